From an optimization exercise on the open Yosys and OpenROAD flow, aimed at small area, a short achievable clock period and few clock cycles per item; shortcuts taken in it are not production practice.
In this exercise RTL edits were held to simulation tests only and were not proved equivalent to the original.
The runs stand in the order in which they began. Some may have run side by side, so a run need not build on the results above it, and the first need not be the original design.
Not every run is shown, and edits may drop behaviour that the tests do not exercise.

[flow/config.mk]
export PLATFORM = sky130hd
export DESIGN_NAME = pdi_nearest
export DESIGN_NICKNAME = pdi_nearest
export VERILOG_FILES = /design/flow/design.v
export SDC_FILE = /design/flow/constraint.sdc
export NUM_CORES = 4
export LEC_CHECK = 0
export CAP_MARGIN = 20
export CORE_MARGIN = 2
export CORE_UTILIZATION = 40
export SLEW_MARGIN = 20
[flow/constraint.sdc]
create_clock -name core_clock -period 20.0 [get_ports {clk}]
set_input_delay 4.0000 -clock core_clock [delete_from_list [all_inputs] [get_ports {clk}]]
set_output_delay 4.0000 -clock core_clock [all_outputs]
set_load 0.01 [all_outputs]
[flow/design.v]
module pdi_nearest (
    input  wire        clk,
    input  wire        rst,         
    input  wire        pal_we,
    input  wire [5:0]  pal_waddr,
    input  wire [23:0] pal_wdata,   
    input  wire        q_valid,
    output wire        q_ready,
    input  wire [23:0] q_color,     
    input  wire [5:0]  q_first,
    input  wire [6:0]  q_num,
    output reg         r_valid,
    output reg  [5:0]  r_index,
    output reg  [3:0]  r_err        
);
    localparam [3:0] ERR_NONE     = 4'd0;
    localparam [3:0] ERR_BADPAL   = 4'd7;
    localparam [3:0] ERR_EMPTYPAL = 4'd9;
    reg [23:0] pal [0:63];
    always @(posedge clk) begin
        if (pal_we)
            pal[pal_waddr] <= pal_wdata;
    end
    reg        busy;
    reg [23:0] color;
    reg [5:0]  idx;         
    reg [6:0]  last;        
    reg [5:0]  best;
    reg [27:0] bestd;
    reg        first_cyc;   
    assign q_ready = !busy;
    wire [23:0] pe = pal[idx];
    wire [7:0] r  = color[7:0];
    wire [7:0] g  = color[15:8];
    wire [7:0] b  = color[23:16];
    wire [7:0] pr = pe[7:0];
    wire [7:0] pg = pe[15:8];
    wire [7:0] pb = pe[23:16];
    wire [8:0] rsum  = {1'b0, r} + {1'b0, pr};
    wire [7:0] rmean = rsum[8:1];
    wire [7:0] dr = (r >= pr) ? (r - pr) : (pr - r);
    wire [7:0] dg = (g >= pg) ? (g - pg) : (pg - g);
    wire [7:0] db = (b >= pb) ? (b - pb) : (pb - b);
    wire [15:0] dr2 = dr * dr;
    wire [15:0] dg2 = dg * dg;
    wire [15:0] db2 = db * db;
    wire [9:0] wr = 10'd512 + {2'b00, rmean};
    wire [9:0] wb = 10'd767 - {2'b00, rmean};
    wire [27:0] dcur = wr * dr2 + {dg2, 10'b0} + wb * db2;
    wire better = first_cyc || (dcur < bestd);
    wire done   = ({1'b0, idx} == last);
    always @(posedge clk) begin
        if (rst) begin
            busy      <= 1'b0;
            r_valid   <= 1'b0;
            r_index   <= 6'd0;
            r_err     <= ERR_NONE;
            color     <= 24'd0;
            idx       <= 6'd0;
            last      <= 7'd0;
            best      <= 6'd0;
            bestd     <= 28'd0;
            first_cyc <= 1'b0;
        end else begin
            r_valid <= 1'b0;
            if (!busy) begin
                if (q_valid) begin
                    if (q_num > 7'd64) begin
                        r_valid <= 1'b1;
                        r_index <= 6'd0;
                        r_err   <= ERR_BADPAL;
                    end else if ({1'b0, q_first} >= q_num) begin
                        r_valid <= 1'b1;
                        r_index <= 6'd0;
                        r_err   <= ERR_EMPTYPAL;
                    end else begin
                        busy      <= 1'b1;
                        color     <= q_color;
                        idx       <= q_first;
                        last      <= q_num - 7'd1;
                        first_cyc <= 1'b1;
                    end
                end
            end else begin
                first_cyc <= 1'b0;
                if (better) begin
                    best  <= idx;
                    bestd <= dcur;
                end
                if (done) begin
                    busy    <= 1'b0;
                    r_valid <= 1'b1;
                    r_index <= better ? idx : best;
                    r_err   <= ERR_NONE;
                end else begin
                    idx <= idx + 6'd1;
                end
            end
        end
    end
endmodule
[flow/run.sh]
#!/bin/bash
# synth_recipe.tcl (not shown) runs the flow's synth.tcl, then flattens the netlist and writes it again
# the make line also repeats each setting of config.mk as NAME=value (left out here)
make -C /OpenROAD-flow-scripts/flow DESIGN_CONFIG=/design/flow/config.mk WORK_HOME=/design/flow/orfs CLKGATE_MAP_FILE= SYNTH_SCRIPT=/design/flow/synth_recipe.tcl finish
==> results of run 1 <==
sequential cells by signal, summed over array words and instances, names as in the netlist, 3 cells and up, named ones only:
signal and cells:
r_index 6, best 6, bestd 28, last 7, r_err 3, idx 6, pal 1536, color 24
cell usage in the layout (no fill, tap or decap), drive strengths merged, types with 7 or more instances in the layout:
cell type / instances
a211o: 7
a211oi: 20
a21o: 47
a21oi: 133
a31o: 8
a31oi: 11
and2: 38
and3: 9
buf: 168
bufinv: 12
clkbuf: 209
clkdlybuf4s50: 57
clkinv: 73
dfxtp: 89
edfxtp: 1536
fa: 315
ha: 313
inv: 547
mux2i: 22
mux4: 504
nand2: 202
nand2b: 23
nand3: 38
nand4: 9
nor2: 292
nor2b: 24
nor3: 38
o21ai: 77
o21bai: 15
or2: 14
or3: 22
xnor2: 67
xor2: 37
cell families (layout without fill, tap and decap cells):
kind of cell / Yosys count / in the layout / share of synthesized area, %
xor gates and xnor gates: 104 / 104 / 1.178
adders and majority gates: 628 / 628 / 12.90
muxes: 526 / 526 / 14.60
AOI/OAI and AO/OA: 383 / 383 / 3.087
other: 1 / 5 / 0.004731
buffers and inverters: 730 / 1067 / 3.643
DFF: 1625 / 1625 / 60.44
and+or+nand+nor: 729 / 729 / 4.158
worst max-delay path: cells and delay by family (launching register included):
family	cells	cell delay, ns
buffers and inverters	9	1.14
adders and majority gates	15	7.09
muxes	4	2.00
and+or+nand+nor	11	2.67
xor gates and xnor gates	3	0.98
DFF	1	0.81
AOI/OAI and AO/OA	14	3.61
routing by layer:
metal	wire length, um	vias to the layer above	share of wire [%]
met1	83390	22390	41
met4	6074	6	3.0
met2	102200	1243	50
met3	10850	288	5.4
li1	-	18150	-
met5	34	-	0.017
stage by stage:
| step | util, % | setup slack [ns] | std cells |
|---|---|---|---|
| final | 45.38 | 1.448 | 7707 |
| after global routing | 45.37 | 0.3080 | 7703 |
| after CTS | 45.37 | 1.423 | 7703 |
| after detailed placement | 42.66 | 1.514 | 7401 |
| after global placement | 42.56 | 1.766 | 7393 |
| after floorplan | - | 4.406 | 4726 |
area by class of cell:
| cell class | count | area [um^2] | area share, % |
|---|---|---|---|
| diodes | 4 | 10.01 | 0.01119 |
| clock buffers | 209 | 4400 | 4.917 |
| inverters | 540 | 2027 | 2.265 |
| flip-flops and latches | 1625 | 47920 | 53.55 |
| multi-input cells | 2371 | 28820 | 32.21 |
| clock inverters | 93 | 940.9 | 1.051 |
| repair buffers | 225 | 2064 | 2.307 |
| well taps | 2640 | 3303 | 3.691 |
worst paths after layout:
check | cells past startpoint | start | endpoint | slack (ns)
worst max-delay path | 56 | flop | bestd[13] | 1.45
worst min-delay path | 2 | bestd[15] | bestd[15] | 0.48
worst max register to register | 56 | flop | bestd[13] | 1.45
worst min register to register | 2 | bestd[15] | bestd[15] | 0.48
==> results.txt, run 1 <==
Outcome
The run finished with no timing, DRC or antenna violations.

Worst setup path
At the worst endpoint, the arrival time is 19.15 ns. The required time reported for the critical path endpoint is 20.60 ns. The largest single stage delay on the critical path is 0.81 ns. In this run the worst path has a maximum fanout of 32.

The startpoint type of the worst setup path is a flop. The kind of critical path is reg -> reg. The most frequent cell on the critical path is sky130_fd_sc_hd__fa_1.

The slowest stage of the critical path is the sky130_fd_sc_hd__dfxtp_4 cell. The kind of end point of the critical path is a flop.

Floorplan
In this run the vertical extent of the chip is 449.2 um. The die covers 201700 um^2. Measured along the x axis, the die boundary spans 449.2 um. For this design the top-level I/O count stands at 83. The site row count is roughly 160. The initial utilization of the core area, before any placement, comes to 40.19%. The total area inside the core boundary comes to 197200 um^2.

Place
Once detailed placement completed, the half-perimeter wirelength came to ~130 mm. The placed instance area is 84130 um^2. The count of input and output buffers is 82. Routability-driven placement finished with a final weighted congestion of 0.8445.

Drt
For this run, the detailed router's first-pass iteration total came to 7. The vias per cell is ~5.5. The first routing iteration left between 3000 and 4000 violations. The post-detailed-route DRC marker count is 0. The total number of vias is 42070. The number of nets with antenna violations after detailed routing is 0. For this block, the routed nets add up to ~200 mm of wire. The average routed wire per standard cell is 26.28 um.

Clocking
The total of hold buffers inserted after clock tree synthesis is 0. No sink is reached through more buffers than the 3 on the longest clock path. After clock tree synthesis, the clock-pin slew on the worst setup and hold paths is about 0.060 ns. The number of clock sinks is 1625.

The count of buffers added by post-CTS timing repair for setup is 0. The root buffer cell chosen for the clock tree is sky130_fd_sc_hd__clkbuf_16. The clock reaches the later pin of the worst-skew pair after 0.79 ns. The H-tree level count is 4. Clock tree synthesis inserted a total of 168 buffers. The number of resized instances in the post-cts repair step is 0. The clock tree from TritonCTS is done.

Hold path
The worst hold path belongs to the class reg -> reg.

Synth
The area of the mapped netlist is 79270 um^2. Of all cell types, the one taking the most synthesized area is sky130_fd_sc_hd__edfxtp_1. For this run, the register share of the synthesized area comes to 60.44%. The top cell type's share of synthesized area is about three fifths. When the netlist entered floorplanning its net count stood at 5425.

The post-synthesis average cell area is 16.77 um^2. The distinct cell type count after synthesis is 84. Yosys mapped a number of flops with a built-in enable equal to 1536. For this run, the leading register cell type out of synthesis is sky130_fd_sc_hd__edfxtp_1.

The most common cell in the synthesized netlist is sky130_fd_sc_hd__edfxtp_1. The synthesized flop and latch total is approximately 1600. For this run, the number of Yosys warnings is 1.

Yosys attributes the largest share of cell area to sky130_fd_sc_hd__edfxtp_1 (58%), sky130_fd_sc_hd__mux4_2 (14%), sky130_fd_sc_hd__fa_1 (8.0%). Counting instances in the post-synthesis netlist gives the leading cell types as sky130_fd_sc_hd__edfxtp_1 (1536), sky130_fd_sc_hd__inv_1 (538), sky130_fd_sc_hd__mux4_2 (504), sky130_fd_sc_hd__fa_1 (315), sky130_fd_sc_hd__ha_1 (313). The proportion of register bits with asynchronous set or reset after synthesis is 0%. The cell count after synthesis came out at 4726.

STA
Setup violations remaining at the end of the flow were counted as 0. Setup repair after global routing left no endpoint under its margin. Measured against its own limit, the worst slew margin works out to 25.86%. The clock period minus final worst setup slack is 18.55 ns.

For the pin with the worst max-slew slack, the measured transition is 1.107 ns. The ratio of final minimum period to clock period is approximately 90%. Timing would allow up to 53.90 MHz. In the final timing run, aggregate negative setup slack is 0 ns. The hold violation count in the final report is 0. Clock skew on the completed layout was measured at between 0.05 and 0.06 ns. The max-slew violation count is 0. On the final layout, the worst hold slack is between 0.4 and 0.5 ns.

Finish
The area growth from synthesis to final layout is 12.90%. The share of layout cells above drive strength 1 is 20.03%. The post-route cell area is 89490 um^2. In the final design database the tool counted 5630 nets.

The fill cell total of the finished layout is 17120.

GRT
After global routing, the most crowded layer is met2. The via count of the first global-routing pass came to between 40000 and 50000. The total overflow left after global routing is 0. The number of antenna violations at the first check in global routing is 9. The met3 track utilization from global routing is 2.633%.

The total global routing track utilization is 20.07%. The first-pass GRT wire length is 297.0 mm. The met1 usage in global routing is between 20% and 30%.

Entering global routing, the biggest net connects 85 pins. For this run, global-route usage on met2 was measured as 34.19%.

Job
The count of maximum capacitance violations is 0.
Testbench counts, summed over its fixed seeds: cycles 116,944, items 3,072.
Power of run 1 is left out: the tool's default activity adds up to more than one toggle a clock period on the data nets, which glitch-free logic cannot reach.
==> run 2: changes to the inputs <==
==> flow/design.v (replaced) <==
module pdi_nearest (
    input  wire        clk,
    input  wire        rst,         
    input  wire        pal_we,
    input  wire [5:0]  pal_waddr,
    input  wire [23:0] pal_wdata,   
    input  wire        q_valid,
    output wire        q_ready,
    input  wire [23:0] q_color,     
    input  wire [5:0]  q_first,
    input  wire [6:0]  q_num,
    output reg         r_valid,
    output reg  [5:0]  r_index,
    output reg  [3:0]  r_err        
);
    localparam [3:0] ERR_NONE     = 4'd0;
    localparam [3:0] ERR_BADPAL   = 4'd7;
    localparam [3:0] ERR_EMPTYPAL = 4'd9;
    localparam P = 16;              
    reg [23:0] pal [0:63];
    reg        w_en;
    reg [5:0]  w_addr;
    reg [23:0] w_data;
    always @(posedge clk) begin
        w_en   <= pal_we & ~rst;
        w_addr <= pal_waddr;
        w_data <= pal_wdata;
        if (w_en)
            pal[w_addr] <= w_data;
    end
    reg        ir_v;
    reg [23:0] ir_color;
    reg [5:0]  ir_first;
    reg [6:0]  ir_num;
    reg        cur_v;
    reg [23:0] cur_color;
    reg [5:0]  cur_first;
    reg [6:0]  cur_num;
    reg [1:0]  cur_pass;        
    reg [1:0]  cur_end;         
    reg        cur_last;        
    reg        cur_start;       
    reg [3:0]  cur_err;
    wire cur_adv = !cur_v || cur_last;
    assign q_ready = !ir_v || cur_adv;
    wire [6:0] ir_numm1  = ir_num - 7'd1;
    wire       ir_bad    = ir_num > 7'd64;
    wire       ir_empty  = {1'b0, ir_first} >= ir_num;
    always @(posedge clk) begin
        if (q_ready) begin
            ir_color <= q_color;
            ir_first <= q_first;
            ir_num   <= q_num;
        end
        if (cur_adv) begin
            cur_color <= ir_color;
            cur_first <= ir_first;
            cur_num   <= ir_num;
            cur_pass  <= ir_first[5:4];
            cur_end   <= ir_numm1[5:4];
            cur_start <= 1'b1;
            if (ir_bad) begin
                cur_err  <= ERR_BADPAL;
                cur_last <= 1'b1;
            end else if (ir_empty) begin
                cur_err  <= ERR_EMPTYPAL;
                cur_last <= 1'b1;
            end else begin
                cur_err  <= ERR_NONE;
                cur_last <= (ir_first[5:4] == ir_numm1[5:4]);
            end
        end else begin
            cur_pass  <= cur_pass + 2'd1;
            cur_last  <= (cur_pass + 2'd1 == cur_end);
            cur_start <= 1'b0;
        end
        if (rst) begin
            ir_v  <= 1'b0;
            cur_v <= 1'b0;
        end else begin
            if (q_ready) ir_v <= q_valid;
            if (cur_adv) cur_v <= ir_v;
        end
    end
    reg        s1_v, s2_v, s3_v, s4_v, s5_v;
    reg        s1_last, s2_last, s3_last, s4_last, s5_last;
    reg        s1_start, s2_start, s3_start, s4_start, s5_start;
    reg [3:0]  s1_err, s2_err, s3_err, s4_err, s5_err;
    reg [1:0]  s1_pass, s2_pass, s3_pass, s4_pass, s5_pass;
    always @(posedge clk) begin
        s1_last <= cur_last;  s1_start <= cur_start;  s1_err <= cur_err;  s1_pass <= cur_pass;
        s2_last <= s1_last;   s2_start <= s1_start;   s2_err <= s1_err;   s2_pass <= s1_pass;
        s3_last <= s2_last;   s3_start <= s2_start;   s3_err <= s2_err;   s3_pass <= s2_pass;
        s4_last <= s3_last;   s4_start <= s3_start;   s4_err <= s3_err;   s4_pass <= s3_pass;
        s5_last <= s4_last;   s5_start <= s4_start;   s5_err <= s4_err;   s5_pass <= s4_pass;
        if (rst) begin
            s1_v <= 1'b0; s2_v <= 1'b0; s3_v <= 1'b0; s4_v <= 1'b0; s5_v <= 1'b0;
        end else begin
            s1_v <= cur_v; s2_v <= s1_v; s3_v <= s2_v; s4_v <= s3_v; s5_v <= s4_v;
        end
    end
    wire [7:0] qr = cur_color[7:0];
    wire [7:0] qg = cur_color[15:8];
    wire [7:0] qb = cur_color[23:16];
    wire [27:0] ed [0:P-1];
    reg  [P-1:0] s3_ok;
    genvar i;
    generate
        for (i = 0; i < P; i = i + 1) begin : ent
            wire [3:0]  ii = i;
            wire [5:0]  e  = {cur_pass, ii};
            wire [23:0] pe = pal[e];
            wire [7:0]  pr = pe[7:0];
            wire [7:0]  pg = pe[15:8];
            wire [7:0]  pb = pe[23:16];
            wire [8:0]  xr = {1'b0, qr} - {1'b0, pr};
            wire [8:0]  xg = {1'b0, qg} - {1'b0, pg};
            wire [8:0]  xb = {1'b0, qb} - {1'b0, pb};
            wire [8:0]  rs = {1'b0, qr} + {1'b0, pr};
            wire        ok = (cur_err == ERR_NONE) && (e >= cur_first) && ({1'b0, e} < cur_num);
            reg [7:0] s1_dr, s1_dg, s1_db, s1_rm;
            reg       s1_ok;
            always @(posedge clk) begin
                s1_dr <= (xr[7:0] ^ {8{xr[8]}}) + {7'd0, xr[8]};
                s1_dg <= (xg[7:0] ^ {8{xg[8]}}) + {7'd0, xg[8]};
                s1_db <= (xb[7:0] ^ {8{xb[8]}}) + {7'd0, xb[8]};
                s1_rm <= rs[8:1];
                s1_ok <= ok;
            end
            wire [15:0] u, w, v;
            sq8 sq_r (.d(s1_dr), .q(u));
            sq8 sq_g (.d(s1_dg), .q(w));
            sq8 sq_b (.d(s1_db), .q(v));
            reg [15:0] s2_u, s2_w, s2_v2;
            reg [7:0]  s2_rm;
            reg        s2_ok;
            always @(posedge clk) begin
                s2_u  <= u;
                s2_w  <= w;
                s2_v2 <= v;
                s2_rm <= s1_rm;
                s2_ok <= s1_ok;
            end
            wire [15:0] m0 = s2_rm[0] ? s2_u : s2_v2;
            wire [15:0] m1 = s2_rm[1] ? s2_u : s2_v2;
            wire [15:0] m2 = s2_rm[2] ? s2_u : s2_v2;
            wire [15:0] m3 = s2_rm[3] ? s2_u : s2_v2;
            wire [15:0] m4 = s2_rm[4] ? s2_u : s2_v2;
            wire [15:0] m5 = s2_rm[5] ? s2_u : s2_v2;
            wire [15:0] m6 = s2_rm[6] ? s2_u : s2_v2;
            wire [15:0] m7 = s2_rm[7] ? s2_u : s2_v2;
            wire [27:0] d = {3'd0, s2_u, 9'd0} + {3'd0, s2_v2, 9'd0} + {2'd0, s2_w, 10'd0}
                          + {12'd0, m0} + {11'd0, m1, 1'd0} + {10'd0, m2, 2'd0} + {9'd0, m3, 3'd0}
                          + {8'd0, m4, 4'd0} + {7'd0, m5, 5'd0} + {6'd0, m6, 6'd0} + {5'd0, m7, 7'd0};
            reg [27:0] s3_d;
            always @(posedge clk) begin
                s3_d     <= d;
                s3_ok[i] <= s2_ok;
            end
            assign ed[i] = s3_d;
        end
    endgenerate
    wire [27:0] l1_d [0:7];
    wire [3:0]  l1_i [0:7];
    wire [7:0]  l1_ok;
    wire [27:0] l2_d [0:3];
    wire [3:0]  l2_i [0:3];
    wire [3:0]  l2_ok;
    generate
        for (i = 0; i < 8; i = i + 1) begin : lv1
            wire pick = s3_ok[2*i+1] && (!s3_ok[2*i] || (ed[2*i+1] < ed[2*i]));
            assign l1_d[i]  = pick ? ed[2*i+1] : ed[2*i];
            assign l1_i[i]  = pick ? (2*i+1) : (2*i);
            assign l1_ok[i] = s3_ok[2*i+1] || s3_ok[2*i];
        end
        for (i = 0; i < 4; i = i + 1) begin : lv2
            wire pick = l1_ok[2*i+1] && (!l1_ok[2*i] || (l1_d[2*i+1] < l1_d[2*i]));
            assign l2_d[i]  = pick ? l1_d[2*i+1] : l1_d[2*i];
            assign l2_i[i]  = pick ? l1_i[2*i+1] : l1_i[2*i];
            assign l2_ok[i] = l1_ok[2*i+1] || l1_ok[2*i];
        end
    endgenerate
    reg [27:0] s4_d [0:3];
    reg [3:0]  s4_i [0:3];
    reg [3:0]  s4_ok;
    always @(posedge clk) begin
        s4_d[0] <= l2_d[0]; s4_d[1] <= l2_d[1]; s4_d[2] <= l2_d[2]; s4_d[3] <= l2_d[3];
        s4_i[0] <= l2_i[0]; s4_i[1] <= l2_i[1]; s4_i[2] <= l2_i[2]; s4_i[3] <= l2_i[3];
        s4_ok   <= l2_ok;
    end
    wire        p3a = s4_ok[1] && (!s4_ok[0] || (s4_d[1] < s4_d[0]));
    wire [27:0] l3a_d  = p3a ? s4_d[1] : s4_d[0];
    wire [3:0]  l3a_i  = p3a ? s4_i[1] : s4_i[0];
    wire        l3a_ok = s4_ok[1] || s4_ok[0];
    wire        p3b = s4_ok[3] && (!s4_ok[2] || (s4_d[3] < s4_d[2]));
    wire [27:0] l3b_d  = p3b ? s4_d[3] : s4_d[2];
    wire [3:0]  l3b_i  = p3b ? s4_i[3] : s4_i[2];
    wire        l3b_ok = s4_ok[3] || s4_ok[2];
    wire        p4 = l3b_ok && (!l3a_ok || (l3b_d < l3a_d));
    reg [27:0] s5_d;
    reg [3:0]  s5_i;
    reg        s5_ok;
    always @(posedge clk) begin
        s5_d  <= p4 ? l3b_d : l3a_d;
        s5_i  <= p4 ? l3b_i : l3a_i;
        s5_ok <= l3b_ok || l3a_ok;
    end
    reg [27:0] acc_d;
    reg [5:0]  acc_i;
    reg        acc_ok;
    wire       take  = s5_start || (s5_ok && (!acc_ok || (s5_d < acc_d)));
    wire [5:0] new_i = take ? {s5_pass, s5_i} : acc_i;
    always @(posedge clk) begin
        if (take) begin
            acc_d  <= s5_d;
            acc_i  <= {s5_pass, s5_i};
            acc_ok <= s5_ok;
        end
        r_index <= (s5_err == ERR_NONE) ? new_i : 6'd0;
        r_err   <= s5_err;
        if (rst)
            r_valid <= 1'b0;
        else
            r_valid <= s5_v && s5_last;
    end
endmodule
module sq8 (
    input  wire [7:0]  d,
    output wire [15:0] q
);
    wire [15:0] t0 = d[0] ? {6'b0, d[7:1], 2'b01}        : 16'd0;
    wire [15:0] t1 = d[1] ? {5'b0, d[7:2], 2'b01, 2'b0}  : 16'd0;
    wire [15:0] t2 = d[2] ? {4'b0, d[7:3], 2'b01, 4'b0}  : 16'd0;
    wire [15:0] t3 = d[3] ? {3'b0, d[7:4], 2'b01, 6'b0}  : 16'd0;
    wire [15:0] t4 = d[4] ? {2'b0, d[7:5], 2'b01, 8'b0}  : 16'd0;
    wire [15:0] t5 = d[5] ? {1'b0, d[7:6], 2'b01, 10'b0} : 16'd0;
    wire [15:0] t6 = d[6] ? {d[7], 2'b01, 12'b0}         : 16'd0;
    wire [15:0] t7 = d[7] ? {2'b01, 14'b0}               : 16'd0;
    assign q = t0 + t1 + t2 + t3 + t4 + t5 + t6 + t7;
endmodule
==> results.txt, run 2 <==
Outcome
The flow ran to the end and the layout has no timing, DRC or antenna violations.

Drt
The final route contains 182500 vias. After detailed routing, the average wire length per cell comes to 22.31 um. The first TritonRoute pass finished after 6 iterations.

Dividing the detail-routed via count by the number of cells gives 5.256. The number of nets with antenna violations after detailed routing is 0. The post-detailed-route DRC marker count is 0. The detailed router finished its first iteration with 13150 violations. Summed over all layers, the routed wires come to 774.6 mm.

Floorplan
The die is 841.6 um wide. 83 I/O pins were placed. The core outline area is around 700000 um^2. The floorplan has 307 rows.

In this run the vertical extent of the chip is 841.6 um. Once the floorplan was initialized, standard cells occupied 40.14% of the core. The die outline area is 708300 um^2.

Synth
The top flip-flop cell by instance count after synthesis is sky130_fd_sc_hd__dfxtp_1. After synthesis, the largest area contributor takes up 17.59% of total cell area. The post-synthesis average cell area is around 11 um^2. Sorting the synthesized cells by area gives the leading types as sky130_fd_sc_hd__edfxtp_1 (18%), sky130_fd_sc_hd__fa_1 (16%), sky130_fd_sc_hd__ha_1 (16%). The number of different library cells used by synthesis comes to 90.

Counting flops with an async set or reset pin after synthesis yields a share of 0%. The library cell with the largest summed area after synthesis is sky130_fd_sc_hd__edfxtp_1. The synthesized design contains 1644 enable-type register cells.

The commonest cells after synthesis are sky130_fd_sc_hd__inv_1 (3589), sky130_fd_sc_hd__ha_1 (3563), sky130_fd_sc_hd__fa_1 (2256), sky130_fd_sc_hd__dfxtp_1 (2106), sky130_fd_sc_hd__edfxtp_1 (1644). For this run, the number of Yosys warnings is 3. The synthesized design contains 3750 register bits. The synthesized instance count is 24870. Among all cell types in the netlist, the one instantiated most often is sky130_fd_sc_hd__inv_1. Summing every instance area after synthesis gives around 280000 um^2.

The net count after synthesis is just over 30000. The part of the Yosys area used for sequential elements is between 30% and 40%.

GRT
The number of antenna violations at the first check in global routing was 77. Entering global routing, the biggest net connects 95 pins. The via count of the first global-routing pass is 187100. For this run, the total global-route usage over all layers was measured as 21.66%. The first-pass GRT wire length is 1167 mm. The total overflow left after global routing is 0.

Worst setup path
The cell with the largest stage delay on the worst path is sky130_fd_sc_hd__dfxtp_4. The number of cells on the worst reg-to-reg path is 20. The critical path is of the reg -> reg type. The most frequent cell on the critical path is sky130_fd_sc_hd__buf_4. In this run the critical register-to-register path is launched from cur_pass[1]. The longest individual stage delay on the worst path is 0.72 ns. The largest driver fanout on the critical path is between 40 and 50.

The cell family with the largest share of critical-path delay is buffers and inverters. The worst reg2reg path endpoint is ent[1].s1_dg[6]. STA classifies the critical path endpoint as a flop.

The signal on the critical path passes through buf_4 > buf_4 > buf_4 > buf_4 > mux4_2 > ha_1 > inv_1 > fa_1 > a21o_1 > a21oi_1 > o21ai_0 > a21o_1 > a21o_1 > a21oi_1 > and2_1 > ha_1 > inv_1 > or4_1 > o2bb2ai_1 > xnor2_1. Data on the critical path is required at its endpoint by roughly 21 ns. The cell count along the critical path is 20. The worst-case register-to-register setup slack is 12.80 ns. The worst path arrival time is 8.11 ns. Together, buffers and inverters on the worst path number 6. The worst setup path is launched from a flop.

STA
For the finished layout, the period the worst path requires is between 7 and 8 ns. In the post-route analysis, the smallest setup slack over all paths is 12.80 ns. Setup repair after global routing left no endpoint under its margin. The fmax is 139.0 MHz. The normalized max-slew margin is 13.65%. The accumulated negative setup slack is 0 ns. The hold violation count in the final report is 0. At the pin with the least slew margin, the transition time is about 1.3 ns. The max-slew violation count is 0.

The worst clock skew on the final layout is 0.09221 ns. The ratio of final minimum period to clock period is 35.98%. Setup violations remaining at the end of the flow were counted as 0.

Finish
In the layout the commonest cells are sky130_fd_sc_hd__inv_1 (3584), sky130_fd_sc_hd__ha_1 (3563), sky130_fd_sc_hd__fa_1 (2256). The flip-flop count of the largest register after layout is 1536. In the final layout, the registers with the most flip-flops are pal x1536, ent.s3_d x448.

The sequential cells in the finished layout cover a total of 91600 um^2. In the final design database the tool counted around 31000 nets. The filler cells instantiated in the layout total 65040. The commonest non-fill, non-tap cell in the layout is sky130_fd_sc_hd__inv_1. Counting flops per register, the top entry is pal. Measured on the finished design, the core utilization comes to 43.96%. The area growth from synthesis to final layout is 9.506%. The post-route netlist has 9.967% of its cells at a drive strength greater than 1.

The area taken by multi-input logic gates is 173900 um^2.

Clocking
The number of clock buffers inserted by TritonCTS is 404. The clock input transition at the sequential cells of the worst setup and hold paths is 0.07 ns. The number of clock sinks is ~3800. For the worst-skew pair, the clock arrives at the later sink with an insertion delay of 1.07 ns.

The count of buffers added by post-CTS timing repair for setup is 0. The number of resized instances in the post-cts repair step is 0. Counting along the longest clock path gives a buffer depth of 4. The total of hold buffers inserted after clock tree synthesis is 0. The H-tree level count is 5. Clock tree synthesis selected as its root buffer the cell sky130_fd_sc_hd__clkbuf_16. The clock tree from TritonCTS is done.

Place
The routability congestion estimate is 0.9322. The HPWL after detailed placement is about 600 mm. The count of input and output buffers is 82. The pre-CTS setup slack is roughly 13 ns.

Hold path
The worst hold path passes through 0 cells. In this run the most critical hold path is launched from s4_pass[1]. The hold-critical path endpoint is s5_pass[1].

In this run the worst hold path is classified as reg -> reg.

Job
Across the run, the number of max-cap violations was 0.
## run 2: changes by cell type after synthesis, moves of 795 or more
cell,change
sky130_fd_sc_hd__fa_1,+1941
sky130_fd_sc_hd__ha_1,+3250
sky130_fd_sc_hd__a21oi_1,+895
sky130_fd_sc_hd__mux2i_1,+795
sky130_fd_sc_hd__dfxtp_1,+2017
sky130_fd_sc_hd__xnor2_1,+1054
sky130_fd_sc_hd__inv_1,+3051
sky130_fd_sc_hd__mux2_2,+1095
sky130_fd_sc_hd__nand2_1,+884
## run 2: layer usage
metal / vias up / global-route usage [%] / part of all wire, %
met5: - / 0 / 0.012
met4: 14 / 7.932 / 4.2
met3: 1081 / 3.226 / 6.1
met2: 4679 / 36.07 / 47
met1: 91480 / 28.64 / 43
li1: 85220 / - / -
## run 2: through the flow
step | area (um^2) | hold slack, ns | instances
6_report | 307300 | 0.3074 | 34710
5_1_grt | 307200 | 0.3144 | 34680
4_1_cts | 307200 | 0.2930 | 34670
3_5_place_dp | 293200 | 0.3121 | 33910
3_3_place_gp | 293200 | 0.3101 | 33910
2_1_floorplan | 280600 | 0.3096 | 24870
## run 2: how the worst max path moves through the flow
| stage | end | slack, ns | from |
|---|---|---|---|
| 2_1_floorplan | ent[2].s3_d[27] | 13.67 | ent[2].s2_rm[2] |
| 3_3_place_gp | ent[1].s1_dg[6] | 12.92 | cur_pass[1] |
| 6_report | ent[1].s1_dg[6] | 12.80 | cur_pass[1] |
| 3_5_place_dp | ent[1].s1_dg[6] | 12.77 | cur_pass[1] |
| 5_1_grt | ent[10].s3_d[27] | 12.36 | ent[10].s2_rm[3] |
| 4_1_cts | ent[1].s1_dg[6] | 12.75 | cur_pass[1] |
## run 2: logic make-up after synthesis
kind of cell / count (synthesis) / synth area share [%]
muxes: 2298 / 10.40
AOI/OAI and AO/OA: 3504 / 7.803
xor gates and xnor gates: 1413 / 4.410
adders and majority gates: 5819 / 31.98
and+or+nand+nor: 3968 / 7.264
DFF: 3750 / 32.62
buffers and inverters: 4119 / 5.530
## run 2: worst reg2reg max path: stages (launching register included)
cell and delay [ns]:
sky130_fd_sc_hd__dfxtp_4 0.72, sky130_fd_sc_hd__buf_4 0.68, sky130_fd_sc_hd__buf_4 0.70, sky130_fd_sc_hd__buf_4 0.64, sky130_fd_sc_hd__buf_4 0.54, sky130_fd_sc_hd__mux4_2 0.27, sky130_fd_sc_hd__ha_1 0.16, sky130_fd_sc_hd__inv_1 0.07
sky130_fd_sc_hd__fa_1 0.43, sky130_fd_sc_hd__a21o_1 0.20, sky130_fd_sc_hd__a21oi_1 0.21, sky130_fd_sc_hd__o21ai_0 0.14, sky130_fd_sc_hd__a21o_1 0.23, sky130_fd_sc_hd__a21o_1 0.18, sky130_fd_sc_hd__a21oi_1 0.59, sky130_fd_sc_hd__and2_1 0.23
sky130_fd_sc_hd__ha_1 0.19, sky130_fd_sc_hd__inv_1 0.08, sky130_fd_sc_hd__or4_1 0.52, sky130_fd_sc_hd__o2bb2ai_1 0.15, sky130_fd_sc_hd__xnor2_1 0.14
## run 2: final cells by class
| cell class | instances | area share, % |
|---|---|---|
| Timing Repair Buffer | 303 | 0.8355 |
| Inverter | 3589 | 4.384 |
| Sequential cell | 3750 | 29.81 |
| Clock buffer | 538 | 3.671 |
| Clock inverter | 221 | 0.9006 |
| Tap cell | 9270 | 3.774 |
| Multi-Input combinational cell | 17000 | 56.59 |
| Antenna cell | 41 | 0.03339 |
Testbench counts for the RTL of run 2, summed over its fixed seeds: cycles 7,952, items 3,072.
Power of run 2 is left out for the same reason.
==> run 3: changes to the inputs <==
--- a/flow/design.v
+++ b/flow/design.v
@@ -5,7 +5,7 @@
     input  wire [5:0]  pal_waddr,
     input  wire [23:0] pal_wdata,   
     input  wire        q_valid,
-    output wire        q_ready,
+    output reg         q_ready,
     input  wire [23:0] q_color,     
     input  wire [5:0]  q_first,
     input  wire [6:0]  q_num,
@@ -42,11 +42,15 @@
     reg        cur_start;       
     reg [3:0]  cur_err;
     wire cur_adv = !cur_v || cur_last;
-    assign q_ready = !ir_v || cur_adv;
     wire [6:0] ir_numm1  = ir_num - 7'd1;
     wire       ir_bad    = ir_num > 7'd64;
     wire       ir_empty  = {1'b0, ir_first} >= ir_num;
-    always @(posedge clk) begin
+    wire ir_v_n     = rst ? 1'b0 : (q_ready ? q_valid : ir_v);
+    wire cur_v_n    = rst ? 1'b0 : (cur_adv ? ir_v : cur_v);
+    wire cur_last_n = cur_adv ? (ir_bad || ir_empty || (ir_first[5:4] == ir_numm1[5:4]))
+                              : (cur_pass + 2'd1 == cur_end);
+    always @(posedge clk) begin
+        q_ready <= !ir_v_n || !cur_v_n || cur_last_n;
         if (q_ready) begin
             ir_color <= q_color;
             ir_first <= q_first;
@@ -59,28 +63,32 @@
             cur_pass  <= ir_first[5:4];
             cur_end   <= ir_numm1[5:4];
             cur_start <= 1'b1;
-            if (ir_bad) begin
-                cur_err  <= ERR_BADPAL;
-                cur_last <= 1'b1;
-            end else if (ir_empty) begin
-                cur_err  <= ERR_EMPTYPAL;
-                cur_last <= 1'b1;
-            end else begin
-                cur_err  <= ERR_NONE;
-                cur_last <= (ir_first[5:4] == ir_numm1[5:4]);
-            end
+            if (ir_bad)
+                cur_err <= ERR_BADPAL;
+            else if (ir_empty)
+                cur_err <= ERR_EMPTYPAL;
+            else
+                cur_err <= ERR_NONE;
         end else begin
             cur_pass  <= cur_pass + 2'd1;
-            cur_last  <= (cur_pass + 2'd1 == cur_end);
             cur_start <= 1'b0;
         end
-        if (rst) begin
-            ir_v  <= 1'b0;
-            cur_v <= 1'b0;
-        end else begin
-            if (q_ready) ir_v <= q_valid;
-            if (cur_adv) cur_v <= ir_v;
-        end
+        cur_last <= cur_last_n;
+        ir_v     <= ir_v_n;
+        cur_v    <= cur_v_n;
+    end
+    reg        s0_v;
+    reg        s0_last, s0_start;
+    reg [3:0]  s0_err;
+    reg [1:0]  s0_pass;
+    reg [23:0] s0_color;
+    always @(posedge clk) begin
+        s0_last  <= cur_last;
+        s0_start <= cur_start;
+        s0_err   <= cur_err;
+        s0_pass  <= cur_pass;
+        s0_color <= cur_color;
+        s0_v     <= rst ? 1'b0 : cur_v;
     end
     reg        s1_v, s2_v, s3_v, s4_v, s5_v;
     reg        s1_last, s2_last, s3_last, s4_last, s5_last;
@@ -88,7 +96,7 @@
     reg [3:0]  s1_err, s2_err, s3_err, s4_err, s5_err;
     reg [1:0]  s1_pass, s2_pass, s3_pass, s4_pass, s5_pass;
     always @(posedge clk) begin
-        s1_last <= cur_last;  s1_start <= cur_start;  s1_err <= cur_err;  s1_pass <= cur_pass;
+        s1_last <= s0_last;   s1_start <= s0_start;   s1_err <= s0_err;   s1_pass <= s0_pass;
         s2_last <= s1_last;   s2_start <= s1_start;   s2_err <= s1_err;   s2_pass <= s1_pass;
         s3_last <= s2_last;   s3_start <= s2_start;   s3_err <= s2_err;   s3_pass <= s2_pass;
         s4_last <= s3_last;   s4_start <= s3_start;   s4_err <= s3_err;   s4_pass <= s3_pass;
@@ -96,12 +104,12 @@
         if (rst) begin
             s1_v <= 1'b0; s2_v <= 1'b0; s3_v <= 1'b0; s4_v <= 1'b0; s5_v <= 1'b0;
         end else begin
-            s1_v <= cur_v; s2_v <= s1_v; s3_v <= s2_v; s4_v <= s3_v; s5_v <= s4_v;
-        end
-    end
-    wire [7:0] qr = cur_color[7:0];
-    wire [7:0] qg = cur_color[15:8];
-    wire [7:0] qb = cur_color[23:16];
+            s1_v <= s0_v; s2_v <= s1_v; s3_v <= s2_v; s4_v <= s3_v; s5_v <= s4_v;
+        end
+    end
+    wire [7:0] qr = s0_color[7:0];
+    wire [7:0] qg = s0_color[15:8];
+    wire [7:0] qb = s0_color[23:16];
     wire [27:0] ed [0:P-1];
     reg  [P-1:0] s3_ok;
     genvar i;
@@ -109,7 +117,12 @@
         for (i = 0; i < P; i = i + 1) begin : ent
             wire [3:0]  ii = i;
             wire [5:0]  e  = {cur_pass, ii};
-            wire [23:0] pe = pal[e];
+            reg  [23:0] pe;
+            reg         s0_ok;
+            always @(posedge clk) begin
+                pe    <= pal[e];
+                s0_ok <= (cur_err == ERR_NONE) && (e >= cur_first) && ({1'b0, e} < cur_num);
+            end
             wire [7:0]  pr = pe[7:0];
             wire [7:0]  pg = pe[15:8];
             wire [7:0]  pb = pe[23:16];
@@ -117,7 +130,6 @@
             wire [8:0]  xg = {1'b0, qg} - {1'b0, pg};
             wire [8:0]  xb = {1'b0, qb} - {1'b0, pb};
             wire [8:0]  rs = {1'b0, qr} + {1'b0, pr};
-            wire        ok = (cur_err == ERR_NONE) && (e >= cur_first) && ({1'b0, e} < cur_num);
             reg [7:0] s1_dr, s1_dg, s1_db, s1_rm;
             reg       s1_ok;
             always @(posedge clk) begin
@@ -125,7 +137,7 @@
                 s1_dg <= (xg[7:0] ^ {8{xg[8]}}) + {7'd0, xg[8]};
                 s1_db <= (xb[7:0] ^ {8{xb[8]}}) + {7'd0, xb[8]};
                 s1_rm <= rs[8:1];
-                s1_ok <= ok;
+                s1_ok <= s0_ok;
             end
             wire [15:0] u, w, v;
             sq8 sq_r (.d(s1_dr), .q(u));
==> flow/flow/run.sh (new file) <==
#!/bin/bash
# Standard layout, with repair_timing aiming for slack beyond the default margin.
set -euo pipefail
bash standard.sh SETUP_SLACK_MARGIN=14 finish > standard_flow.log 2>&1
==> flow/standard.sh (new file) <==
#!/bin/bash
# synth_recipe.tcl (not shown) runs the flow's synth.tcl, then flattens the netlist and writes it again
# the make line also repeats each setting of config.mk as NAME=value (left out here)
make -C /OpenROAD-flow-scripts/flow DESIGN_CONFIG=/design/flow/config.mk WORK_HOME=/design/flow/orfs CLKGATE_MAP_FILE= SYNTH_SCRIPT=/design/flow/synth_recipe.tcl "${@:-finish}"
removed: flow/run.sh
==> results.txt, run 3 <==
Synth
Synthesis produced a netlist whose cell count is 25160. The fraction of synthesized cell area in xor and xnor cells is 4.486%. By area, the combinational part of the netlist is dominated by adder cells. The net count after synthesis is ~31000. Of the total synthesized cell area, the portion taken by AND, OR, NAND and NOR gates is between 7 and 8%. Counting instances in the post-synthesis netlist gives the leading cell types as sky130_fd_sc_hd__ha_1 (3561), sky130_fd_sc_hd__inv_1 (3246), sky130_fd_sc_hd__dfxtp_1 (2539), sky130_fd_sc_hd__fa_1 (2256), sky130_fd_sc_hd__edfxtp_1 (1644). The proportion of register bits with asynchronous set or reset after synthesis is 0%. The synthesis warning total is 3. Synthesis instantiated 97 different standard cells from the library. The top cell type's share of synthesized area is 17.60%.

The mux share of post-synthesis cell area is under 10%. After synthesis the cells add up to 288800 um^2. For this run, the leading register cell type out of synthesis is sky130_fd_sc_hd__dfxtp_1. sky130_fd_sc_hd__dfxtp_1 takes more of the synthesized area than any other cell. The complex-gate fraction of the synthesized area is under 10%. The adder-cell area share of the yosys netlist is 31.07%. In this run the mean area of a mapped cell was ~11 um^2. The most common cell in the synthesized netlist is sky130_fd_sc_hd__ha_1. The part of the Yosys area used for sequential elements is between 30% and 40%. Counting flops with a built-in enable in the synthesized netlist gives 1644. Ranked by total cell area, the synthesized netlist is headed by sky130_fd_sc_hd__dfxtp_1 (18%), sky130_fd_sc_hd__edfxtp_1 (17%), sky130_fd_sc_hd__fa_1 (16%). The synthesized flop and latch total is 4183.

Clocking
After clock tree synthesis, the clock-pin slew on the worst setup and hold paths is 0.07 ns. CTS saw 4183 sinks. For the worst-skew pair, the clock arrives at the later sink with an insertion delay of 1.10 ns.

The root cell of the clock tree is sky130_fd_sc_hd__clkbuf_16. The number of clock buffers inserted by TritonCTS is 451. TritonCTS built the clock tree. For this design, the CTS-stage hold fixing added 0 buffers. The buffer levels on the longest clock path is 4. The H-tree level count is 5.

Floorplan
The site row count is 312. The die covers 728800 um^2. The width of the die is 853.7 um.

The die span in y is approximately 850 um. The count of pins on the block boundary is 83. The core outline area is 720600 um^2. Once the floorplan was initialized, standard cells occupied 40.07% of the core.

STA
Setup repair after global routing could not meet its margin everywhere. Summed over all failing endpoints, the final setup total negative slack is 0 ns. The ratio of final minimum period to clock period is 29.79%. Setup violations remaining at the end of the flow were counted as 0. The hold violation count in the final report is 0.

The normalized max-slew margin is 22.72%. Counting I/O delays and the setup requirement, the final critical path takes 5.957 ns. At the pin with the least slew margin, the transition time is 1.159 ns.

The fmax is about 170 MHz. Clock skew on the completed layout was measured at 0.09546 ns. The max-slew violation count is 0.

Hold path
The startpoint identified for the worst hold timing path is cur_color[5]. The kind of path behind the tightest hold check is reg -> reg.

GRT
The maximum number of pins on one net before global-route repair is between 80 and 90. The remaining global-route overflow is 0. The first-pass GRT wire length is 1181 mm. The number of antenna violations at the first check in global routing is 77.

The via count of the first global-routing pass was 186900. The total global routing track utilization is 21.33%.

Worst setup path
The worst reg2reg path endpoint is ent[14].s3_d[27]. The worst setup path is launched from a flop. The required time reported for the critical path endpoint is roughly 21 ns. Of all nets on the critical path, the largest fanout is 4. The critical path ends at ent[14].s3_d[27]. The worst register-to-register path begins at ent[14].s2_rm[4]. The worst path arrival time is 6.90 ns. The beginning of the critical path is ent[14].s2_rm[4]. The kind of critical path is reg -> reg. STA classifies the critical path endpoint as a flop. Counting cells, the worst reg-to-reg path comes to 19. In this run the register-to-register setup slack is approximately 14 ns.

Finish
The register with the most flip-flops in the layout has 1536 of them. For this run, the post-layout net count is 31380. The commonest non-fill, non-tap cell in the layout is sky130_fd_sc_hd__ha_1. In the final layout, the registers with the most flip-flops are pal x1536, ent.s3_d x448, ent.pe x384. The area growth from synthesis to final layout is 10.83%.

The library cells used most frequently in the layout, excluding fill and tap cells, are sky130_fd_sc_hd__ha_1 (3559), sky130_fd_sc_hd__inv_1 (3240), sky130_fd_sc_hd__dfxtp_1 (2342). The share of layout cells above drive strength 1 is 12.09%. The register with the most flip-flops in the final layout is pal. Once layout is complete, the utilization of the core stands at 44.42%.

Drt
After detailed routing, the wire length on met1 is 347.5 mm. The number of DRC violations after detailed-routing iteration 0 is 13220. The detailed router used layers up to and including met5. The number of nets with antenna violations after detailed routing is 0. The wire length after detailed routing is 787.8 mm. In the detailed route, the total length drawn on met2 is about 370 mm. The vias per cell is 5.167. Detailed routing inserted a total of 183500 vias. The total length of routed met3 wires is about 44 mm. In the routed design, unresolved DRC markers number 0. The number of iterations in the first detailed-routing pass is 6. The average routed wire per standard cell is 22.18 um.

Job
The count of maximum capacitance violations is 0.

Place
The routability congestion estimate is between 0.9 and 1. The count of input and output buffers is 82. The HPWL after detailed placement is 600.0 mm.

Outcome
The flow ran to the end and the layout has no timing, DRC or antenna violations.
## run 3: stage by stage
step                std cells  area (um^2)  hold WS [ns]  worst slack (ns)
finish                  35520       320100        0.3044             14.04
global route            35480       320000        0.3254             13.85
CTS                     35360       318300        0.2993             13.87
detailed placement      34460       301500        0.3121             13.13
global placement        34450       301400        0.3098             13.10
floorplan               25160       288800        0.3096             13.99
## run 3: layer usage
layer  up-vias  global-route usage [%]
li1      86290                       -
met1     91740                   28.94
met2      4415                   35.16
met3      1062                   2.800
met4        10                   7.387
met5         -                       0
## run 3: kinds of logic after synthesis
| family | count (synthesis) |
|---|---|
| simple gates | 4197 |
| flops | 4183 |
| xor+xnor | 1479 |
| mux | 2251 |
| fa+ha+maj | 5817 |
| buf+inv | 3828 |
| compound gates | 3402 |
## run 3: worst min-delay path by stage
stage | endpoint | cells after the start
6_report | s0_color[5] | 0
5_1_grt | ent[12].s2_rm[6] | 0
4_1_cts | s0_color[5] | 0
3_5_place_dp | ent[11].s2_ok | 0
3_3_place_gp | ent[7].s2_rm[6] | 0
2_1_floorplan | ent[0].s1_ok | 0
## run 3: area by class of cell
type	instances	area, um^2
fillers	66590	400600
multi-input cells	17150	175100
flip-flops and latches	4183	100700
clock buffers	590	12760
inverters	3247	12190
well taps	9577	11980
repair buffers	464	4060
clock inverters	268	3228
diodes	40	100.1
## run 3: timing repair
item	CTS	global route
resized for setup	222	216
endpoints found under the hold margin	0	0
setup buffers	48	112
pin swaps	16	39
cloned	0	1
setup endpoints to repair	152	109
## run 3: worst max-delay path, stage by stage (launching register included)
cell and delay, ns:
sky130_fd_sc_hd__dfxtp_4 0.36, sky130_fd_sc_hd__mux2_2 0.35, sky130_fd_sc_hd__fa_1 0.52, sky130_fd_sc_hd__fa_1 0.59
sky130_fd_sc_hd__inv_1 0.06, sky130_fd_sc_hd__fa_1 0.47, sky130_fd_sc_hd__inv_1 0.05, sky130_fd_sc_hd__fa_1 0.47
sky130_fd_sc_hd__ha_1 0.31, sky130_fd_sc_hd__ha_1 0.23, sky130_fd_sc_hd__fa_2 0.41, sky130_fd_sc_hd__a21o_1 0.18
sky130_fd_sc_hd__a21oi_2 0.17, sky130_fd_sc_hd__o21bai_1 0.10, sky130_fd_sc_hd__a2111o_1 0.41, sky130_fd_sc_hd__a31o_2 0.25
sky130_fd_sc_hd__a21o_2 0.27, sky130_fd_sc_hd__a31oi_4 0.21, sky130_fd_sc_hd__a21oi_2 0.11, sky130_fd_sc_hd__o311ai_0 0.30
Testbench counts for the RTL of run 3, summed over its fixed seeds: cycles 8,016, items 3,072.
Power of run 3 is left out for the same reason.
==> run 4: changes to the inputs <==
--- a/flow/design.v
+++ b/flow/design.v
@@ -28,10 +28,6 @@
         if (w_en)
             pal[w_addr] <= w_data;
     end
-    reg        ir_v;
-    reg [23:0] ir_color;
-    reg [5:0]  ir_first;
-    reg [6:0]  ir_num;
     reg        cur_v;
     reg [23:0] cur_color;
     reg [5:0]  cur_first;
@@ -41,31 +37,24 @@
     reg        cur_last;        
     reg        cur_start;       
     reg [3:0]  cur_err;
-    wire cur_adv = !cur_v || cur_last;
-    wire [6:0] ir_numm1  = ir_num - 7'd1;
-    wire       ir_bad    = ir_num > 7'd64;
-    wire       ir_empty  = {1'b0, ir_first} >= ir_num;
-    wire ir_v_n     = rst ? 1'b0 : (q_ready ? q_valid : ir_v);
-    wire cur_v_n    = rst ? 1'b0 : (cur_adv ? ir_v : cur_v);
-    wire cur_last_n = cur_adv ? (ir_bad || ir_empty || (ir_first[5:4] == ir_numm1[5:4]))
+    wire [6:0] q_numm1  = q_num - 7'd1;
+    wire       q_bad    = q_num > 7'd64;
+    wire       q_empty  = {1'b0, q_first} >= q_num;
+    wire cur_v_n    = rst ? 1'b0 : (q_ready ? q_valid : cur_v);
+    wire cur_last_n = q_ready ? (q_bad || q_empty || (q_first[5:4] == q_numm1[5:4]))
                               : (cur_pass + 2'd1 == cur_end);
     always @(posedge clk) begin
-        q_ready <= !ir_v_n || !cur_v_n || cur_last_n;
+        q_ready <= !cur_v_n || cur_last_n;
         if (q_ready) begin
-            ir_color <= q_color;
-            ir_first <= q_first;
-            ir_num   <= q_num;
-        end
-        if (cur_adv) begin
-            cur_color <= ir_color;
-            cur_first <= ir_first;
-            cur_num   <= ir_num;
-            cur_pass  <= ir_first[5:4];
-            cur_end   <= ir_numm1[5:4];
+            cur_color <= q_color;
+            cur_first <= q_first;
+            cur_num   <= q_num;
+            cur_pass  <= q_first[5:4];
+            cur_end   <= q_numm1[5:4];
             cur_start <= 1'b1;
-            if (ir_bad)
+            if (q_bad)
                 cur_err <= ERR_BADPAL;
-            else if (ir_empty)
+            else if (q_empty)
                 cur_err <= ERR_EMPTYPAL;
             else
                 cur_err <= ERR_NONE;
@@ -74,7 +63,6 @@
             cur_start <= 1'b0;
         end
         cur_last <= cur_last_n;
-        ir_v     <= ir_v_n;
         cur_v    <= cur_v_n;
     end
     reg        s0_v;
--- a/flow/config.mk
+++ b/flow/config.mk
@@ -7,5 +7,5 @@
 export LEC_CHECK = 0
 export CAP_MARGIN = 20
 export CORE_MARGIN = 2
-export CORE_UTILIZATION = 40
+export CORE_UTILIZATION = 60
 export SLEW_MARGIN = 20
==> results.txt, run 4 <==
Outcome
The run finished, with violations left. The checks that failed: antenna rules.

Synth
For this run, asynchronously set or reset flops after synthesis account for 0%. The fraction of synthesized cell area in xor and xnor cells is 4.337%. The combinational family with the most area after synthesis is adder cells.

The area of the mapped netlist is 288800 um^2. Among all flip-flop cells after synthesis, the most frequent one is sky130_fd_sc_hd__dfxtp_1. The synthesized flop and latch total is 4145.

The number of flops mapped to enable cells by yosys is 1607. sky130_fd_sc_hd__dfxtp_1 takes more of the synthesized area than any other cell. After synthesis, the most frequently instantiated cells are sky130_fd_sc_hd__ha_1 (3564), sky130_fd_sc_hd__inv_1 (3550), sky130_fd_sc_hd__dfxtp_1 (2538), sky130_fd_sc_hd__fa_1 (2256), sky130_fd_sc_hd__edfxtp_1 (1607).

Sequential cells were found to cover 34.30% of the synthesized design area. The top cell type's share of synthesized area is 17.59%. The net count after synthesis is between 30000 and 40000. The mux share of post-synthesis cell area is roughly a tenth. Each instance of the synthesized netlist takes up on average 11.44 um^2. Ranked by total cell area, the synthesized netlist is headed by sky130_fd_sc_hd__dfxtp_1 (18%), sky130_fd_sc_hd__edfxtp_1 (17%), sky130_fd_sc_hd__fa_1 (16%). The synthesized instance count is 25240. The complex-gate fraction of the synthesized area is 7.478%.

Of the total synthesized cell area, the portion taken by full adders, half adders and majority gates is a little under a third. In this run, distinct cell masters in the synthesized netlist total 83. The synthesized netlist devotes 6.974% of its cell area to simple gates.

The synthesis warning total is 3. Among all cell types in the netlist, the one instantiated most often is sky130_fd_sc_hd__ha_1.

Clocking
The clock insertion delay at the later pin of the skew report is ~1.1 ns. The buffer levels on the longest clock path is 4. The clock input transition at the sequential cells of the worst setup and hold paths is 0.06 ns. The tree is rooted in a sky130_fd_sc_hd__clkbuf_16.

The number of clock sinks is 4145. The clock tree from TritonCTS is done. TritonCTS created approximately 440 clock buffers.

In this run the number of H-tree levels came out at 5.

Floorplan
In this run the count of I/O pins placed on the die edge is 83. The core region is 478900 um^2. The site row count is approximately 250. The floorplan step set the die height to 697.8 um. Once the floorplan was initialized, standard cells occupied 60.30% of the core. The width of the die is ~700 um. The die covers 486900 um^2.

Finish
The register with the most flip-flops in the layout has roughly 1500 of them. In the layout the commonest cells are sky130_fd_sc_hd__ha_1 (3560), sky130_fd_sc_hd__inv_1 (3545), sky130_fd_sc_hd__dfxtp_1 (2348). The commonest non-fill, non-tap cell in the layout is sky130_fd_sc_hd__ha_1.

Counting flops per register, the top entry is pal. In the final layout, the registers with the most flip-flops are pal x1536, ent.s3_d x448, ent.pe x384. The net count of the finished layout is around 32000. The share of layout cells above drive strength 1 is 11.67%. The layout has roughly 38000 filler cells. The area growth from synthesis to final layout is 9.366%.

The post-route cell area is 315900 um^2.

Worst setup path
STA puts the critical path data arrival time at 1.88 ns. The required time reported for the critical path endpoint is around 16 ns. The largest driver fanout on the critical path is 14. In this design, the stage delay of the slowest critical-path cell is about 0.54 ns. Traced cell by cell, the critical path runs through buf_4.

The worst setup path is captured at a primary output. The worst setup path is launched from a flop. In this run the number of cells on the critical path is 1. The cell family with the largest share of critical-path delay is flip-flops. The count of buffer and inverter cells on the critical path is 1.

The cell with the largest stage delay on the worst path is sky130_fd_sc_hd__dfxtp_4. The worst setup path is of the reg -> out kind. The number of cells on the worst reg-to-reg path is 17.

STA
Setup violations remaining at the end of the flow were counted as 0. The ratio of final minimum period to clock period is a little under 30%. Setup repair after global routing left no endpoint under its margin.

Hold timing on the final database bottoms out at a slack of 0.2893 ns. The normalized max-slew margin is 11.37%. Subtracting the final worst setup slack from the clock period gives 5.884 ns. The slew at the pin with the worst max-slew slack is 1.318 ns. On the final layout, the worst clock skew is 0.1286 ns. Adding up every negative setup slack in the final design gives 0 ns. The max-slew violation count came to 0. The hold violation count in the final report is 0. Derived from the worst setup path, the maximum achievable clock frequency is 170.0 MHz.

GRT
The remaining global-route overflow is 0. The number of antenna violations at the first check in global routing is 94. The first-pass GRT wire length is 1162 mm.

The maximum number of pins on one net before global-route repair is 89. The via count of the first global-routing pass was around 190k. Across every metal layer, demand over resource in global routing totals a little under a third.

Drt
The average routed wire per standard cell is 23.77 um. After detailed routing, the number of remaining DRC violations is 0. The number of nets with antenna violations after detailed routing is 1. After detailed routing, the number of vias per cell comes to 5.717. The first detailed-routing pass took 9 iterations.

The first routing iteration left 14790 violations. The total number of vias is 185800. The final layout contains routed wiring with a total length of 772.4 mm.

Place
During placement, the flow inserted port buffers numbering 82. The HPWL after detailed placement is 587.9 mm. The placed instances occupy a cell area of 297700 um^2. Routability-driven placement finished with a final weighted congestion of 0.9257.

Job
Max-cap violations in this run came to 0.

Hold path
The kind of path behind the tightest hold check is reg -> reg. The worst hold path was traced through 0 stages.
==> run 4: cell count changes after synthesis, moves of 45 or more <==
cell / delta
sky130_fd_sc_hd__a21o_1: -133
sky130_fd_sc_hd__clkbuf_1: -59
sky130_fd_sc_hd__inv_1: +304
sky130_fd_sc_hd__mux2_2: -45
sky130_fd_sc_hd__mux2i_1: +208
sky130_fd_sc_hd__nand2_1: -78
sky130_fd_sc_hd__nand2b_1: -115
sky130_fd_sc_hd__nor2_1: -152
sky130_fd_sc_hd__o21a_1: -142
sky130_fd_sc_hd__o21bai_1: +151
sky130_fd_sc_hd__xnor2_1: +168
sky130_fd_sc_hd__xor2_1: -217
==> run 4: worst reg2reg max path, delay by kind of cell (launching register included) <==
family,cells,cell delay (ns)
adders and majority gates,6,2.84
AOI/OAI and AO/OA,8,2.03
DFF,1,0.45
buffers and inverters,1,0.22
xor gates and xnor gates,1,0.14
and+or+nand+nor,1,0.08
==> run 4: final timing paths <==
check / from / endpoint / slack, ns
setup reg to reg: ent[12].s2_v2[6] / ent[12].s3_d[26] / 14.14
setup / recovery: q_ready / q_ready / 14.12
hold / removal: ent[15].s1_rm[0] / ent[15].s2_rm[0] / 0.29
hold reg to reg: ent[15].s1_rm[0] / ent[15].s2_rm[0] / 0.29
==> run 4: logic make-up after synthesis <==
logic type | Yosys count
adders and majority gates | 5820
DFF | 4145
buffers and inverters | 4083
and+or+nand+nor | 3931
AOI/OAI and AO/OA | 3422
muxes | 2413
xor gates and xnor gates | 1430
==> run 4: layout make-up <==
class                           instances  area, um^2  share of cell area [%]
Multi-Input combinational cell      17020      175300                   55.50
Sequential cell                      4145       99590                   31.53
Inverter                             3553       13340                   4.225
Clock buffer                          583       12350                   3.909
Tap cell                             6400        8008                   2.535
Timing Repair Buffer                  493        4104                   1.299
Clock inverter                        250        3027                  0.9582
Antenna cell                           55       137.6                 0.04357
==> run 4: routing by layer <==
layer / vias up / wire [um] / track usage [%]
met5: - / 167 / 0
met4: 28 / 33560 / 11.94
met3: 1163 / 56100 / 5.148
met2: 5468 / 340200 / 48.89
met1: 92230 / 342400 / 44.87
li1: 86910 / - / -
==> run 4: repair_timing <==
action	CTS	global route
gates resized for setup	201	217
hold buffers	0	0
pin swaps	8	30
gates cloned	3	0
setup buffers	8	191
endpoints found under the setup margin	171	182
==> run 4: through the flow <==
step                      util, %  std cells  setup slack, ns
final                       65.95      32500            14.12
after global routing        65.94      32470            13.87
after CTS                   65.47      32250            13.91
after detailed placement    62.15      31410            13.20
after global placement      62.15      31410            13.05
after floorplan                 -      25240            13.97
Testbench counts for the RTL of run 4, summed over its fixed seeds: cycles 7,952, items 3,072.
Power of run 4 is left out for the same reason.
==> run 5: changes to the inputs <==
--- a/flow/design.v
+++ b/flow/design.v
@@ -65,26 +65,13 @@
         cur_last <= cur_last_n;
         cur_v    <= cur_v_n;
     end
-    reg        s0_v;
-    reg        s0_last, s0_start;
-    reg [3:0]  s0_err;
-    reg [1:0]  s0_pass;
-    reg [23:0] s0_color;
-    always @(posedge clk) begin
-        s0_last  <= cur_last;
-        s0_start <= cur_start;
-        s0_err   <= cur_err;
-        s0_pass  <= cur_pass;
-        s0_color <= cur_color;
-        s0_v     <= rst ? 1'b0 : cur_v;
-    end
     reg        s1_v, s2_v, s3_v, s4_v, s5_v;
     reg        s1_last, s2_last, s3_last, s4_last, s5_last;
     reg        s1_start, s2_start, s3_start, s4_start, s5_start;
     reg [3:0]  s1_err, s2_err, s3_err, s4_err, s5_err;
     reg [1:0]  s1_pass, s2_pass, s3_pass, s4_pass, s5_pass;
     always @(posedge clk) begin
-        s1_last <= s0_last;   s1_start <= s0_start;   s1_err <= s0_err;   s1_pass <= s0_pass;
+        s1_last <= cur_last;  s1_start <= cur_start;  s1_err <= cur_err;  s1_pass <= cur_pass;
         s2_last <= s1_last;   s2_start <= s1_start;   s2_err <= s1_err;   s2_pass <= s1_pass;
         s3_last <= s2_last;   s3_start <= s2_start;   s3_err <= s2_err;   s3_pass <= s2_pass;
         s4_last <= s3_last;   s4_start <= s3_start;   s4_err <= s3_err;   s4_pass <= s3_pass;
@@ -92,12 +79,12 @@
         if (rst) begin
             s1_v <= 1'b0; s2_v <= 1'b0; s3_v <= 1'b0; s4_v <= 1'b0; s5_v <= 1'b0;
         end else begin
-            s1_v <= s0_v; s2_v <= s1_v; s3_v <= s2_v; s4_v <= s3_v; s5_v <= s4_v;
-        end
-    end
-    wire [7:0] qr = s0_color[7:0];
-    wire [7:0] qg = s0_color[15:8];
-    wire [7:0] qb = s0_color[23:16];
+            s1_v <= cur_v; s2_v <= s1_v; s3_v <= s2_v; s4_v <= s3_v; s5_v <= s4_v;
+        end
+    end
+    wire [7:0] qr = cur_color[7:0];
+    wire [7:0] qg = cur_color[15:8];
+    wire [7:0] qb = cur_color[23:16];
     wire [27:0] ed [0:P-1];
     reg  [P-1:0] s3_ok;
     genvar i;
@@ -105,12 +92,8 @@
         for (i = 0; i < P; i = i + 1) begin : ent
             wire [3:0]  ii = i;
             wire [5:0]  e  = {cur_pass, ii};
-            reg  [23:0] pe;
-            reg         s0_ok;
-            always @(posedge clk) begin
-                pe    <= pal[e];
-                s0_ok <= (cur_err == ERR_NONE) && (e >= cur_first) && ({1'b0, e} < cur_num);
-            end
+            wire [23:0] pe = pal[e];
+            wire        ok = (cur_err == ERR_NONE) && (e >= cur_first) && ({1'b0, e} < cur_num);
             wire [7:0]  pr = pe[7:0];
             wire [7:0]  pg = pe[15:8];
             wire [7:0]  pb = pe[23:16];
@@ -125,7 +108,7 @@
                 s1_dg <= (xg[7:0] ^ {8{xg[8]}}) + {7'd0, xg[8]};
                 s1_db <= (xb[7:0] ^ {8{xb[8]}}) + {7'd0, xb[8]};
                 s1_rm <= rs[8:1];
-                s1_ok <= s0_ok;
+                s1_ok <= ok;
             end
             wire [15:0] u, w, v;
             sq8 sq_r (.d(s1_dr), .q(u));
--- a/flow/config.mk
+++ b/flow/config.mk
@@ -5,7 +5,10 @@
 export SDC_FILE = /design/flow/constraint.sdc
 export NUM_CORES = 4
 export LEC_CHECK = 0
+export ABC_CLOCK_PERIOD_IN_PS = 5000
 export CAP_MARGIN = 20
 export CORE_MARGIN = 2
 export CORE_UTILIZATION = 60
+export CTS_CLUSTER_DIAMETER = 80
+export CTS_CLUSTER_SIZE = 25
 export SLEW_MARGIN = 20
==> results.txt, run 5 <==
STA
The clock period minus final worst setup slack is 6.090 ns. Clock skew on the completed layout was measured at approximately 0.056 ns. The fmax is between 150 and 200 MHz. The max-slew violation count came to 0. The accumulated negative setup slack is 0 ns.

The count of final setup violators is 0. The slew at the pin with the worst max-slew slack is ~1.3 ns. The ratio of final minimum period to clock period is 30.45%. Setup repair after global routing could not meet its margin everywhere. The normalized max-slew margin is between 10% and 20%. The hold violation count in the final report is 0. The hold slack is 0.3150 ns.

Floorplan
The total area inside the core boundary comes to 463300 um^2. The floorplan step set the die height to 686.0 um. For this configuration, the core starts out at a cell density of 60.24%. The site row count is 250. The width of the die is 686.0 um. The die outline area is 470600 um^2. 83 I/O pins were placed.

Synth
Synthesis produced a netlist with a net count of 30600. The Yosys step of the flow raised 3 warnings. Sequential elements use 32.40% of the synthesized area.

The top flip-flop cell by instance count after synthesis is sky130_fd_sc_hd__dfxtp_1. The netlist uses 93 different library cells. Synthesis handed over a netlist of 24710 instances. Ranked by total cell area, the synthesized netlist is headed by sky130_fd_sc_hd__edfxtp_1 (17%), sky130_fd_sc_hd__fa_1 (16%), sky130_fd_sc_hd__ha_1 (16%).

The most common cell in the synthesized netlist is sky130_fd_sc_hd__ha_1. By count the netlist is led by sky130_fd_sc_hd__ha_1 (3564), sky130_fd_sc_hd__inv_1 (3240), sky130_fd_sc_hd__fa_1 (2256), sky130_fd_sc_hd__dfxtp_1 (2106), sky130_fd_sc_hd__edfxtp_1 (1607). The number of flops mapped to enable cells by yosys is 1607. Counting flops with an async set or reset pin after synthesis yields a share of 0%.

The average instance in the mapped netlist occupies 11.29 um^2. After synthesis the netlist holds a flip-flop and latch count of around 3700. The library cell with the largest summed area after synthesis is sky130_fd_sc_hd__edfxtp_1.

The synthesized design devotes to its leading area cell type 17.29% of total area. The area of the mapped netlist is 279100 um^2.

Clocking
The total of hold buffers inserted after clock tree synthesis is 0. The number of clock sinks is approximately 3700. The clock passes through at most 4 buffers. Clock-pin slew was measured on the worst setup and hold paths at about 0.090 ns. In this run the number of H-tree levels came out at 4.

In this run the clock root is driven by a sky130_fd_sc_hd__clkbuf_16. The number of clock buffers inserted by TritonCTS is between 200 and 250. TritonCTS built the clock tree. The clock insertion delay at the later pin of the skew report is 1.03 ns.

Finish
The post-route cell area is 301700 um^2. The area growth from synthesis to layout is 8.115%. The share of layout cells above drive strength 1 is 12.24%. The largest registers in the layout are pal x1536, ent.s3_d x448. In the layout the commonest cells are sky130_fd_sc_hd__ha_1 (3536), sky130_fd_sc_hd__inv_1 (3226), sky130_fd_sc_hd__fa_1 (2244). The filler cells instantiated in the layout total 36720. The commonest non-fill, non-tap cell in the layout is sky130_fd_sc_hd__ha_1. The register with the most flip-flops in the final layout is pal.

The storage element area is 90960 um^2. The area taken by multi-input logic gates is 176200 um^2. After the last flow step, the layout net total stands at 30970. The flip-flop count of the largest register after layout is 1536.

Once layout is complete, the cells apart from fillers number around 32000.

Drt
After detailed routing, the average wire length per cell comes to 24.24 um. In this run the remaining antenna-violating nets after routing total 0. The wire length after detailed routing is 764.5 mm. The routed layout has roughly 180k vias. The number of DRC violations after detailed-routing iteration 0 is between 15000 and 20000. In the routed layout, each cell is associated on average with a via count of 5.801. After detailed routing, the number of remaining DRC violations is 0. The first TritonRoute pass finished after 6 iterations.

Outcome
The run finished with no timing, DRC or antenna violations.

GRT
The via count of the first global-routing pass is 181200. The remaining global-route overflow is 0. Entering global routing, the biggest net connects slightly above 90 pins. In the global route stage, overall resource usage came out at 32.25%.

The first global-routing pass estimated 1137 mm of wire. The number of antenna violations at the first check in global routing is 84.

Place
Once placement completed, the tool counted placed cells totaling 30650. The HPWL after detailed placement is 576.5 mm. Port buffering added 82 buffers. At the end of routability-driven placement, the weighted congestion stood at around 0.92.

After detailed placement, the total cell area comes to ~290000 um^2.

Worst setup path
The kind of end point of the critical path is a flop. The most frequent cell on the critical path is sky130_fd_sc_hd__fa_1. The cell family contributing the most delay on the critical path is adder cells. The cell with the largest stage delay on the worst path is sky130_fd_sc_hd__fa_1. The required time reported for the critical path endpoint is 20.92 ns.

The kind of critical path is reg -> reg. The largest single stage delay on the critical path is 0.58 ns. STA classifies the critical path startpoint as a flop. The worst path arrival time is about 7.0 ns. Traced cell by cell, the critical path runs through mux2i_2 > fa_1 > inv_2 > fa_1 > inv_2 > fa_1 > inv_1 > fa_1 > ha_1 > ha_2 > fa_2 > a21o_1 > a22o_1 > o41ai_4 > o21ai_2 > o41ai_4 > o21ai_2 > or4_4 > a31o_4 > a21oi_2 > xnor2_1. The largest driver fanout on the critical path is 4. The count of buffer and inverter cells on the critical path is 3.

Job
The count of maximum capacitance violations is 0.

Hold path
The kind of path behind the tightest hold check is reg -> reg.
run 5: changes by cell type after synthesis, sizes merged, moves of 55 or more:
cell	delta
xor2	+148
inv	-311
clkbuf	+55
dfxtp	-432
nor2	+162
nand2b	+88
nand2	+77
mux2i	-165
a21oi	+75
o21bai	-108
xnor2	-107
run 5: cells by family (layout without fill, tap and decap cells):
family                     count (synthesis)  in the layout  synth area share (%)
buffers and inverters                   3808           4372                 5.145
adders and majority gates               5820           5820                 32.16
and+or+nand+nor                         4258           4260                 7.741
xor gates and xnor gates                1471           1471                 4.617
other                                      0             89                     0
AOI/OAI and AO/OA                       3363           3363                 7.536
DFF                                     3713           3713                 32.40
muxes                                   2278           2278                 10.40
run 5: area by class of cell:
type                            instances  share of cell area [%]
Multi-Input combinational cell      17190                   58.40
Sequential cell                      3713                   30.15
Inverter                             3242                   4.036
Tap cell                             6174                   2.560
Timing Repair Buffer                  710                   2.156
Clock buffer                          285                   1.972
Clock inverter                        135                  0.6585
Antenna cell                           89                 0.07382
run 5: final timing paths:
path,cells past startpoint,from,slack [ns],endpoint
min reg2reg,0,ent[12].s1_rm[0],0.31,ent[12].s2_rm[0]
max,21,ent[6].s2_rm[0],13.91,ent[6].s3_d[27]
min,0,ent[12].s1_rm[0],0.31,ent[12].s2_rm[0]
max reg2reg,21,ent[6].s2_rm[0],13.91,ent[6].s3_d[27]
run 5: routing by layer:
layer  global-route usage, %  vias up  wire length [um]
met5                       0        -               116
met4                   12.13       18             33460
met3                   5.214     1013             59990
met2                   50.53     5619            341300
met1                   45.31    91270            329700
li1                        -    85050                 -
run 5: through the flow:
stage,util (%),setup WS [ns]
after CTS,64.27,13.84
after detailed placement,62.14,12.04
after global placement,62.14,11.97
after global routing,65.09,13.72
after floorplan,-,13.95
final,65.13,13.91
run 5: timing repair:
action / 4_1_cts / 5_1_grt
pin swaps: 21 / 127
resized for setup: 332 / 399
gates cloned: 3 / 2
setup endpoints to repair: 368 / 257
setup buffers: 86 / 292
Testbench counts for the RTL of run 5, summed over its fixed seeds: cycles 7,888, items 3,072.
Power of run 5 is left out for the same reason.
==> run 6: changes to the inputs <==
==> flow/design.v: back to that of run 4 <==
--- a/flow/config.mk
+++ b/flow/config.mk
@@ -5,10 +5,9 @@
 export SDC_FILE = /design/flow/constraint.sdc
 export NUM_CORES = 4
 export LEC_CHECK = 0
-export ABC_CLOCK_PERIOD_IN_PS = 5000
 export CAP_MARGIN = 20
 export CORE_MARGIN = 2
-export CORE_UTILIZATION = 60
+export CORE_UTILIZATION = 40
 export CTS_CLUSTER_DIAMETER = 80
 export CTS_CLUSTER_SIZE = 25
 export SLEW_MARGIN = 20
==> results.txt, run 6 <==
Finish
Across the whole layout, storage elements account for ~100000 um^2. In the final layout, the registers with the most flip-flops are pal x1536, ent.s3_d x448, ent.pe x384. The register with the most flip-flops in the layout has 1536 of them. The fill cell total of the finished layout is 66980.

In the layout the commonest cells are sky130_fd_sc_hd__ha_1 (3563), sky130_fd_sc_hd__inv_1 (3545), sky130_fd_sc_hd__dfxtp_1 (2358). The register with the most flip-flops in the final layout is pal. In the final layout, the multi-input gates occupy about 180000 um^2.

Cells fill 43.76% of the core in the end. The area growth from synthesis to final layout is 9.181%. The share of layout cells above drive strength 1 is 10.82%.

The number of nets in the layout is 31350. The commonest non-fill, non-tap cell in the layout is sky130_fd_sc_hd__ha_1.

STA
After layout, the minimum clock period comes to 5.978 ns. Summed over all failing endpoints, the final setup total negative slack is 0 ns. In the finished design, the share of the clock period the worst path needs comes to 29.89%. Setup slack on the critical path of the routed design comes to between 10 and 15 ns. The worst clock skew on the final layout is about 0.11 ns.

The slew at the pin with the worst max-slew slack is 1.298 ns. The max-slew violation count came to 0. The count of final setup violators is 0. Setup repair after global routing could not meet its margin everywhere. The normalized max-slew margin is 10.98%. Static timing analysis puts the maximum clock frequency at 167.3 MHz. The hold violation count in the final report was 0.

Synth
Among all cell types in the netlist, the one instantiated most often is sky130_fd_sc_hd__ha_1. The area of the mapped netlist is roughly 290000 um^2. The synthesized instance count is 25240. The share of the Yosys chip area taken by registers is 34.30%. In this run the biggest area consumer among cell types represents about 18% of the synthesized area. The post-synthesis average cell area is 11.44 um^2. The synthesis warning total is 3. The proportion of register bits with asynchronous set or reset after synthesis is 0%. The number of flops mapped to enable cells by yosys is around 1600. Counting flops and latches in the post-synthesis netlist gives 4145. In the synthesized netlist the dominant register cell turns out to be sky130_fd_sc_hd__dfxtp_1.

The library cell with the largest summed area after synthesis is sky130_fd_sc_hd__dfxtp_1. Counting every net in the synthesized netlist gives just over 30000. The distinct cell type count after synthesis is 83. After synthesis, the most frequently instantiated cells are sky130_fd_sc_hd__ha_1 (3564), sky130_fd_sc_hd__inv_1 (3550), sky130_fd_sc_hd__dfxtp_1 (2538), sky130_fd_sc_hd__fa_1 (2256), sky130_fd_sc_hd__edfxtp_1 (1607).

Yosys attributes the largest share of cell area to sky130_fd_sc_hd__dfxtp_1 (18%), sky130_fd_sc_hd__edfxtp_1 (17%), sky130_fd_sc_hd__fa_1 (16%).

Worst setup path
Counting stages on the worst path, the most repeated cell is sky130_fd_sc_hd__nand4_1. Across all register-to-register paths, the minimum setup slack is 14.02 ns. The critical path is of the reg -> reg type. The number of buffers and inverters on the critical path is 3. The worst path arrival time is 6.79 ns.

Walking the worst path, the cells encountered are inv_1 > ha_1 > nand4_1 > or4_1 > a2bb2oi_1 > o211ai_1 > buf_4 > mux2i_1 > inv_1 > ha_1 > nand4_1 > nor2_1 > nand4_1 > or4_1 > nor3_1 > a211o_2 > mux2i_1. In this design, the largest share of critical-path delay is due to simple AND/OR/NAND/NOR gates. The cell with the largest stage delay on the worst path is sky130_fd_sc_hd__mux2i_1.

The largest driver fanout on the critical path is 22. The startpoint type of the worst setup path is a flop. The worst setup path is captured at a flop. In this design, the stage delay of the slowest critical-path cell is 1.10 ns. The required time reported for the critical path endpoint is 20.82 ns.

Clocking
At the later pin of the worst-skew pair, clock insertion delay measures 1.06 ns. The number of clock buffers inserted by TritonCTS is 296. The H-tree level count is 5.

CTS saw 4145 sinks. TritonCTS built the clock tree. In this run, post-CTS hold repair placed 0 buffers. No sink is reached through more buffers than the 4 on the longest clock path. After clock tree synthesis, the clock-pin slew on the worst setup and hold paths is 0.10 ns. The root buffer cell chosen for the clock tree is sky130_fd_sc_hd__clkbuf_16.

Drt
In the routed design, unresolved DRC markers number 0. The number of DRC violations after detailed-routing iteration 0 is around 13000. The total number of vias is about 180k.

Before antenna repair, the detailed router went through 6 iterations. The vias per cell is around 5.2. The routed design has 767.6 mm of wire.

The count of nets left with antenna violations once routing finished came out at 0. The average routed wire per standard cell is 21.73 um.

Place
OpenSTA, run right after detailed placement, puts the worst setup slack at about 13 ns. In this run the tool buffered the top-level ports with 82 buffer cells. Detailed placement ended at an HPWL of 587.5 mm. The congestion estimate from routability-driven global placement came to 0.9440.

GRT
In the global route stage, overall resource usage came out at around a fifth. The remaining global-route overflow is 0. Entering global routing, the biggest net connects 127 pins. The first-pass GRT wire length is 1158 mm. The via count of the first global-routing pass is 186300.

The number of antenna violations at the first check in global routing is 80.

Floorplan
In this run the count of I/O pins placed on the die edge is 83. The die is 853.7 um wide. The die covers 728800 um^2.

The floorplan has between 300 and 400 rows. The core outline area is 720600 um^2. The starting density of the core is 40.08%.

In this run the vertical extent of the chip is 853.7 um.

Outcome
The flow ran to the end and the layout has no timing, DRC or antenna violations.

Job
Across the run, the number of max-cap violations was 0.

Hold path
The kind of path behind the tightest hold check is reg -> reg.
==> run 6: worst register-to-register path, cell delays in order, from the launching register on <==
cell and delay [ns]:
sky130_fd_sc_hd__dfxtp_1 0.35, sky130_fd_sc_hd__inv_1 0.05, sky130_fd_sc_hd__ha_1 0.30, sky130_fd_sc_hd__nand4_1 0.14, sky130_fd_sc_hd__or4_1 0.54, sky130_fd_sc_hd__a2bb2oi_1 0.14, sky130_fd_sc_hd__o211ai_1 0.15, sky130_fd_sc_hd__buf_4 0.43
sky130_fd_sc_hd__mux2i_1 0.37, sky130_fd_sc_hd__inv_1 0.10, sky130_fd_sc_hd__ha_1 0.31, sky130_fd_sc_hd__nand4_1 0.16, sky130_fd_sc_hd__nor2_1 0.15, sky130_fd_sc_hd__nand4_1 0.12, sky130_fd_sc_hd__or4_1 0.56, sky130_fd_sc_hd__nor3_1 0.28
sky130_fd_sc_hd__a211o_2 0.54, sky130_fd_sc_hd__mux2i_1 1.11
==> run 6: logic make-up after synthesis <==
group | synth area share (%)
xor+xnor | 4.337
flops | 34.30
compound gates | 7.478
buf+inv | 5.330
simple gates | 6.974
mux | 10.50
fa+ha+maj | 31.08
==> run 6: layer usage <==
layer	up-vias	part of all wire, %	track usage [%]
met1	91300	45	28.91
met3	1007	6.8	3.441
met4	22	3.7	6.559
met2	4505	45	33.14
li1	86360	-	-
met5	-	0.022	0
==> run 6: timing repair <==
action | CTS | global route
endpoints found under the setup margin | 213 | 146
cloned | 2 | 0
setup buffers | 21 | 146
pin swaps | 10 | 37
resized for setup | 209 | 233
==> run 6: area by class of cell <==
class	instances	share of cell area, %
Multi-Input combinational cell	17020	55.64
Sequential cell	4145	31.57
Inverter	3553	4.232
Tap cell	9577	3.800
Clock buffer	337	2.451
Timing Repair Buffer	448	1.225
Clock inverter	210	1.051
Antenna cell	38	0.03016
==> run 6: per-stage QoR <==
stage	std cells	hold WS, ns	instance area [um^2]
after floorplan	25240	0.3096	288800
after global placement	34570	0.3098	301500
after detailed placement	34570	0.3121	301600
after CTS	35140	0.2815	313400
after global routing	35290	0.2764	315200
final	35330	0.2823	315300
==> run 6: path summary, 6_finish.rpt <==
| path | from | end | cells after the start |
|---|---|---|---|
| setup / recovery | ent[14].s3_d[27] | s4_d[3][10] | 17 |
| hold / removal | ent[11].s0_ok | ent[11].s1_ok | 0 |
| setup reg to reg | ent[14].s3_d[27] | s4_d[3][10] | 17 |
| hold reg to reg | ent[11].s0_ok | ent[11].s1_ok | 0 |
Testbench counts for the RTL of run 6, summed over its fixed seeds: cycles 7,952, items 3,072.
Power of run 6 is left out for the same reason.

[static timing again, ports no longer ideal]
The flow's constraints put no driver on any port. The routed layouts listed below were extracted and timed again, unchanged, in two steps. Step 1, drivers: a clkbuf_16 drives clk and a buf_2 each remaining input, both assumed. Step 2, shift: input delay + t, output delay - t, t = (earliest + latest rising clock arrival at the registers) / 2. This alone moves slack from input paths to output paths. Slacks: ideal / step 1 / step 2; pairs: ideal / step 1.
| run | shift t [ns] | setup slack, ns | worst setup path at the end |
|---|---|---|---|
| run 1 | 0.847 | 1.448 / 1.448 / 1.448 | register to register |
| run 2 | 1.150 | 12.804 / 12.804 / 12.804 | register to register |
| run 3 | 1.179 | 14.043 / 14.043 / 14.043 | register to register |
| run 4 | 1.183 | 14.117 / 13.973 / 13.612 | input to register |
| run 5 | 1.128 | 13.910 / 13.910 / 13.231 | input to register |
| run 6 | 1.153 | 14.022 / 13.984 / 12.998 | input to register |
The setup slack of run 6, which loses most, moves by -0.038 ns with the drivers and by -1.024 ns with both steps.
